This design comes from an exercise in tuning for small area, a short achievable clock period and few clock cycles on the open sky130 flow, not from production work.
RTL that was checked went through simulation tests only; none was proved equivalent to the original.
The runs stand in the order in which they began. Some may have run side by side, so a run need not build on the results above it, and the first need not be the original design.
Some runs may be left out. An edit can pass the tests and still lose a function that they never use.
The RTL of runs 1 and 2 was laid out without a check of its function.
No activity file was given, so power comes from the tool's default toggle rates.

File: flow/design.v
module hqd_bsx (
    input  wire        clk,
    input  wire        rst,
    input  wire        reg_we,
    input  wire [3:0]  reg_addr,
    input  wire [15:0] reg_wdata,
    output reg  [15:0] reg_rdata,
    input  wire        g_we,
    input  wire [7:0]  g_row,
    input  wire [7:0]  g_col,
    input  wire        g_d,
    output wire        s_valid,
    output wire [1:0]  s_sym,
    input  wire        s_ready
);
    localparam integer NMAX = 33;
    localparam [3:0] R_CMD     = 4'd0;
    localparam [3:0] R_STATUS  = 4'd1;
    localparam [3:0] R_SIZE    = 4'd2;
    localparam [3:0] R_MASK    = 4'd3;
    localparam [3:0] R_FMTRAW  = 4'd4;
    localparam [3:0] R_FMTINFO = 4'd5;
    localparam [3:0] R_COUNT   = 4'd6;
    localparam [3:0] R_VERSION = 4'd7;
    localparam [3:0] R_PROW    = 4'd8;
    localparam [3:0] R_PCOL    = 4'd9;
    localparam [3:0] R_PRES    = 4'd10;
    localparam [7:0] C_NOP   = 8'h00;
    localparam [7:0] C_FMT   = 8'h01;
    localparam [7:0] C_SCAN  = 8'h02;
    localparam [7:0] C_RUN   = 8'h03;
    localparam [7:0] C_PROBE = 8'h04;
    localparam [3:0] E_NONE    = 4'd0;
    localparam [3:0] E_SHAPE   = 4'd1;
    localparam [3:0] E_BOUNDS  = 4'd2;
    localparam [3:0] E_ILLEGAL = 4'd6;
    localparam [1:0] S_IDLE = 2'd0;
    localparam [1:0] S_FMT  = 2'd1;
    localparam [1:0] S_SCAN = 2'd2;
    localparam [1:0] S_END  = 2'd3;
    localparam [14:0] FMT_KEY = 15'h5412;
    function should_invert;
        input [2:0] m;
        input [7:0] r;
        input [7:0] c;
        reg   [15:0] prod;
        reg   [8:0]  sum;
        begin
            prod = r * c;
            sum  = r + c;
            case (m)
                3'd0: should_invert = (sum % 2) == 0;
                3'd1: should_invert = (r % 2) == 0;
                3'd2: should_invert = (c % 3) == 0;
                3'd3: should_invert = (sum % 3) == 0;
                3'd4: should_invert = ((r / 2) + ((c / 3) % 2)) == 0;
                3'd5: should_invert = ((prod % 2) + (prod % 3)) == 0;
                3'd6: should_invert = (((prod % 2) + (prod % 3)) % 2) == 0;
                default: should_invert = (((prod % 2) + (sum % 2)) % 2) == 0;
            endcase
        end
    endfunction
    function is_function_pattern;
        input [7:0] n;
        input [7:0] r;
        input [7:0] c;
        reg p1, p2, p3, p4, p5;
        begin
            p1 = ({1'b0, c} + 9'd8 >= {1'b0, n}) && (r <= 8'd8);
            p2 = ({1'b0, c} + 9'd9 >= {1'b0, n}) && ({1'b0, c} + 9'd5 <= {1'b0, n}) &&
                 ({1'b0, r} + 9'd9 >= {1'b0, n}) && ({1'b0, r} + 9'd5 <= {1'b0, n});
            p3 = (r == 8'd6) || (c == 8'd6);
            p4 = (c <= 8'd8) && (r <= 8'd8);
            p5 = (c <= 8'd8) && ({1'b0, r} + 9'd7 >= {1'b0, n});
            is_function_pattern = p1 || p2 || p3 || p4 || p5;
        end
    endfunction
    reg [NMAX*NMAX-1:0] grid;           
    reg [1:0]  seq;
    reg        cmd_run;                 
    reg [3:0]  fmt_i;
    reg [14:0] rawsh;
    reg [7:0]  n_cur;                   
    reg [7:0]  scan_col0;               
    reg [7:0]  scan_t;                  
    reg        scan_side;               
    reg        st_done;
    reg        st_fmtv;
    reg [3:0]  st_err;
    reg [7:0]  size_r;
    reg [2:0]  mask_r;
    reg [14:0] fmtraw_r;
    reg [14:0] fmtinfo_r;
    reg [15:0] count_r;
    reg [7:0]  prow_r;
    reg [7:0]  pcol_r;
    reg [3:0]  pres_r;
    wire busy = (seq != S_IDLE);
    wire size_legal = (size_r >= 8'd21) && (size_r <= NMAX) && (size_r[1:0] == 2'b01);
    wire [7:0] version = size_legal ? (((size_r - 8'd21) >> 2) + 8'd1) : 8'd0;
    reg [7:0] fmt_row;
    always @(*) begin
        if (fmt_i <= 4'd5)
            fmt_row = {4'd0, fmt_i};
        else if (fmt_i <= 4'd7)
            fmt_row = {4'd0, fmt_i} + 8'd1;
        else
            fmt_row = n_cur - 8'd15 + {4'd0, fmt_i};
    end
    wire       scan_up  = (scan_col0[1:0] == 2'b00);
    wire [7:0] scan_row = scan_up ? (n_cur - 8'd1 - scan_t) : scan_t;
    wire [7:0] scan_col = scan_col0 - {7'd0, scan_side};
    reg [7:0] rd_row;
    reg [7:0] rd_col;
    always @(*) begin
        case (seq)
            S_FMT:   begin rd_row = fmt_row;  rd_col = 8'd8;     end
            S_SCAN:  begin rd_row = scan_row; rd_col = scan_col; end
            default: begin rd_row = prow_r;   rd_col = pcol_r;   end
        endcase
    end
    wire [7:0] n_cur_or_size = busy ? n_cur : size_r;
    wire in_store = (rd_row < NMAX) && (rd_col < NMAX);
    wire rd_mod   = in_store ? grid[rd_row * NMAX + rd_col] : 1'b0;
    wire rd_func  = is_function_pattern(n_cur_or_size, rd_row, rd_col);
    wire rd_inv   = should_invert(mask_r, rd_row, rd_col);
    wire rd_bit   = rd_mod ^ rd_inv;
    wire scan_data = (seq == S_SCAN) && !rd_func;
    assign s_valid = scan_data || (seq == S_END);
    assign s_sym   = (seq == S_END) ? 2'd2 : {1'b0, rd_bit};
    wire   xfer    = s_valid && s_ready;
    always @(*) begin
        case (reg_addr)
            R_STATUS:  reg_rdata = {8'd0, st_err, 1'b0, st_fmtv, st_done, busy};
            R_SIZE:    reg_rdata = {8'd0, size_r};
            R_MASK:    reg_rdata = {13'd0, mask_r};
            R_FMTRAW:  reg_rdata = {1'b0, fmtraw_r};
            R_FMTINFO: reg_rdata = {1'b0, fmtinfo_r};
            R_COUNT:   reg_rdata = count_r;
            R_VERSION: reg_rdata = {8'd0, version};
            R_PROW:    reg_rdata = {8'd0, prow_r};
            R_PCOL:    reg_rdata = {8'd0, pcol_r};
            R_PRES:    reg_rdata = {12'd0, pres_r};
            default:   reg_rdata = 16'd0;
        endcase
    end
    always @(posedge clk) begin
        if (g_we && !busy && (g_row < NMAX) && (g_col < NMAX))
            grid[g_row * NMAX + g_col] <= g_d;
    end
    wire       cmd_wr = reg_we && (reg_addr == R_CMD) && !busy;
    wire [7:0] cmd_w  = reg_wdata[7:0];
    wire [14:0] raw_full = {rd_mod, rawsh[13:0]};
    wire [14:0] f_full   = raw_full ^ FMT_KEY;
    wire scan_last_row  = (scan_t == n_cur - 8'd1);
    wire scan_last_pair = (scan_col0 == 8'd3);
    wire scan_step      = (seq == S_SCAN) && (rd_func || s_ready);
    always @(posedge clk) begin
        if (rst) begin
            seq       <= S_IDLE;
            cmd_run   <= 1'b0;
            fmt_i     <= 4'd0;
            rawsh     <= 15'd0;
            n_cur     <= 8'd0;
            scan_col0 <= 8'd0;
            scan_t    <= 8'd0;
            scan_side <= 1'b0;
            st_done   <= 1'b0;
            st_fmtv   <= 1'b0;
            st_err    <= E_NONE;
            size_r    <= 8'd0;
            mask_r    <= 3'd0;
            fmtraw_r  <= 15'd0;
            fmtinfo_r <= 15'd0;
            count_r   <= 16'd0;
            prow_r    <= 8'd0;
            pcol_r    <= 8'd0;
            pres_r    <= 4'd0;
        end else begin
            if (reg_we && !busy) begin
                case (reg_addr)
                    R_SIZE: size_r <= reg_wdata[7:0];
                    R_MASK: mask_r <= reg_wdata[2:0];
                    R_PROW: prow_r <= reg_wdata[7:0];
                    R_PCOL: pcol_r <= reg_wdata[7:0];
                    default: ;
                endcase
            end
            case (seq)
                S_IDLE: begin
                    if (cmd_wr && cmd_w != C_NOP) begin
                        st_done <= 1'b0;
                        st_err  <= E_NONE;
                        if (cmd_w > C_PROBE) begin
                            st_err <= E_ILLEGAL;
                        end else if (!size_legal) begin
                            st_err <= E_SHAPE;
                        end else if (cmd_w == C_PROBE) begin
                            if (prow_r >= size_r || pcol_r >= size_r) begin
                                st_err <= E_BOUNDS;
                            end else begin
                                pres_r  <= {rd_bit, rd_inv, rd_func, rd_mod};
                                st_done <= 1'b1;
                            end
                        end else begin
                            n_cur   <= size_r;
                            cmd_run <= (cmd_w == C_RUN);
                            if (cmd_w == C_SCAN) begin
                                seq       <= S_SCAN;
                                count_r   <= 16'd0;
                                scan_col0 <= size_r - 8'd1;
                                scan_t    <= 8'd0;
                                scan_side <= 1'b0;
                            end else begin
                                seq     <= S_FMT;
                                st_fmtv <= 1'b0;
                                fmt_i   <= 4'd0;
                            end
                        end
                    end
                end
                S_FMT: begin
                    rawsh[fmt_i] <= rd_mod;
                    if (fmt_i == 4'd14) begin
                        fmtraw_r  <= raw_full;
                        fmtinfo_r <= f_full;
                        mask_r    <= f_full[12:10];
                        st_fmtv   <= 1'b1;
                        if (cmd_run) begin
                            seq       <= S_SCAN;
                            count_r   <= 16'd0;
                            scan_col0 <= n_cur - 8'd1;
                            scan_t    <= 8'd0;
                            scan_side <= 1'b0;
                        end else begin
                            seq     <= S_IDLE;
                            st_done <= 1'b1;
                        end
                    end else begin
                        fmt_i <= fmt_i + 4'd1;
                    end
                end
                S_SCAN: begin
                    if (scan_step) begin
                        if (!rd_func)
                            count_r <= count_r + 16'd1;
                        if (!scan_side) begin
                            scan_side <= 1'b1;
                        end else begin
                            scan_side <= 1'b0;
                            if (!scan_last_row) begin
                                scan_t <= scan_t + 8'd1;
                            end else begin
                                scan_t <= 8'd0;
                                if (scan_last_pair)
                                    seq <= S_END;
                                else if (scan_col0 == 8'd8)
                                    scan_col0 <= 8'd5;
                                else
                                    scan_col0 <= scan_col0 - 8'd2;
                            end
                        end
                    end
                end
                S_END: begin
                    if (xfer) begin
                        seq     <= S_IDLE;
                        st_done <= 1'b1;
                    end
                end
                default: seq <= S_IDLE;
            endcase
        end
    end
endmodule
File: flow/run.sh
#!/bin/bash
# synth_recipe.tcl (not shown) runs the flow's synth.tcl, then flattens the netlist and writes it again
# the make line also repeats each setting of config.mk as NAME=value (left out here)
make -C /OpenROAD-flow-scripts/flow DESIGN_CONFIG=/design/flow/config.mk WORK_HOME=/design/flow/orfs CLKGATE_MAP_FILE= SYNTH_SCRIPT=/design/flow/synth_recipe.tcl finish
File: flow/config.mk
export PLATFORM = sky130hd
export DESIGN_NAME = hqd_bsx
export DESIGN_NICKNAME = hqd_bsx
export VERILOG_FILES = /design/flow/design.v
export SDC_FILE = /design/flow/constraint.sdc
export NUM_CORES = 4
export LEC_CHECK = 0
export CAP_MARGIN = 20
export CORE_MARGIN = 2
export CORE_UTILIZATION = 40
export SLEW_MARGIN = 20
File: flow/constraint.sdc
create_clock -name core_clock -period 25.0 [get_ports {clk}]
set_input_delay 5.0000 -clock core_clock [delete_from_list [all_inputs] [get_ports {clk}]]
set_output_delay 5.0000 -clock core_clock [all_outputs]
set_load 0.01 [all_outputs]
==> summary.md, run 1 <==
| Metric | Value |
|---|---|
| Max IR drop VDD | 0.0722 mV |
| Die extent in y | 450 µm |
| Switching Power | 1.51 mW |
| Area share of the leading cell type in the synthesized netlist | 41.1% |
| Kind of start point of the critical path | flop |
| Post-Route Skew | 0.0687 ns |
| Slowest stage delay, CP | 0.61 ns |
| Final-layout setup total negative slack | 0 ns |
| Root buffer cell | clkbuf_16 |
| Dominant cell by count in the synthesized netlist | nand2_1 |
| Antenna violations before repair | 8 |
| Cell-internal power | 3.49 mW |
| Avg Vias per Cell | 6.00 |
| Half-perimeter wire length after detailed placement | 140000 µm |
| Total count of max-transition violations in the final report | 0 |
| Worst hold slack after final layout | 0.453 ns |
| Leakage power total | 28.5 nW |
| Maximum fanout encountered on the critical timing path | 16 |
| Worst-skew pair later-pin latency | 0.80 ns |
| Post-synthesis sequential area ratio | 44.1% |
| RD Place Congestion | 0.903 |
| Logic pwr share | 15.5% |
| Final core area utilization | 44.2% |
| CTS sink cnt | 1207 |
| TritonRoute pass-1 iters | 8 |
| Count of different cell masters after synthesis | 127 |
| Final Setup Violations | 0 |
| Total global-route track usage | 22.0% |
| Most prevalent standard cell on the critical path | ha_1 |
| Total power of the final layout | 4.99 mW |
| Type of the most critical hold path | flop to flop |
| Critical path capture point type | output pin |
| Via count | 60000 |
| Total Routed Length | 229000 µm |
| Final hold viol count | 0 |
| Time the final worst path needs with I/O delays and setup | 23.76 ns |
| Remaining max-slew budget at the tightest pin | 18.7% |
| WS Path Type | flop to output pin |
| Number of global-route vias before repair | 58500 |
| Number of input and output port buffers inserted | 52 |
| Post-Synthesis Cell Area | 0.0795 mm² |
| Count of boundary I/O pins | 61 |
| Main flop type after synthesis | edfxtp_1 |
| Tightest Pin Transition | 1.22 ns |
| Starting density of the core | 40.3% |
| Remaining global-route overflow | 0 |
| Maximum clock rate | 42.1 MHz |
| Setup slack after layout | 1.24 ns |
| Clock network fraction of total power | 40.7% |
| Dominant cells by area after synthesis | edfxtp_1, mux4_2, mux2_2 |
| Area of the die | 0.202 mm² |
| Post-synthesis async set-or-reset flop share | 0% |
| Maximum clock insertion buffer count | 3 |
| Gate Count Post-Synth | 7461 |
| Pwr per Cell Area | 57.2 mW/mm² |
| Library cell with the largest summed area after synthesis | edfxtp_1 |
| Switching fraction of total power | 30.2% |
| Clock-pin transition on the worst setup and hold timing paths | 0.06 ns |
| Number of flops mapped to enable cells by yosys | 1089 |
| Average cell area after synthesis | 10.7 µm² |
| Sequential fraction of design power | 43.8% |
| Yosys reg bits | 1207 |
| Pin count of the biggest net entering global routing | 189 |
| Outcome | no timing/DRC/antenna violations |
| Detailed-route DRC error count | 0 |
| Layout overhead on the synthesized area | 9.76% |
| H-tree levels | 4 |
| Place WS | 2.11 ns |
| Total number of nets in the final design | 7546 |
| Count of filler cells inserted in the layout | 18500 |
| Share of post-route cells with drive strength above 1 | 21.5% |
| Detail Route Antenna Nets | 0 |
| Total CTS buffers | 140 |
| CTS tree | done |
| Max-cap violations | 0 |
| Iter 0 DRT Violations | 6909 |
| Data arrival time of the worst path | 18.76 ns |
| Critical path's slowest cell | a32oi_1 |
| RSZ-0062 raised after global routing | false |
| Final worst path period share | 95.1% |
| Global-route wire length before repair | 355000 µm |
| Number of rows created at floorplan | 163 |
| Post-DR wirelength/cell | 23.0 µm |
| Worst EP required | 20.00 ns |
| Yosys warning total | 1 |
| Die outline width | 450 µm |
| Core Box Area | 0.197 mm² |
| Commonest cells in the netlist | nand2_1, edfxtp_1, mux2_2 |
| Buffers inserted during post-CTS setup optimization | 0 |
==> routing by layer <==
metal / global-route usage, % / wire, µm
met5: 0 / 37
met2: 35.8 / 108000
met3: 3.64 / 18500
met4: 6.84 / 7070
met1: 30.1 / 96300
==> critical path, delay by kind of cell (launching register included) <==
kind,cells,cell delay (ns)
AOI/OAI and AO/OA,20,5.78
DFF,1,0.46
buffers and inverters,7,1.42
xor gates and xnor gates,7,1.50
adders and majority gates,11,4.49
muxes,1,0.54
and+or+nand+nor,15,3.74
==> state kept, by name, summed over array words and instances (netlist names), 4 cells and up <==
signal     flops
grid        1089
count_r       16
fmtinfo_r     15
rawsh         14
n_cur          8
pcol_r         8
prow_r         8
scan_col0      8
scan_t         8
size_r         8
fmtraw_r       5
fmt_i          4
pres_r         4
==> cells in the final DEF (no fill, tap or decap), types with 37 or more instances in the layout <==
| cell | count |
|---|---|
| edfxtp_1 | 1089 |
| clkbuf_16 | 142 |
| nor3_1 | 80 |
| a21oi_1 | 204 |
| clkdlybuf4s50_1 | 50 |
| o21ai_0 | 508 |
| ha_1 | 209 |
| clkbuf_1 | 41 |
| mux2_2 | 713 |
| xor2_1 | 51 |
| nor2b_1 | 41 |
| xnor2_1 | 135 |
| nand4_1 | 37 |
| mux4_2 | 362 |
| dfxtp_1 | 118 |
| mux2i_1 | 82 |
| nor2_1 | 433 |
| nand2_1 | 1384 |
| nand2b_1 | 68 |
| buf_4 | 158 |
| fa_1 | 51 |
| inv_1 | 169 |
| nand3_1 | 483 |
==> power groups by stage <==
stage	clock (mW)	sequential, mW	combinational, mW
2_1_floorplan	0	2.25	0.405
3_5_place_dp	0	2.23	0.753
3_3_place_gp	0	2.23	0.747
4_1_cts	2.07	2.19	0.756
5_1_grt	2.14	2.19	0.801
6_report	2.03	2.19	0.773
==> path summary, 6_finish.rpt <==
kind | start | end | slack [ns] | cells past startpoint
max | n_cur[0] | s_sym[0] | 1.24 | 61
min | rawsh[5] | rawsh[5] | 0.45 | 2
max reg2reg | n_cur[0] | pres_r[3] | 7.37 | 60
min reg2reg | rawsh[5] | rawsh[5] | 0.45 | 2
==> kinds of logic after synthesis <==
group                      after synthesis  synth area share (%)
AOI/OAI and AO/OA                     1111                  8.61
xor gates and xnor gates               196                  2.23
adders and majority gates              269                  4.72
buffers and inverters                  759                  3.62
DFF                                   1207                  44.1
muxes                                 1160                  21.4
and+or+nand+nor                       2759                  15.3
==> metrics by stage <==
step	std cells	cell area, µm²
after CTS	9993	87200
after global placement	9733	82700
after floorplan	7461	79600
after detailed placement	9734	82800
after global routing	9996	87300
final	9999	87300
==> timing repair <==
action                                  CTS  global route
endpoints found under the setup margin    0             1
hold buffers                              0             0
gates resized for setup                   0             1
==> layout make-up <==
cell class                 instances  area, µm²  share of cell area [%]
clock inverter                    75        762                   0.873
inverter                         178        683                   0.783
antenna                            4       10.0                  0.0115
clock buffer                     184       3720                    4.26
sequential                      1207      35100                    40.2
multi-input combinational       5495      41900                    48.0
timing repair buffer             216       1830                    2.09
tap                             2640       3300                    3.78
==> run 2, diff against run 1 <==
==> flow/design.v (replaced) <==
module hqd_bsx (
    input  wire        clk,
    input  wire        rst,
    input  wire        reg_we,
    input  wire [3:0]  reg_addr,
    input  wire [15:0] reg_wdata,
    output reg  [15:0] reg_rdata,
    input  wire        g_we,
    input  wire [7:0]  g_row,
    input  wire [7:0]  g_col,
    input  wire        g_d,
    output wire        s_valid,
    output wire [1:0]  s_sym,
    input  wire        s_ready
);
    localparam integer NMAX = 33;
    localparam [3:0] R_CMD     = 4'd0;
    localparam [3:0] R_STATUS  = 4'd1;
    localparam [3:0] R_SIZE    = 4'd2;
    localparam [3:0] R_MASK    = 4'd3;
    localparam [3:0] R_FMTRAW  = 4'd4;
    localparam [3:0] R_FMTINFO = 4'd5;
    localparam [3:0] R_COUNT   = 4'd6;
    localparam [3:0] R_VERSION = 4'd7;
    localparam [3:0] R_PROW    = 4'd8;
    localparam [3:0] R_PCOL    = 4'd9;
    localparam [3:0] R_PRES    = 4'd10;
    localparam [1:0] EC_NONE    = 2'd0;    
    localparam [1:0] EC_SHAPE   = 2'd1;    
    localparam [1:0] EC_BOUNDS  = 2'd2;    
    localparam [1:0] EC_ILLEGAL = 2'd3;    
    localparam [14:0] FMT_KEY = 15'h5412;
    localparam [63:0] MOD3_1  = 64'h2492492492492492;
    localparam [63:0] MOD3_2  = 64'h4924924924924924;
    localparam [63:0] DIV3_EV = 64'h71c71c71c71c71c7;
    reg [NMAX*NMAX-1:0] grid;           
    reg        sc_busy;                 
    reg        sc_end;                  
    reg [5:0]  sc_row;
    reg [5:0]  sc_col;
    reg        sc_side;                 
    reg        sc_up;
    reg [3:0]  sc_k;                    
    reg        st_done;
    reg        st_fmtv;
    reg [1:0]  st_err;
    reg [7:0]  size_r;
    reg [2:0]  mask_r;
    reg [14:0] fmtraw_r;
    reg [9:0]  count_r;
    reg [7:0]  prow_r;
    reg [7:0]  pcol_r;
    reg [2:0]  pres_r;                  
    wire busy = sc_busy;
    wire size_legal = (size_r >= 8'd21) && (size_r <= NMAX) && (size_r[1:0] == 2'b01);
    wire [7:0] version = size_legal ? (((size_r - 8'd21) >> 2) + 8'd1) : 8'd0;
    reg [5:0] n_m1;
    always @(*) begin
        case (size_r[3:2])
            2'b01:   n_m1 = 6'd20;
            2'b10:   n_m1 = 6'd24;
            2'b11:   n_m1 = 6'd28;
            default: n_m1 = 6'd32;
        endcase
    end
    wire [5:0] n_m4  = n_m1 - 6'd3;
    wire [5:0] n_m5  = n_m1 - 6'd4;
    wire [5:0] n_m7  = n_m1 - 6'd6;
    wire [5:0] n_m8  = n_m1 - 6'd7;
    wire [5:0] n_m9  = n_m1 - 6'd8;
    wire [5:0] n_m10 = n_m1 - 6'd9;
    wire [5:0] rd_row = busy ? sc_row : prow_r[5:0];
    wire [5:0] rd_col = busy ? sc_col : pcol_r[5:0];
    wire [NMAX-1:0] rsel;
    wire [NMAX-1:0] csel;
    wire [NMAX-1:0] colbit;
    genvar gi, gj;
    generate
        for (gi = 0; gi < NMAX; gi = gi + 1) begin : g_sel
            assign rsel[gi] = (rd_row == gi);
            assign csel[gi] = (rd_col == gi);
        end
        for (gj = 0; gj < NMAX; gj = gj + 1) begin : g_colrd
            wire [NMAX-1:0] cv;
            for (gi = 0; gi < NMAX; gi = gi + 1) begin : g_cell
                assign cv[gi] = grid[gi*NMAX + gj];
            end
            assign colbit[gj] = |(cv & rsel);
        end
    endgenerate
    wire rd_mod = |(colbit & csel);
    wire [1:0] r3 = {MOD3_2[rd_row], MOD3_1[rd_row]};
    wire [1:0] c3 = {MOD3_2[rd_col], MOD3_1[rd_col]};
    wire       r0 = rd_row[0];
    wire       c0 = rd_col[0];
    wire       s3z = (r3 == 2'd0 && c3 == 2'd0) || (r3 == 2'd1 && c3 == 2'd2) ||
                     (r3 == 2'd2 && c3 == 2'd1);                   
    wire       p3z = (r3 == 2'd0) || (c3 == 2'd0);                 
    wire       p3o = !p3z && (r3 == c3);                           
    wire       p2  = r0 & c0;                                      
    reg        rd_inv;
    always @(*) begin
        case (mask_r)
            3'd0:    rd_inv = !(r0 ^ c0);
            3'd1:    rd_inv = !r0;
            3'd2:    rd_inv = (c3 == 2'd0);
            3'd3:    rd_inv = s3z;
            3'd4:    rd_inv = (rd_row[5:1] == 5'd0) && DIV3_EV[rd_col];
            3'd5:    rd_inv = !p2 && p3z;
            3'd6:    rd_inv = p2 ? p3o : !p3o;
            default: rd_inv = !r0 && !c0;
        endcase
    end
    wire rd_bit = rd_mod ^ rd_inv;
    wire [5:0] pr = prow_r[5:0];
    wire [5:0] pc = pcol_r[5:0];
    wire rd_func = ((pc >= n_m8) && (pr <= 6'd8)) ||
                   ((pc >= n_m9) && (pc <= n_m5) && (pr >= n_m9) && (pr <= n_m5)) ||
                   (pr == 6'd6) || (pc == 6'd6) ||
                   ((pc <= 6'd8) && (pr <= 6'd8)) ||
                   ((pc <= 6'd8) && (pr >= n_m7));
    assign s_valid = sc_busy;
    assign s_sym   = {sc_end, !sc_end & rd_bit};
    wire   xfer    = sc_busy && s_ready;
    reg [3:0] err_code;
    always @(*) begin
        case (st_err)
            EC_NONE:   err_code = 4'd0;
            EC_SHAPE:  err_code = 4'd1;
            EC_BOUNDS: err_code = 4'd2;
            default:   err_code = 4'd6;
        endcase
    end
    wire [14:0] fmtinfo = fmtraw_r ^ (st_fmtv ? FMT_KEY : 15'd0);
    always @(*) begin
        case (reg_addr)
            R_STATUS:  reg_rdata = {8'd0, err_code, 1'b0, st_fmtv, st_done, busy};
            R_SIZE:    reg_rdata = {8'd0, size_r};
            R_MASK:    reg_rdata = {13'd0, mask_r};
            R_FMTRAW:  reg_rdata = {1'b0, fmtraw_r};
            R_FMTINFO: reg_rdata = {1'b0, fmtinfo};
            R_COUNT:   reg_rdata = {6'd0, count_r};
            R_VERSION: reg_rdata = {8'd0, version};
            R_PROW:    reg_rdata = {8'd0, prow_r};
            R_PCOL:    reg_rdata = {8'd0, pcol_r};
            R_PRES:    reg_rdata = {12'd0, pres_r[2] ^ pres_r[0], pres_r};
            default:   reg_rdata = 16'd0;
        endcase
    end
    wire [NMAX-1:0] wrow;
    wire [NMAX-1:0] wcol;
    generate
        for (gi = 0; gi < NMAX; gi = gi + 1) begin : g_wsel
            assign wrow[gi] = g_we && !busy && (g_row == gi);
            assign wcol[gi] = (g_col == gi);
        end
        for (gi = 0; gi < NMAX; gi = gi + 1) begin : g_wr
            for (gj = 0; gj < NMAX; gj = gj + 1) begin : g_wc
                always @(posedge clk)
                    if (wrow[gi] && wcol[gj])
                        grid[gi*NMAX + gj] <= g_d;
            end
        end
    endgenerate
    wire [14:0] raw;
    assign raw[0] = grid[0*NMAX + 8];
    assign raw[1] = grid[1*NMAX + 8];
    assign raw[2] = grid[2*NMAX + 8];
    assign raw[3] = grid[3*NMAX + 8];
    assign raw[4] = grid[4*NMAX + 8];
    assign raw[5] = grid[5*NMAX + 8];
    assign raw[6] = grid[7*NMAX + 8];
    assign raw[7] = grid[8*NMAX + 8];
    generate
        for (gi = 8; gi < 15; gi = gi + 1) begin : g_fmt
            reg b;
            always @(*) begin
                case (size_r[3:2])
                    2'b01:   b = grid[(21 - 15 + gi)*NMAX + 8];
                    2'b10:   b = grid[(25 - 15 + gi)*NMAX + 8];
                    2'b11:   b = grid[(29 - 15 + gi)*NMAX + 8];
                    default: b = grid[(33 - 15 + gi)*NMAX + 8];
                endcase
            end
            assign raw[gi] = b;
        end
    endgenerate
    wire [14:0] f_full = raw ^ FMT_KEY;
    wire k_top  = (sc_k <= 4'd3) || (sc_k >= 4'd6);
    wire k_bot  = (sc_k >= 4'd6);
    wire k_aln  = (sc_k == 4'd2) || (sc_k == 4'd3);
    wire k_half = (sc_k == 4'd4);
    reg [5:0] row_nx;
    reg       row_last;
    always @(*) begin
        if (!sc_up) begin
            if (sc_row == 6'd5 && !k_top)        row_nx = 6'd7;
            else if (k_aln && sc_row == n_m10)   row_nx = n_m4;
            else                                 row_nx = sc_row + 6'd1;
            row_last = (sc_row == (k_bot ? n_m8 : n_m1));
        end else begin
            if (sc_row == 6'd7 && !k_top)        row_nx = 6'd5;
            else if (k_aln && sc_row == n_m4)    row_nx = n_m10;
            else                                 row_nx = sc_row - 6'd1;
            row_last = (sc_row == (k_top ? 6'd9 : 6'd0));
        end
    end
    wire nx_half = k_half && (row_nx >= n_m9) && (row_nx <= n_m5);
    wire [3:0] k_nx   = (sc_k == 4'd5) ? ((sc_col == 6'd9) ? 4'd6 : 4'd5) : sc_k + 4'd1;
    wire       up_nx  = (sc_k == 4'd7) ? sc_up : !sc_up;
    wire       top_nx = (k_nx <= 4'd3) || (k_nx >= 4'd6);
    wire       bot_nx = (k_nx >= 4'd6);
    wire [5:0] col_nx = (sc_k == 4'd6) ? sc_col - 6'd2 : sc_col - 6'd1;
    wire [5:0] row_st = up_nx ? (bot_nx ? n_m8 : n_m1) : (top_nx ? 6'd9 : 6'd0);
    wire       last_pair = (sc_k == 4'd8);
    wire       cmd_wr = reg_we && (reg_addr == R_CMD) && !busy;
    wire [7:0] cmd_w  = reg_wdata[7:0];
    always @(posedge clk) begin
        if (rst) begin
            sc_busy   <= 1'b0;
            sc_end    <= 1'b0;
            sc_row    <= 6'd0;
            sc_col    <= 6'd0;
            sc_side   <= 1'b0;
            sc_up     <= 1'b0;
            sc_k      <= 4'd0;
            st_done   <= 1'b0;
            st_fmtv   <= 1'b0;
            st_err    <= EC_NONE;
            size_r    <= 8'd0;
            mask_r    <= 3'd0;
            fmtraw_r  <= 15'd0;
            count_r   <= 10'd0;
            prow_r    <= 8'd0;
            pcol_r    <= 8'd0;
            pres_r    <= 3'd0;
        end else if (!busy) begin
            if (reg_we) begin
                case (reg_addr)
                    R_SIZE: size_r <= reg_wdata[7:0];
                    R_MASK: mask_r <= reg_wdata[2:0];
                    R_PROW: prow_r <= reg_wdata[7:0];
                    R_PCOL: pcol_r <= reg_wdata[7:0];
                    default: ;
                endcase
            end
            if (cmd_wr && cmd_w != 8'h00) begin
                st_done <= 1'b0;
                st_err  <= EC_NONE;
                if (cmd_w > 8'h04) begin
                    st_err <= EC_ILLEGAL;
                end else if (!size_legal) begin
                    st_err <= EC_SHAPE;
                end else if (cmd_w == 8'h04) begin
                    if (prow_r >= size_r || pcol_r >= size_r) begin
                        st_err <= EC_BOUNDS;
                    end else begin
                        pres_r  <= {rd_inv, rd_func, rd_mod};
                        st_done <= 1'b1;
                    end
                end else begin
                    if (cmd_w[0]) begin
                        fmtraw_r <= raw;
                        mask_r   <= f_full[12:10];
                        st_fmtv  <= 1'b1;
                    end
                    if (cmd_w == 8'h01) begin
                        st_done <= 1'b1;
                    end else begin
                        sc_busy <= 1'b1;
                        sc_end  <= 1'b0;
                        count_r <= 10'd0;
                        sc_row  <= n_m1;
                        sc_col  <= n_m1;
                        sc_side <= 1'b0;
                        sc_up   <= 1'b1;
                        sc_k    <= 4'd0;
                    end
                end
            end
        end else if (s_ready) begin
            if (sc_end) begin
                sc_busy <= 1'b0;
                sc_end  <= 1'b0;
                st_done <= 1'b1;
            end else begin
                count_r <= count_r + 10'd1;
                if (!sc_side) begin
                    sc_side <= 1'b1;
                    sc_col  <= sc_col - 6'd1;
                end else if (!row_last) begin
                    sc_row  <= row_nx;
                    sc_side <= nx_half;
                    if (!nx_half)
                        sc_col <= sc_col + 6'd1;
                end else if (last_pair) begin
                    sc_end  <= 1'b1;
                end else begin
                    sc_k    <= k_nx;
                    sc_up   <= up_nx;
                    sc_row  <= row_st;
                    sc_col  <= col_nx;
                    sc_side <= 1'b0;
                end
            end
        end
    end
endmodule
==> run 2 against run 1 <==
  * Maximum frequency up 83%
  * Non-clock buffer count down 31
  * Area after synthesis fell by 33%
  * Worst setup slack improved by 11 ns
  * Count of clock-buffer cells in the layout down 39
  * Sequential cell count decreased by 39
  * Critical path type is now primary input to output pin
  * Final cell count shrank 36%
  * Critical path depth is 54 lower
  * Die area down 32%
  * Clock power down 14%
  * Still clean
  * Sequential power shrank 2%
  * Highest routed layer unchanged
==> summary.md, run 2 <==
| Metric | Value |
|---|---|
| Outcome | no timing/DRC/antenna violations |
| Post-synthesis async set-or-reset flop share | 0% (unchanged) |
| Total number of nets in the final design | 4677 (-38%) |
| Post-CTS Resized | 0 (unchanged) |
| Max-cap violations | 0 (unchanged) |
| Number of buffers inserted for hold repair after clock tree synthesis | 0 (unchanged) |
| Number of flip-flops in the largest register | 1089 (unchanged) |
| Multi-input combinational cell area | 0.0179 mm² (-57%) |
| Total number of cells along the worst setup path | 7 (-89%) |
| Largest registers | grid (1089), fmtraw_r (15), count_r (10) |
| Avg Vias per Cell | 6.58 (+9.7%) |
| Global-route wire length before repair | 290000 µm (-18%) |
| Place WS | 12.14 ns (+10.03 ns) |
| Most prevalent standard cell on the critical path | clkdlybuf4s50_1 |
| Total Routed Length | 209000 µm (-9.0%) |
| Buffers inserted during post-CTS setup optimization | 0 (unchanged) |
| Post-DR wirelength/cell | 32.4 µm (+41%) |
| Critical path capture point type | output pin |
| Slowest stage delay, CP | 0.89 ns (+0.28 ns) |
| Final-layout setup total negative slack | 0 ns (unchanged) |
| Kind of cell adding the most delay to the critical path | buffers and inverters |
| Cells along the critical path | clkdlybuf4s50_1 > nand2b_1 > nor2_1 > a22o_1 > nor3_1 > o21ai_0 > clkdlybuf4s50_1 |
| Total CTS buffers | 118 (-16%) |
| Dominant cells by area after synthesis | edfxtp_1, nor2_1, a22oi_1 |
| Count of boundary I/O pins | 61 (unchanged) |
| Gate Count Post-Synth | 4671 (-37%) |
| Post-Synthesis Cell Area | 0.0536 mm² (-33%) |
| Commonest cells in the netlist | nor2_1, edfxtp_1, clkbuf_1 |
| RD Place Congestion | 0.908 (+0.59%) |
| Iter 0 DRT Violations | 7803 (+13%) |
| Worst EP required | 20.00 ns (about the same) |
| Area of the die | 0.137 mm² (-32%) |
| CTS sink cnt | 1168 (-3.2%) |
| Main flop type after synthesis | edfxtp_1 |
| Core Box Area | 0.133 mm² (-33%) |
| Count of filler cells inserted in the layout | 12400 (-33%) |
| Half-perimeter wire length after detailed placement | 115000 µm (-18%) |
| Kind of start point of the critical path | primary input |
| Setup slack after layout | 12.01 ns (+10.77 ns) |
| Total buffers and inverters traversed by the critical path | 2 (-5) |
| Type of the most critical hold path | flop to flop |
| Library cell with the largest summed area after synthesis | edfxtp_1 |
| Remaining global-route overflow | 0 (unchanged) |
| Leakage power total | 17.9 nW (-37%) |
| Maximum fanout encountered on the critical timing path | 17 (+1) |
| Count of different cell masters after synthesis | 102 (-20%) |
| Root buffer cell | clkbuf_16 |
| Total count of max-transition violations in the final report | 0 (unchanged) |
| CTS tree | done |
| Number of input and output port buffers inserted | 51 (-1.9%) |
| Most common library cell in the layout ignoring fill and taps | nor2_1 |
| Antenna violations before repair | 10 (+2) |
| Pin count of the biggest net entering global routing | 148 (-22%) |
| Top library cells by usage in the layout, fill and taps aside | nor2_1, edfxtp_1, a22oi_1, nand2_1, a21oi_1 |
| Max IR drop VDD | 0.0614 mV (-15%) |
| Final Setup Violations | 0 (unchanged) |
| Die extent in y | 370 µm (-18%) |
| H-tree levels | 3 (-1) |
| Tightest Pin Transition | 1.25 ns (+0.0290 ns) |
| Final hold viol count | 0 (unchanged) |
| Sequential standard cell area | 0.0343 mm² (-2.2%) |
| Number of rows created at floorplan | 134 (-18%) |
| Starting density of the core | 40.2% (-0.046 points) |
| Final core area utilization | 45.0% (+0.76 points) |
| TritonRoute pass-1 iters | 9 (+1) |
| WS Path Type | primary input to output pin |
| Number of flops mapped to enable cells by yosys | 1089 (unchanged) |
| Die outline width | 370 µm (-18%) |
| Clock-pin transition on the worst setup and hold timing paths | 0.06 ns (about the same) |
| Hold Path Cell Cnt | 2 (unchanged) |
| RSZ-0062 raised after global routing | false |
| Yosys warning total | 1 (unchanged) |
| Critical path's slowest cell | clkdlybuf4s50_1 |
| Maximum clock insertion buffer count | 3 (unchanged) |
| Final worst path period share | 52.0% (-43 points) |
| Average cell area after synthesis | 11.5 µm² (+7.6%) |
| Remaining max-slew budget at the tightest pin | 16.0% (-2.7 points) |
| Layout overhead on the synthesized area | 11.8% |
| Worst-skew pair later-pin latency | 0.77 ns (-0.03 ns) |
| Detail Route Antenna Nets | 0 (unchanged) |
| Detailed-route DRC error count | 0 (unchanged) |
| Time the final worst path needs with I/O delays and setup | 12.99 ns (-10.77 ns) |
| Via count | 42400 (-29%) |
| Pwr per Cell Area | 66.6 mW/mm² (+16%) |
| Number of global-route vias before repair | 38800 (-34%) |
| Yosys reg bits | 1168 (-3.2%) |
| Maximum clock rate | 77.0 MHz (+83%) |
| Register-to-Register Path Depth | 14 (-77%) |
| Data arrival time of the worst path | 7.99 ns (-10.77 ns) |
| Post-synthesis sequential area ratio | 64.0% (+20 points) |
| Total global-route track usage | 29.7% (+7.7 points) |
| Dominant cell by count in the synthesized netlist | nor2_1 |
| Largest Register | grid |
| Share of post-route cells with drive strength above 1 | 9.35% (-12 points) |
| Area share of the leading cell type in the synthesized netlist | 61.0% (+20 points) |
| Post-Route Skew | 0.0762 ns (+0.00748 ns) |
==> run 2: power breakdown <==
part           switching, mW  internal (mW)
combinational         0.0826         0.0242
sequential           0.00143           2.13
clock                  0.785          0.957
total                  0.869           3.12
==> run 2: cells by family after synthesis <==
group	Yosys count	share of synthesized area [%]
AOI/OAI and AO/OA	1055	14.9
xor gates and xnor gates	43	0.703
adders and majority gates	72	1.68
buffers and inverters	466	3.56
DFF	1168	64.0
muxes	26	0.509
other	2	0.0140
and+or+nand+nor	1839	14.6
==> run 2: worst paths after layout <==
path | end | start | slack, ns
worst max register to register | pres_r[0] | sc_busy | 18.78
worst min register to register | fmtraw_r[8] | fmtraw_r[8] | 0.46
worst min-delay path | fmtraw_r[8] | fmtraw_r[8] | 0.46
worst max-delay path | reg_rdata[3] | reg_addr[0] | 12.01
==> run 2: area by class of cell <==
cell class                 instances  area share (%)
tap                             1768            3.69
timing repair buffer             185            2.55
multi-input combinational       3039            29.9
antenna                            5          0.0209
sequential                      1168            57.3
clock inverter                    76           0.972
clock buffer                     145            5.27
inverter                          51           0.320
==> run 2: per-stage QoR <==
stage	instances	power, mW	area [µm²]	hold slack, ns
6_report	6437	3.98	59900	0.463
5_1_grt	6432	4.06	59900	0.484
4_1_cts	6430	3.98	59800	0.463
3_5_place_dp	6209	2.28	56100	0.454
3_3_place_gp	6209	2.28	56000	0.454
2_1_floorplan	4673	2.22	53600	0.427
==> run 2: worst register-to-register path, stage by stage (launching register included) <==
cell	delay (ns)
dfxtp_4	0.56
mux2i_1	0.54
ha_2	0.66
buf_4	0.58
inv_1	0.47
o32ai_4	0.69
buf_4	0.66
a22oi_1	0.26
o2111ai_1	0.15
nor3_1	0.17
a21oi_1	0.39
o21bai_1	0.25
a22oi_1	0.11
mux2_2	0.39
a311oi_1	0.26
==> run 2: routing by layer <==
metal  share of wire, %  vias up  global-route usage [%]  wire, µm
met5              0.016        -                       0        34
met4                5.3        6                    13.0     11100
met3                 13      611                    6.38     27900
met2                 45     3218                    46.5     93500
met1                 36    21200                    39.8     76100
li1                   -    17300                       -         -
==> run 3, diff against run 2 <==
--- a/flow/design.v
+++ b/flow/design.v
@@ -52,25 +52,62 @@
     reg [7:0]  pcol_r;
     reg [2:0]  pres_r;                  
     wire busy = sc_busy;
-    wire size_legal = (size_r >= 8'd21) && (size_r <= NMAX) && (size_r[1:0] == 2'b01);
-    wire [7:0] version = size_legal ? (((size_r - 8'd21) >> 2) + 8'd1) : 8'd0;
-    reg [5:0] n_m1;
-    always @(*) begin
-        case (size_r[3:2])
-            2'b01:   n_m1 = 6'd20;
-            2'b10:   n_m1 = 6'd24;
-            2'b11:   n_m1 = 6'd28;
-            default: n_m1 = 6'd32;
+    wire size_legal = (size_r == 8'd21) || (size_r == 8'd25) || (size_r == 8'd29) ||
+                      (size_r == 8'd33);
+    reg [2:0] version;
+    always @(*) begin
+        case (size_r)
+            8'd21:   version = 3'd1;
+            8'd25:   version = 3'd2;
+            8'd29:   version = 3'd3;
+            8'd33:   version = 3'd4;
+            default: version = 3'd0;
+        endcase
+    end
+    localparam integer T_GE   = 0;      
+    localparam integer T_LE   = 1;      
+    localparam integer T_EQ   = 2;      
+    localparam integer T_IN   = 3;      
+    function [255:0] ntab;
+        input integer kind;
+        input integer a;
+        input integer b;
+        integer v, x, n;
+        begin
+            for (v = 0; v < 4; v = v + 1) begin
+                n = (v == 0) ? 33 : 17 + 4 * v;
+                for (x = 0; x < 64; x = x + 1) begin
+                    case (kind)
+                        T_GE:    ntab[v*64 + x] = (x >= n - a);
+                        T_LE:    ntab[v*64 + x] = (x <= n - a);
+                        T_EQ:    ntab[v*64 + x] = (x == n - a);
+                        default: ntab[v*64 + x] = (x >= n - a) && (x <= n - b);
+                    endcase
+                end
+            end
+        end
+    endfunction
+    localparam [255:0] TAB_GE_N8   = ntab(T_GE, 8, 0);
+    localparam [255:0] TAB_GE_N7   = ntab(T_GE, 7, 0);
+    localparam [255:0] TAB_GE_N0   = ntab(T_GE, 0, 0);
+    localparam [255:0] TAB_IN_9_5  = ntab(T_IN, 9, 5);
+    localparam [255:0] TAB_IN_8_4  = ntab(T_IN, 8, 4);
+    localparam [255:0] TAB_EQ_N1   = ntab(T_EQ, 1, 0);
+    localparam [255:0] TAB_EQ_N4   = ntab(T_EQ, 4, 0);
+    localparam [255:0] TAB_EQ_N8   = ntab(T_EQ, 8, 0);
+    localparam [255:0] TAB_EQ_N10  = ntab(T_EQ, 10, 0);
+    wire [1:0] nsel = size_r[3:2];
+    reg [5:0] n_m1, n_m4, n_m8, n_m10;
+    always @(*) begin
+        case (nsel)
+            2'b01:   begin n_m1 = 6'd20; n_m4 = 6'd17; n_m8 = 6'd13; n_m10 = 6'd11; end
+            2'b10:   begin n_m1 = 6'd24; n_m4 = 6'd21; n_m8 = 6'd17; n_m10 = 6'd15; end
+            2'b11:   begin n_m1 = 6'd28; n_m4 = 6'd25; n_m8 = 6'd21; n_m10 = 6'd19; end
+            default: begin n_m1 = 6'd32; n_m4 = 6'd29; n_m8 = 6'd25; n_m10 = 6'd23; end
         endcase
     end
-    wire [5:0] n_m4  = n_m1 - 6'd3;
-    wire [5:0] n_m5  = n_m1 - 6'd4;
-    wire [5:0] n_m7  = n_m1 - 6'd6;
-    wire [5:0] n_m8  = n_m1 - 6'd7;
-    wire [5:0] n_m9  = n_m1 - 6'd8;
-    wire [5:0] n_m10 = n_m1 - 6'd9;
-    wire [5:0] rd_row = busy ? sc_row : prow_r[5:0];
-    wire [5:0] rd_col = busy ? sc_col : pcol_r[5:0];
+    wire [5:0] rd_row = sc_row;
+    wire [5:0] rd_col = sc_col;
     wire [NMAX-1:0] rsel;
     wire [NMAX-1:0] csel;
     wire [NMAX-1:0] colbit;
@@ -112,13 +149,15 @@
         endcase
     end
     wire rd_bit = rd_mod ^ rd_inv;
-    wire [5:0] pr = prow_r[5:0];
-    wire [5:0] pc = pcol_r[5:0];
-    wire rd_func = ((pc >= n_m8) && (pr <= 6'd8)) ||
-                   ((pc >= n_m9) && (pc <= n_m5) && (pr >= n_m9) && (pr <= n_m5)) ||
+    wire [5:0] pr = rd_row;
+    wire [5:0] pc = rd_col;
+    wire pr_le8 = (pr <= 6'd8);
+    wire pc_le8 = (pc <= 6'd8);
+    wire rd_func = (TAB_GE_N8[{nsel, pc}] && pr_le8) ||
+                   (TAB_IN_9_5[{nsel, pc}] && TAB_IN_9_5[{nsel, pr}]) ||
                    (pr == 6'd6) || (pc == 6'd6) ||
-                   ((pc <= 6'd8) && (pr <= 6'd8)) ||
-                   ((pc <= 6'd8) && (pr >= n_m7));
+                   (pc_le8 && pr_le8) ||
+                   (pc_le8 && TAB_GE_N7[{nsel, pr}]);
     assign s_valid = sc_busy;
     assign s_sym   = {sc_end, !sc_end & rd_bit};
     wire   xfer    = sc_busy && s_ready;
@@ -140,7 +179,7 @@
             R_FMTRAW:  reg_rdata = {1'b0, fmtraw_r};
             R_FMTINFO: reg_rdata = {1'b0, fmtinfo};
             R_COUNT:   reg_rdata = {6'd0, count_r};
-            R_VERSION: reg_rdata = {8'd0, version};
+            R_VERSION: reg_rdata = {13'd0, version};
             R_PROW:    reg_rdata = {8'd0, prow_r};
             R_PCOL:    reg_rdata = {8'd0, pcol_r};
             R_PRES:    reg_rdata = {12'd0, pres_r[2] ^ pres_r[0], pres_r};
@@ -194,18 +233,18 @@
     reg       row_last;
     always @(*) begin
         if (!sc_up) begin
-            if (sc_row == 6'd5 && !k_top)        row_nx = 6'd7;
-            else if (k_aln && sc_row == n_m10)   row_nx = n_m4;
-            else                                 row_nx = sc_row + 6'd1;
-            row_last = (sc_row == (k_bot ? n_m8 : n_m1));
+            if (sc_row == 6'd5 && !k_top)                     row_nx = 6'd7;
+            else if (k_aln && TAB_EQ_N10[{nsel, sc_row}])     row_nx = n_m4;
+            else                                              row_nx = sc_row + 6'd1;
+            row_last = k_bot ? TAB_EQ_N8[{nsel, sc_row}] : TAB_EQ_N1[{nsel, sc_row}];
         end else begin
-            if (sc_row == 6'd7 && !k_top)        row_nx = 6'd5;
-            else if (k_aln && sc_row == n_m4)    row_nx = n_m10;
-            else                                 row_nx = sc_row - 6'd1;
+            if (sc_row == 6'd7 && !k_top)                     row_nx = 6'd5;
+            else if (k_aln && TAB_EQ_N4[{nsel, sc_row}])      row_nx = n_m10;
+            else                                              row_nx = sc_row - 6'd1;
             row_last = (sc_row == (k_top ? 6'd9 : 6'd0));
         end
     end
-    wire nx_half = k_half && (row_nx >= n_m9) && (row_nx <= n_m5);
+    wire nx_half = k_half && TAB_IN_8_4[{nsel, sc_row}];
     wire [3:0] k_nx   = (sc_k == 4'd5) ? ((sc_col == 6'd9) ? 4'd6 : 4'd5) : sc_k + 4'd1;
     wire       up_nx  = (sc_k == 4'd7) ? sc_up : !sc_up;
     wire       top_nx = (k_nx <= 4'd3) || (k_nx >= 4'd6);
@@ -239,20 +278,21 @@
                 case (reg_addr)
                     R_SIZE: size_r <= reg_wdata[7:0];
                     R_MASK: mask_r <= reg_wdata[2:0];
-                    R_PROW: prow_r <= reg_wdata[7:0];
-                    R_PCOL: pcol_r <= reg_wdata[7:0];
+                    R_PROW: begin prow_r <= reg_wdata[7:0]; sc_row <= reg_wdata[5:0]; end
+                    R_PCOL: begin pcol_r <= reg_wdata[7:0]; sc_col <= reg_wdata[5:0]; end
                     default: ;
                 endcase
             end
             if (cmd_wr && cmd_w != 8'h00) begin
                 st_done <= 1'b0;
                 st_err  <= EC_NONE;
-                if (cmd_w > 8'h04) begin
+                if (cmd_w[7:3] != 5'd0 || (cmd_w[2] && cmd_w[1:0] != 2'd0)) begin
                     st_err <= EC_ILLEGAL;
                 end else if (!size_legal) begin
                     st_err <= EC_SHAPE;
                 end else if (cmd_w == 8'h04) begin
-                    if (prow_r >= size_r || pcol_r >= size_r) begin
+                    if (prow_r[7:6] != 2'd0 || pcol_r[7:6] != 2'd0 ||
+                        TAB_GE_N0[{nsel, prow_r[5:0]}] || TAB_GE_N0[{nsel, pcol_r[5:0]}]) begin
                         st_err <= EC_BOUNDS;
                     end else begin
                         pres_r  <= {rd_inv, rd_func, rd_mod};
@@ -283,6 +323,8 @@
                 sc_busy <= 1'b0;
                 sc_end  <= 1'b0;
                 st_done <= 1'b1;
+                sc_row  <= prow_r[5:0];
+                sc_col  <= pcol_r[5:0];
             end else begin
                 count_r <= count_r + 10'd1;
                 if (!sc_side) begin
==> flow/flow/run.sh (new file) <==
#!/bin/bash
# The standard layout (standard.sh, unchanged synthesis and steps) with two make settings:
# timing repair aims for 14 ns of setup slack instead of 0, and clock-tree sinks are clustered
# in groups of up to 20 (diameter up to 100 um) without dummy loads.
# make's full output goes to standard_flow.log in this folder; ORFS's per-step logs stay under orfs/logs.
set -euo pipefail
bash standard.sh \
  SETUP_SLACK_MARGIN=14 \
  "CTS_ARGS=-sink_clustering_enable -repair_clock_nets -dont_use_dummy_load -sink_clustering_size 20 -sink_clustering_max_diameter 100" \
  finish > standard_flow.log 2>&1
==> flow/standard.sh (new file) <==
#!/bin/bash
# synth_recipe.tcl (not shown) runs the flow's synth.tcl, then flattens the netlist and writes it again
# the make line also repeats each setting of config.mk as NAME=value (left out here)
make -C /OpenROAD-flow-scripts/flow DESIGN_CONFIG=/design/flow/config.mk WORK_HOME=/design/flow/orfs CLKGATE_MAP_FILE= SYNTH_SCRIPT=/design/flow/synth_recipe.tcl "${@:-finish}"
--- a/flow/config.mk
+++ b/flow/config.mk
@@ -7,5 +7,5 @@
 export LEC_CHECK = 0
 export CAP_MARGIN = 20
 export CORE_MARGIN = 2
-export CORE_UTILIZATION = 40
+export CORE_UTILIZATION = 60
 export SLEW_MARGIN = 20
removed: flow/run.sh
==> run 3 against run 2 <==
  * Still clean
  * First-iteration DRC count rose by 0.18%
  * Sequential share of layout area grew 3.9 points
  * Count of clock-buffer cells in the layout decreased by 77
  * Clock power is 36% lower
==> summary.md, run 3 <==
| Metric | Value |
|---|---|
| Dominant cells by area after synthesis | edfxtp_1, nor2_1, a22oi_1 |
| Maximum fanout encountered on the critical timing path | 17 (unchanged) |
| Slowest stage delay, CP | 0.76 ns (-0.13 ns) |
| Time the final worst path needs with I/O delays and setup | 11.25 ns (-1.74 ns) |
| Final worst path period share | 45.0% (-6.9 points) |
| Total power of the final layout | 3.35 mW (-16%) |
| Xor and xnor fraction of the mapped netlist area | 0.455% (-0.25 points) |
| Dominant cell by count in the synthesized netlist | nor2_1 |
| Clock network fraction of total power | 33.1% (-11 points) |
| Compound-cell area share of the yosys netlist | 11.4% (-3.5 points) |
| Most common library cell in the layout ignoring fill and taps | nor2_1 |
| Half-perimeter wire length after detailed placement | 103000 µm (-10%) |
| Post-synthesis async set-or-reset flop share | 0% (unchanged) |
| Clock-pin transition on the worst setup and hold timing paths | 0.08 ns (+0.02 ns) |
| Global-route wire length before repair | 268000 µm (-7.4%) |
| Total buffers and inverters traversed by the critical path | 3 (+1) |
| Remaining max-slew budget at the tightest pin | 22.9% (+6.9 points) |
| Core Box Area | 0.0855 mm² (-36%) |
| Number of input and output port buffers inserted | 51 (unchanged) |
| Total CTS buffers | 68 (-42%) |
| Sequential fraction of design power | 63.7% (+10 points) |
| Cell-internal power | 2.64 mW (-15%) |
| Final-layout setup total negative slack | 0 ns (unchanged) |
| Critical path's slowest cell | dfxtp_2 |
| Final Setup Violations | 0 (unchanged) |
| Combinational family with the most area after synthesis | simple AND/OR/NAND/NOR gates |
| TritonRoute pass-1 iters | 7 (-2) |
| Total global-route track usage | 42.6% (+13 points) |
| WS Path Type | flop to output pin |
| Root buffer cell | clkbuf_16 |
| Data arrival time of the worst path | 6.25 ns (-1.74 ns) |
| Pwr per Cell Area | 59.8 mW/mm² (-10%) |
| Area of the die | 0.0890 mm² (-35%) |
| Basic-gate share of the synthesized area counting and, or, nand and nor cells | 17.0% (+2.4 points) |
| Tightest Pin Transition | 1.16 ns (-0.0925 ns) |
| Worst EP required | 20.00 ns (about the same) |
| RSZ-0062 raised after global routing | true |
| Main flop type after synthesis | edfxtp_1 |
| Worst-skew pair later-pin latency | 0.68 ns (-0.09 ns) |
| Most prevalent standard cell on the critical path | buf_4 |
| Post-synthesis sequential area ratio | 65.9% (+1.9 points) |
| Number of rows created at floorplan | 107 (-20%) |
| Largest registers | grid (1089), fmtraw_r (15), count_r (10) |
| Register-to-Register Path Depth | 11 (-3) |
| Total number of nets in the final design | 4467 (-4.5%) |
| Switching Power | 0.705 mW (-19%) |
| Cells along the critical path | nor4b_2 > buf_4 > and2_1 > buf_4 > a22oi_1 > nand4_1 > nor4_1 > a211o_1 > a41oi_1 > o31ai_4 > a22o_1 > a21oi_1 > clkdlybuf4s50_1 |
| Beginning of the worst register-to-register path | size_r[2] |
| Final core area utilization | 65.5% (+21 points) |
| Library cell with the largest summed area after synthesis | edfxtp_1 |
| Outcome | no timing/DRC/antenna violations |
| Kind of cell adding the most delay to the critical path | compound AO/OA/AOI/OAI gates |
| Number of flip-flops in the largest register | 1089 (unchanged) |
| Worst hold slack after final layout | 0.454 ns (-0.00868 ns) |
| Adder-cell share of the synthesized area | 0.765% (-0.92 points) |
| Leakage power total | 17.0 nW (-4.8%) |
| Max IR drop VDD | 0.0545 mV (-11%) |
| Type of the most critical hold path | flop to flop |
| Yosys reg bits | 1168 (unchanged) |
| Max-cap violations | 0 (unchanged) |
| Detail Route Antenna Nets | 0 (unchanged) |
| Post-Synthesis Cell Area | 0.0520 mm² (-3.0%) |
| Yosys warning total | 1 (unchanged) |
| Total number of cells along the worst setup path | 13 (+6) |
| Top library cells by usage in the layout, fill and taps aside | nor2_1, edfxtp_1, a22oi_1, nand2_1, nand3_1 |
| Switching fraction of total power | 21.1% (-0.76 points) |
| Count of different cell masters after synthesis | 88 (-14%) |
| Starting density of the core | 60.8% (+21 points) |
| Critical path capture point type | output pin |
| Commonest cells in the netlist | nor2_1, edfxtp_1, clkbuf_1 |
| Post-DR wirelength/cell | 34.7 µm (+7.1%) |
| Gate Count Post-Synth | 4538 (-2.8%) |
| Iter 0 DRT Violations | 7817 (+0.18%) |
| Area share of the leading cell type in the synthesized netlist | 62.9% (+1.9 points) |
| H-tree levels | 3 (unchanged) |
| Post-Route Skew | 0.0598 ns (-0.0164 ns) |
| Capture point of the worst path | s_sym[0] |
| Largest Register | grid |
| Average cell area after synthesis | 11.5 µm² (-0.11%) |
| Avg Vias per Cell | 7.23 (+9.8%) |
| Die extent in y | 298 µm (-19%) |
| Count of boundary I/O pins | 61 (unchanged) |
| Antenna violations before repair | 9 (-1) |
| Maximum clock insertion buffer count | 3 (unchanged) |
| Final hold viol count | 0 (unchanged) |
| Remaining global-route overflow | 0 (unchanged) |
| Multiplexer fraction of the synthesized cell area | 0.823% (+0.31 points) |
| Detailed-route DRC error count | 0 (unchanged) |
| Worst r2r dst | sc_col[2] |
| Worst setup startpoint | sc_row[3] |
| Die outline width | 298 µm (-19%) |
| Number of flops mapped to enable cells by yosys | 1089 (unchanged) |
| Layout overhead on the synthesized area | 7.85% |
| Number of global-route vias before repair | 36600 (-5.5%) |
| RD Place Congestion | 0.926 (+1.9%) |
| Share of post-route cells with drive strength above 1 | 9.29% (-0.059 points) |
| Pin count of the biggest net entering global routing | 145 (-2.0%) |
| Flop-to-flop setup slack | 19.91 ns (+1.13 ns) |
| CTS sink cnt | 1168 (unchanged) |
| Logic pwr share | 3.2% (+0.5 points) |
| Via count | 40100 (-5.5%) |
| Total count of max-transition violations in the final report | 0 (unchanged) |
| Maximum clock rate | 88.9 MHz (+15%) |
| CTS tree | done |
| Kind of start point of the critical path | flop |
| Total Routed Length | 192000 µm (-7.8%) |
==> run 3: changes by cell type after synthesis, sizes merged, moves of 31 or more <==
cell and change:
nand4 +43, a21oi -63, and3 +76, a22oi +46, ha -41, nand3 +89
a222oi -44, clkbuf +31, o21ai -31, o22ai -38, a32oi -50
==> run 3: kinds of logic (layout without fill, tap and decap cells) <==
logic type,after synthesis,in the layout
buffers and inverters,463,316
flip-flops,1168,1168
other,1,6
AO/OA/AOI/OAI,785,785
AND/OR/NAND/NOR,2020,2021
adder cells (fa/ha/maj),32,32
XOR/XNOR,27,27
multiplexers,42,42
==> run 3: repair_timing <==
action | CTS | global route
pin swaps | 23 | 16
endpoints found under the setup margin | 16 | 9
hold buffers | 0 | 0
setup buffers | 34 | 11
cloned | 1 | 0
resized for setup | 127 | 23
hold endpoints to repair | 0 | 0
==> run 3: worst min path at each step <==
stage / to / slack (ns) / startpoint / depth (start not counted)
floorplan: fmtraw_r[13] / 0.43 / fmtraw_r[13] / 2
global placement: fmtraw_r[13] / 0.44 / fmtraw_r[13] / 2
detailed placement: fmtraw_r[13] / 0.44 / fmtraw_r[13] / 2
CTS: fmtraw_r[13] / 0.45 / fmtraw_r[13] / 2
global route: fmtraw_r[13] / 0.50 / fmtraw_r[13] / 2
finish: fmtraw_r[13] / 0.45 / fmtraw_r[13] / 2
==> run 3: layer usage <==
layer | vias up | part of all wire [%] | track usage [%]
li1 | 16400 | - | -
met1 | 19700 | 34 | 56.6
met2 | 3230 | 44 | 65.2
met3 | 722 | 14 | 9.48
met4 | 8 | 7.1 | 24.3
met5 | - | 0.038 | 0
==> run 3: worst register-to-register path, stage by stage, from the launching register on <==
cell and delay [ns]:
dfxtp_1 0.55, inv_1 0.52, ha_1 0.64, nor3_1 0.13, o21ai_0 0.24, nand2_1 0.08
or4_1 0.61, or3b_1 0.74, nand2b_1 0.43, a21oi_1 0.07, a2111oi_0 0.75, a221oi_1 0.16
==> run 3: power groups by stage <==
stage / clock network (mW) / logic [mW] / registers, mW
final: 1.11 / 0.107 / 2.13
after global routing: 1.16 / 0.110 / 2.13
after CTS: 1.10 / 0.0989 / 2.13
after detailed placement: 0 / 0.0930 / 2.18
after global placement: 0 / 0.0923 / 2.18
after floorplan: 0 / 0.0378 / 2.18
==> run 3: cell type report <==
| cell class | count | area [µm²] |
|---|---|---|
| Inverter | 34 | 140 |
| Tap cell | 1144 | 1430 |
| Fill cell | 6793 | 29500 |
| Multi-Input combinational cell | 2908 | 16600 |
| Antenna cell | 5 | 12.5 |
| Timing Repair Buffer | 214 | 1870 |
| Clock buffer | 68 | 1700 |
| Sequential cell | 1168 | 34300 |
==> run 3: per-stage QoR <==
stage          worst slack [ns]  cells  cell area, µm²
2_1_floorplan             14.01   4538           52100
3_3_place_gp              12.22   5415           53500
3_5_place_dp              12.25   5417           53500
4_1_cts                   13.83   5520           55700
5_1_grt                   13.75   5536           56100
6_report                  13.75   5541           56100
Testbench counts for the RTL of run 3, summed over its fixed seeds: cycles 32,224.
==> run 4, diff against run 3 <==
--- a/flow/design.v
+++ b/flow/design.v
@@ -36,6 +36,8 @@
     reg [NMAX*NMAX-1:0] grid;           
     reg        sc_busy;                 
     reg        sc_end;                  
+    reg        sc_last;                 
+    reg        s_bit;                   
     reg [5:0]  sc_row;
     reg [5:0]  sc_col;
     reg        sc_side;                 
@@ -106,11 +108,12 @@
             default: begin n_m1 = 6'd32; n_m4 = 6'd29; n_m8 = 6'd25; n_m10 = 6'd23; end
         endcase
     end
-    wire [5:0] rd_row = sc_row;
+    wire       gw_ok  = g_we && !busy;
+    wire [5:0] rd_row = gw_ok ? g_row[5:0] : sc_row;
     wire [5:0] rd_col = sc_col;
     wire [NMAX-1:0] rsel;
     wire [NMAX-1:0] csel;
-    wire [NMAX-1:0] colbit;
+    wire [NMAX-1:0] colbit;             
     genvar gi, gj;
     generate
         for (gi = 0; gi < NMAX; gi = gi + 1) begin : g_sel
@@ -159,8 +162,7 @@
                    (pc_le8 && pr_le8) ||
                    (pc_le8 && TAB_GE_N7[{nsel, pr}]);
     assign s_valid = sc_busy;
-    assign s_sym   = {sc_end, !sc_end & rd_bit};
-    wire   xfer    = sc_busy && s_ready;
+    assign s_sym   = {sc_end, s_bit};
     reg [3:0] err_code;
     always @(*) begin
         case (st_err)
@@ -187,18 +189,16 @@
         endcase
     end
     wire [NMAX-1:0] wrow;
-    wire [NMAX-1:0] wcol;
+    wire [NMAX-1:0] wdat;
     generate
         for (gi = 0; gi < NMAX; gi = gi + 1) begin : g_wsel
-            assign wrow[gi] = g_we && !busy && (g_row == gi);
-            assign wcol[gi] = (g_col == gi);
+            assign wrow[gi] = gw_ok && (g_row == gi);
+            assign wdat[gi] = (g_col == gi) ? g_d : colbit[gi];
         end
         for (gi = 0; gi < NMAX; gi = gi + 1) begin : g_wr
-            for (gj = 0; gj < NMAX; gj = gj + 1) begin : g_wc
-                always @(posedge clk)
-                    if (wrow[gi] && wcol[gj])
-                        grid[gi*NMAX + gj] <= g_d;
-            end
+            always @(posedge clk)
+                if (wrow[gi])
+                    grid[gi*NMAX +: NMAX] <= wdat;
         end
     endgenerate
     wire [14:0] raw;
@@ -252,12 +252,32 @@
     wire [5:0] col_nx = (sc_k == 4'd6) ? sc_col - 6'd2 : sc_col - 6'd1;
     wire [5:0] row_st = up_nx ? (bot_nx ? n_m8 : n_m1) : (top_nx ? 6'd9 : 6'd0);
     wire       last_pair = (sc_k == 4'd8);
+    wire [2:0] scan_mask = reg_wdata[0] ? f_full[12:10] : mask_r;
+    reg        corner;
+    always @(*) begin
+        case (nsel)
+            2'b01:   corner = grid[20*NMAX + 20];
+            2'b10:   corner = grid[24*NMAX + 24];
+            2'b11:   corner = grid[28*NMAX + 28];
+            default: corner = grid[32*NMAX + 32];
+        endcase
+    end
+    reg        first_inv;
+    always @(*) begin
+        case (scan_mask)
+            3'd0, 3'd1, 3'd7: first_inv = 1'b1;
+            3'd4:             first_inv = 1'b0;
+            default:          first_inv = (nsel == 2'b10);
+        endcase
+    end
     wire       cmd_wr = reg_we && (reg_addr == R_CMD) && !busy;
     wire [7:0] cmd_w  = reg_wdata[7:0];
     always @(posedge clk) begin
         if (rst) begin
             sc_busy   <= 1'b0;
             sc_end    <= 1'b0;
+            sc_last   <= 1'b0;
+            s_bit     <= 1'b0;
             sc_row    <= 6'd0;
             sc_col    <= 6'd0;
             sc_side   <= 1'b0;
@@ -309,10 +329,12 @@
                     end else begin
                         sc_busy <= 1'b1;
                         sc_end  <= 1'b0;
+                        sc_last <= 1'b0;
+                        s_bit   <= corner ^ first_inv;
                         count_r <= 10'd0;
                         sc_row  <= n_m1;
-                        sc_col  <= n_m1;
-                        sc_side <= 1'b0;
+                        sc_col  <= n_m1 - 6'd1;
+                        sc_side <= 1'b1;
                         sc_up   <= 1'b1;
                         sc_k    <= 4'd0;
                     end
@@ -327,22 +349,28 @@
                 sc_col  <= pcol_r[5:0];
             end else begin
                 count_r <= count_r + 10'd1;
-                if (!sc_side) begin
-                    sc_side <= 1'b1;
-                    sc_col  <= sc_col - 6'd1;
-                end else if (!row_last) begin
-                    sc_row  <= row_nx;
-                    sc_side <= nx_half;
-                    if (!nx_half)
-                        sc_col <= sc_col + 6'd1;
-                end else if (last_pair) begin
-                    sc_end  <= 1'b1;
+                if (sc_last) begin
+                    sc_end <= 1'b1;
+                    s_bit  <= 1'b0;
                 end else begin
-                    sc_k    <= k_nx;
-                    sc_up   <= up_nx;
-                    sc_row  <= row_st;
-                    sc_col  <= col_nx;
-                    sc_side <= 1'b0;
+                    s_bit <= rd_bit;
+                    if (!sc_side) begin
+                        sc_side <= 1'b1;
+                        sc_col  <= sc_col - 6'd1;
+                    end else if (!row_last) begin
+                        sc_row  <= row_nx;
+                        sc_side <= nx_half;
+                        if (!nx_half)
+                            sc_col <= sc_col + 6'd1;
+                    end else if (last_pair) begin
+                        sc_last <= 1'b1;
+                    end else begin
+                        sc_k    <= k_nx;
+                        sc_up   <= up_nx;
+                        sc_row  <= row_st;
+                        sc_col  <= col_nx;
+                        sc_side <= 1'b0;
+                    end
                 end
             end
         end
==> flow/flow/run.sh (replaced) <==
#!/bin/bash
# The standard layout (standard.sh: unchanged synthesis and steps) with two make settings:
# timing repair aims for 14 ns of setup slack instead of 0, and the clock tree uses clkbuf_8
# with sink clusters of up to 12 (diameter up to 60 um) and no dummy loads.
# make's full output goes to standard_flow.log here; ORFS's per-step logs stay under orfs/logs.
set -euo pipefail
bash standard.sh \
  SETUP_SLACK_MARGIN=14 \
  "CTS_ARGS=-sink_clustering_enable -repair_clock_nets -dont_use_dummy_load -sink_clustering_size 12 -sink_clustering_max_diameter 60 -buf_list sky130_fd_sc_hd__clkbuf_8" \
  finish > standard_flow.log 2>&1
==> run 4 against run 3 <==
  * Final cell count fell by 17%
  * Core utilization up 0.71 points
  * Sequential share of layout area grew 3.5 points
  * Area after synthesis fell by 7.0%
  * Global-route usage grew 2.2 points
  * Via count fell by 9.9%
  * Count of clock-buffer cells in the layout grew 45
  * Non-clock buffer count rose by 1
  * Register-to-register slack worse by 1.3 ns
  * Synthesized cell count down 24%
  * Worst setup slack worse by 0.0098 ns
  * Critical path depth fell by 5
  * Critical path type is now primary input to output pin
  * Critical endpoint is now reg_rdata[1]
==> summary.md, run 4 <==
| Metric | Value |
|---|---|
| Count of boundary I/O pins | 61 (unchanged) |
| Gate Count Post-Synth | 3444 (-24%) |
| Post-Route Skew | 0.188 ns (+0.128 ns) |
| Slowest stage delay, CP | 0.34 ns (-0.42 ns) |
| Setup slack after layout | 13.74 ns (-0.00980 ns) |
| Xor and xnor fraction of the mapped netlist area | 0.544% (+0.089 points) |
| Place WS | 11.98 ns (-0.263 ns) |
| Dominant cell by count in the synthesized netlist | edfxtp_1 |
| Average cell area after synthesis | 14.0 µm² (+22%) |
| Number of global-route vias before repair | 33500 (-8.7%) |
| Total number of nets in the final design | 3607 (-19%) |
| Max-cap violations | 0 (unchanged) |
| Number of rows created at floorplan | 104 (-2.8%) |
| Cells along the critical path | buf_8 > nand2b_4 > nor3_4 > buf_4 > a22o_1 > a2111oi_4 > o21ai_2 > buf_2 |
| Multiplexer fraction of the synthesized cell area | 1.20% (+0.38 points) |
| Post-synthesis async set-or-reset flop share | 0% (unchanged) |
| Final hold viol count | 0 (unchanged) |
| Largest registers | grid (1089), fmtraw_r (15), count_r (10) |
| Root buffer cell | clkbuf_8 |
| Worst-skew pair later-pin latency | 0.86 ns (+0.18 ns) |
| WS Path Type | primary input to output pin |
| Pwr per Cell Area | 66.1 mW/mm² (+11%) |
| Detailed-route DRC error count | 0 (unchanged) |
| Number of flops mapped to enable cells by yosys | 1089 (unchanged) |
| Post-DR wirelength/cell | 40.4 µm (+16%) |
| Number of buffers inserted for hold repair after clock tree synthesis | 0 (unchanged) |
| Antenna violations before repair | 11 (+2) |
| Number of placed instances, taps included | 4452 (-18%) |
| Global-route wire length before repair | 256000 µm (-4.4%) |
| Final worst path period share | 45.1% (about the same) |
| Critical path's slowest cell | a2111oi_4 |
| Starting density of the core | 60.3% (-0.48 points) |
| Remaining global-route overflow | 0 (unchanged) |
| Layout overhead on the synthesized area | 9.89% |
| Post-synthesis sequential area ratio | 71.0% (+5.1 points) |
| Adder-cell share of the synthesized area | 0.725% (-0.040 points) |
| Total Routed Length | 186000 µm (-3.4%) |
| Worst setup startpoint | reg_addr[3] |
| Yosys warning total | 1 (unchanged) |
| Yosys reg bits | 1170 (+0.17%) |
| Total CTS buffers | 113 (+66%) |
| Iter 0 DRT Violations | 7029 (-10%) |
| Critical path capture point type | output pin |
| Beginning of the worst register-to-register path | sc_busy |
| Remaining max-slew budget at the tightest pin | 22.1% (-0.87 points) |
| Kind of start point of the critical path | primary input |
| Combinational family with the most area after synthesis | compound AO/OA/AOI/OAI gates |
| Max IR drop VDD | 0.0584 mV (+7.1%) |
| Clock-pin transition on the worst setup and hold timing paths | 0.08 ns (about the same) |
| Half-perimeter wire length after detailed placement | 103000 µm (-0.59%) |
| Avg Vias per Cell | 7.85 (+8.6%) |
| Final-layout setup total negative slack | 0 ns (unchanged) |
| Hold path startpoint | fmtraw_r[11] |
| Die outline width | 288 µm (-3.5%) |
| Die extent in y | 288 µm (-3.5%) |
| Post-Synthesis Cell Area | 0.0483 mm² (-7.0%) |
| Kind of cell adding the most delay to the critical path | compound AO/OA/AOI/OAI gates |
| RD Place Congestion | 0.975 (+5.3%) |
| Most common library cell in the layout ignoring fill and taps | edfxtp_1 |
| Detail Route Antenna Nets | 0 (unchanged) |
| Total count of max-transition violations in the final report | 0 (unchanged) |
| RSZ-0062 raised after global routing | true |
| Main flop type after synthesis | edfxtp_1 |
| Time the final worst path needs with I/O delays and setup | 11.26 ns (+0.00980 ns) |
| Outcome | no timing/DRC/antenna violations |
| Top library cells by usage in the layout, fill and taps aside | edfxtp_1, a22oi_1, nand2_1, nor2_1, buf_4 |
| Share of post-route cells with drive strength above 1 | 13.1% (+3.8 points) |
| Core Box Area | 0.0802 mm² (-6.3%) |
| Leakage power total | 16.6 nW (-2.7%) |
| Total global-route track usage | 44.8% (+2.2 points) |
| Area share of the leading cell type in the synthesized netlist | 67.7% (+4.8 points) |
| Basic-gate share of the synthesized area counting and, or, nand and nor cells | 9.14% (-7.9 points) |
| TritonRoute pass-1 iters | 8 (+1) |
| Commonest cells in the netlist | edfxtp_1, a22oi_1, nand2_1 |
| Library cell with the largest summed area after synthesis | edfxtp_1 |
| Maximum clock rate | 88.8 MHz (about the same) |
| Tightest Pin Transition | 1.17 ns (+0.00927 ns) |
| Worst EP required | 20.00 ns (about the same) |
| CTS sink cnt | 1170 (+0.17%) |
| Dominant cells by area after synthesis | edfxtp_1, a22oi_1, dfxtp_1 |
| Count of different cell masters after synthesis | 86 (-2.3%) |
| Fin cells | 4600 (-17%) |
| Number of flip-flops in the largest register | 1089 (unchanged) |
| Compound-cell area share of the yosys netlist | 15.0% (+3.7 points) |
| Final core area utilization | 66.2% (+0.71 points) |
| Area of the die | 0.0828 mm² (-7.0%) |
| Total buffers and inverters traversed by the critical path | 3 (unchanged) |
| H-tree levels | 3 (unchanged) |
| Maximum fanout encountered on the critical timing path | 7 (-10) |
| Total power of the final layout | 3.51 mW (+4.8%) |
| Pin count of the biggest net entering global routing | 74 (-49%) |
| Maximum clock insertion buffer count | 3 (unchanged) |
| Via count | 36100 (-9.9%) |
| Number of input and output port buffers inserted | 51 (unchanged) |
| CTS tree | done |
| Final Setup Violations | 0 (unchanged) |
| Largest Register | grid |
| Type of the most critical hold path | flop to flop |
| Data arrival time of the worst path | 6.26 ns (about the same) |
[run 4: cell types whose count changed after synthesis, sizes merged, moves of 33 or more]
cell	delta
and3	-77
nor3	+33
nand4	+52
o22ai	+52
clkbuf	-183
nor2	-1048
o21ai	+33
nand3	-86
a21oi	+46
[run 4: per-stage QoR]
step	area, µm²	hold slack (ns)
2_1_floorplan	48400	0.427
3_3_place_gp	50900	0.441
3_5_place_dp	51000	0.455
4_1_cts	52800	0.467
5_1_grt	53100	0.492
6_report	53100	0.461
[run 4: timing repair]
item,CTS,global route
resized for setup,99,22
pin swaps,15,14
setup endpoints to repair,15,15
setup buffers,21,9
[run 4: worst paths after layout]
| path | endpoint | slack (ns) | cells after the start |
|---|---|---|---|
| setup / recovery | reg_rdata[1] | 13.74 | 8 |
| hold / removal | fmtraw_r[11] | 0.46 | 2 |
| setup reg to reg | pres_r[0] | 18.61 | 14 |
| hold reg to reg | fmtraw_r[11] | 0.46 | 2 |
[run 4: kinds of logic after synthesis]
family,count (synthesis)
AOI/OAI and AO/OA,999
adders and majority gates,28
other,1
xor gates and xnor gates,30
buffers and inverters,269
muxes,53
and+or+nand+nor,894
DFF,1170
[run 4: metal layers]
metal | vias up | track usage (%) | share of wire, %
li1 | 14100 | - | -
met1 | 17700 | 60.3 | 34
met2 | 3494 | 63.7 | 42
met3 | 792 | 15.1 | 17
met4 | 14 | 26.4 | 7.6
met5 | - | 0 | 0.051
[run 4: power breakdown]
part | switching (mW) | total [mW] | internal [mW]
clock network | 0.607 | 1.01 | 0.399
logic | 0.233 | 0.298 | 0.0654
registers | 0.00277 | 2.21 | 2.20
total | 0.843 | 3.51 | 2.67
[run 4: layout make-up]
type / instances / area [µm²]
tap: 1060 / 1330
clock buffer: 113 / 1560
antenna: 5 / 12.5
timing repair buffer: 215 / 1810
fill: 5754 / 27100
multi-input combinational: 2005 / 13900
sequential: 1170 / 34300
inverter: 32 / 128
[run 4: tightest hold or removal path, cell delays in order (launching register included)]
cell and delay [ns]:
dfxtp_1 0.31, nand2_1 0.05, a21oi_1 0.05
Testbench counts for the RTL of run 4, summed over its fixed seeds: cycles 32,224.
==> run 5, diff against run 4 <==
==> flow/flow/run.sh (replaced) <==
#!/bin/bash
# The standard layout (standard.sh: unchanged synthesis and steps) with three make settings:
# - timing repair aims for 14 ns of setup slack instead of 0;
# - the clock tree uses clkbuf_8, sink clusters of up to 16 (diameter up to 60 um), no dummy loads;
# - every input and output port still gets a buffer, a buf_2.
# make's full output goes to standard_flow.log here; ORFS's per-step logs stay under orfs/logs.
set -euo pipefail
bash standard.sh \
  SETUP_SLACK_MARGIN=14 \
  "CTS_ARGS=-sink_clustering_enable -repair_clock_nets -dont_use_dummy_load -sink_clustering_size 16 -sink_clustering_max_diameter 60 -buf_list sky130_fd_sc_hd__clkbuf_8" \
  "BUFFER_PORTS_ARGS=-buffer_cell sky130_fd_sc_hd__buf_2" \
  finish > standard_flow.log 2>&1
==> run 5 against run 4 <==
  * Still clean
  * Synthesized cell count is the same
  * Sequential cell count is the same
  * Clock skew shrank 0.039 ns
  * Hold slack lost 0.0023 ns
  * Power shrank 2.5%
  * Die area is the same
  * Area after synthesis is the same
  * Combinational power is essentially flat
  * Non-clock buffer count shrank 3
  * Critical path type unchanged
  * Critical endpoint is now reg_rdata[0]
  * Highest routed layer unchanged
==> summary.md, run 5 <==
| Metric | Value |
|---|---|
| Outcome | no timing/DRC/antenna violations |
| Layout overhead on the synthesized area | 9.00% |
| TritonRoute pass-1 iters | 10 (+2) |
| H-tree levels | 3 (unchanged) |
| Final-layout setup total negative slack | 0 ns (unchanged) |
| Library cell with the largest summed area after synthesis | edfxtp_1 |
| Max IR drop VDD | 0.0653 mV (+12%) |
| Number of buffers inserted for hold repair after clock tree synthesis | 0 (unchanged) |
| Global-route wire length before repair | 253000 µm (-1.4%) |
| Die outline width | 288 µm (unchanged) |
| Total buffers and inverters traversed by the critical path | 2 (-1) |
| Final Setup Violations | 0 (unchanged) |
| CTS tree | done |
| Leakage power total | 16.4 nW (-0.88%) |
| Number of rows created at floorplan | 104 (unchanged) |
| Pin count of the biggest net entering global routing | 89 (+20%) |
| Data arrival time of the worst path | 6.28 ns (+0.02 ns) |
| Share of post-route cells with drive strength above 1 | 13.7% (+0.62 points) |
| CTS sink cnt | 1170 (unchanged) |
| Critical path capture point type | output pin |
| Core Box Area | 0.0802 mm² (unchanged) |
| Capture point of the worst path | reg_rdata[0] |
| Worst-skew pair later-pin latency | 0.78 ns (-0.08 ns) |
| Worst EP required | 20.00 ns (about the same) |
| Starting density of the core | 60.3% (unchanged) |
| Remaining max-slew budget at the tightest pin | 10.1% (-12 points) |
| Worst hold slack after final layout | 0.459 ns (-0.00231 ns) |
| Top library cells by usage in the layout, fill and taps aside | edfxtp_1, a22oi_1, nand2_1, nor2_1, buf_4 |
| Flop-to-flop setup slack | 18.93 ns (+0.32 ns) |
| Count of different cell masters after synthesis | 86 (unchanged) |
| Total CTS buffers | 94 (-17%) |
| Count of filler cells inserted in the layout | 5796 (+0.73%) |
| Yosys warning total | 1 (unchanged) |
| Worst r2r dst | pres_r[0] |
| Die extent in y | 288 µm (unchanged) |
| Main flop type after synthesis | edfxtp_1 |
| Final hold viol count | 0 (unchanged) |
| Area of the die | 0.0828 mm² (unchanged) |
| Kind of cell adding the most delay to the critical path | compound AO/OA/AOI/OAI gates |
| Largest registers | grid (1089), fmtraw_r (15), count_r (10) |
| Cells along the critical path | buf_12 > nor2_1 > nand2_1 > o32ai_2 > a221o_1 > a221oi_2 > o21ai_1 > buf_2 |
| Remaining global-route overflow | 0 (unchanged) |
| Avg Vias per Cell | 7.80 (-0.64%) |
| Slowest stage delay, CP | 0.28 ns (-0.06 ns) |
| Gate Count Post-Synth | 3444 (unchanged) |
| Root buffer cell | clkbuf_8 |
| Tightest Pin Transition | 1.34 ns (+0.176 ns) |
| Detail Route Antenna Nets | 0 (unchanged) |
| Number of flops mapped to enable cells by yosys | 1089 (unchanged) |
| Half-perimeter wire length after detailed placement | 103000 µm (+0.66%) |
| Number of global-route vias before repair | 32900 (-1.7%) |
| Clock-pin transition on the worst setup and hold timing paths | 0.10 ns (+0.02 ns) |
| Maximum clock insertion buffer count | 3 (unchanged) |
| RD Place Congestion | 0.987 (+1.3%) |
| Pwr per Cell Area | 65.0 mW/mm² (-1.7%) |
| Largest Register | grid |
| RSZ-0062 raised after global routing | true |
| Post-synthesis async set-or-reset flop share | 0% (unchanged) |
| Total global-route track usage | 44.3% (-0.45 points) |
| Type of the most critical hold path | flop to flop |
| Worst setup startpoint | reg_addr[3] |
| WS Path Type | primary input to output pin |
| Critical path's slowest cell | a221o_1 |
| Antenna violations before repair | 14 (+3) |
| Count of boundary I/O pins | 61 (unchanged) |
| Final worst path period share | 45.1% (+0.072 points) |
| Max-cap violations | 0 (unchanged) |
| Place WS | 13.08 ns (+1.09 ns) |
| Post-Route Skew | 0.149 ns (-0.0387 ns) |
| Number of input and output port buffers inserted | 51 (unchanged) |
| Yosys reg bits | 1170 (unchanged) |
| Commonest cells in the netlist | edfxtp_1, a22oi_1, nand2_1 |
| Iter 0 DRT Violations | 7238 (+3.0%) |
| Area share of the leading cell type in the synthesized netlist | 67.7% (unchanged) |
| Beginning of the worst register-to-register path | sc_busy |
| Setup slack after layout | 13.72 ns (-0.0181 ns) |
| Maximum clock rate | 88.6 MHz (-0.16%) |
| Via count | 35700 (-1.1%) |
| Maximum fanout encountered on the critical timing path | 7 (unchanged) |
| Time the final worst path needs with I/O delays and setup | 11.28 ns (+0.0181 ns) |
| Total count of max-transition violations in the final report | 0 (unchanged) |
| Most common library cell in the layout ignoring fill and taps | edfxtp_1 |
| Register-to-Register Path Depth | 15 (+1) |
| Post-Synthesis Cell Area | 0.0483 mm² (unchanged) |
| Total Routed Length | 185000 µm (-0.30%) |
| Post-DR wirelength/cell | 40.5 µm (+0.13%) |
| Detailed-route DRC error count | 0 (unchanged) |
| Dominant cell by count in the synthesized netlist | edfxtp_1 |
| Kind of start point of the critical path | primary input |
| Dominant cells by area after synthesis | edfxtp_1, a22oi_1, dfxtp_1 |
| Average cell area after synthesis | 14.0 µm² (unchanged) |
| Number of flip-flops in the largest register | 1089 (unchanged) |
| Total number of cells along the worst setup path | 8 (unchanged) |
| Total number of nets in the final design | 3585 (-0.61%) |
| Post-synthesis sequential area ratio | 71.0% (unchanged) |
## run 5: metrics by stage
stage                     utilization [%]  total power, mW  instance area (µm²)  std cells
after floorplan                         -             2.39                48400       3444
after global placement               63.2             2.51                50700       4455
after detailed placement             63.3             2.52                50700       4455
after CTS                            65.3             3.39                52400       4564
after global routing                 65.7             3.48                52700       4575
final                                65.7             3.42                52700       4580
## run 5: how the worst min path moves through the flow
stage / start / cells past startpoint / slack (ns) / end
after floorplan: fmtraw_r[13] / 2 / 0.43 / fmtraw_r[13]
after global placement: fmtraw_r[11] / 2 / 0.44 / fmtraw_r[11]
after detailed placement: fmtraw_r[13] / 2 / 0.45 / fmtraw_r[13]
after CTS: fmtraw_r[13] / 2 / 0.46 / fmtraw_r[13]
after global routing: fmtraw_r[8] / 2 / 0.48 / fmtraw_r[8]
final: fmtraw_r[13] / 2 / 0.46 / fmtraw_r[13]
## run 5: logic make-up (layout without fill, tap and decap cells)
family / count (synthesis) / in the layout / share of synthesized area, %
XOR/XNOR: 30 / 30 / 0.544
adder cells (fa/ha/maj): 28 / 28 / 0.725
other: 1 / 8 / 0.00776
flip-flops: 1170 / 1170 / 71.0
buffers and inverters: 269 / 338 / 2.30
AND/OR/NAND/NOR: 894 / 894 / 9.14
multiplexers: 53 / 53 / 1.20
AO/OA/AOI/OAI: 999 / 999 / 15.0
## run 5: area by class of cell
cell class / instances / area, µm² / area share [%]
sequential: 1170 / 34300 / 65.2
multi-input combinational: 2005 / 14000 / 26.6
timing repair buffer: 212 / 1600 / 3.03
tap: 1060 / 1330 / 2.52
clock buffer: 94 / 1290 / 2.46
inverter: 32 / 125 / 0.238
antenna: 7 / 17.5 / 0.0333
## run 5: power breakdown
| group | switching, mW | total, mW | internal [mW] | leakage, nW |
|---|---|---|---|---|
| combinational | 0.233 | 0.296 | 0.0630 | 5.19 |
| clock | 0.585 | 0.920 | 0.335 | 0.676 |
| sequential | 0.00237 | 2.20 | 2.20 | 10.5 |
| total | 0.821 | 3.42 | 2.60 | 16.4 |
## run 5: routing by layer
layer	global-route usage (%)	routed length (µm)	vias up	part of all wire, %
met4	25.0	13400	10	7.2
met1	59.9	63100	17600	34
met3	14.4	30400	776	16
met2	63.8	78400	3282	42
met5	0	63	-	0.034
li1	-	-	14000	-
## run 5: repair_timing
action | in CTS | in global routing
resized for setup | 50 | 13
setup endpoints to repair | 15 | 8
pin swaps | 12 | 9
setup buffers | 15 | 9
## run 5: worst min-delay path: cells and delay by family, from the launching register on
kind	cells	cell delay, ns
DFF	1	0.32
and+or+nand+nor	1	0.05
AOI/OAI and AO/OA	1	0.05
==> run 6, diff against run 5 <==
==> flow/flow/run.sh (replaced) <==
#!/bin/bash
# The standard layout (standard.sh: unchanged synthesis and steps) with these make settings:
# - timing repair aims for 14 ns of setup slack instead of 0;
# - the floorplan step removes the synthesis buffers (REMOVE_ABC_BUFFERS) instead of
#   repairing timing with them, and repair_design rebuffers as needed;
# - the clock tree uses clkbuf_8, sink clusters of up to 16 (diameter up to 60 um), no dummy loads;
# - every input and output port still gets a buffer, a buf_2.
# make's full output goes to standard_flow.log here; ORFS's per-step logs stay under orfs/logs.
set -euo pipefail
bash standard.sh \
  SETUP_SLACK_MARGIN=14 \
  REMOVE_ABC_BUFFERS=1 \
  "CTS_ARGS=-sink_clustering_enable -repair_clock_nets -dont_use_dummy_load -sink_clustering_size 16 -sink_clustering_max_diameter 60 -buf_list sky130_fd_sc_hd__clkbuf_8" \
  "BUFFER_PORTS_ARGS=-buffer_cell sky130_fd_sc_hd__buf_2" \
  finish > standard_flow.log 2>&1
==> run 6 against run 5 <==
  * Critical path type unchanged
  * Register-to-register slack got worse by 0.41 ns
  * Critical endpoint is now reg_rdata[1]
  * Still clean on timing, DRC and antenna
  * Power down 0.41%
  * Via count about the same
  * Final cell count unchanged
==> summary.md, run 6 <==
| Metric | Value |
|---|---|
| Combinational family with the most area after synthesis | compound AO/OA/AOI/OAI gates |
| Root buffer cell | clkbuf_8 |
| Number of global-route vias before repair | 33100 (+0.58%) |
| Worst-skew pair later-pin latency | 0.78 ns (about the same) |
| Core Box Area | 0.0802 mm² (unchanged) |
| Max IR drop VDD | 0.0646 mV (-0.98%) |
| Yosys warning total | 1 (unchanged) |
| Largest Register | grid |
| Sequential fraction of design power | 64.7% (+0.3 points) |
| CTS tree | done |
| Number of buffers inserted for hold repair after clock tree synthesis | 0 (unchanged) |
| Gate Count Post-Synth | 3444 (unchanged) |
| CTS sink cnt | 1170 (unchanged) |
| Main flop type after synthesis | edfxtp_1 |
| Total count of max-transition violations in the final report | 0 (unchanged) |
| Type of the most critical hold path | flop to flop |
| Post-synthesis async set-or-reset flop share | 0% (unchanged) |
| Multi-input combinational cell area | 0.0139 mm² (-0.67%) |
| RSZ-0062 raised after global routing | true |
| Outcome | no timing/DRC/antenna violations |
| Tightest Pin Transition | 1.31 ns (-0.0356 ns) |
| Final Setup Violations | 0 (unchanged) |
| Worst EP required | 20.00 ns (about the same) |
| Area share of the leading cell type in the synthesized netlist | 67.7% (unchanged) |
| Count of filler cells inserted in the layout | 5861 (+1.1%) |
| Basic-gate share of the synthesized area counting and, or, nand and nor cells | 9.14% (unchanged) |
| Starting density of the core | 60.3% (unchanged) |
| Critical path's slowest cell | a2111oi_4 |
| Detail Route Antenna Nets | 0 (unchanged) |
| Slowest stage delay, CP | 0.27 ns (about the same) |
| Die outline width | 288 µm (unchanged) |
| Max-cap violations | 0 (unchanged) |
| Largest registers | grid (1089), fmtraw_r (15), count_r (10) |
| Post-synthesis sequential area ratio | 71.0% (unchanged) |
| TritonRoute pass-1 iters | 19 (+9) |
| Switching fraction of total power | 24.2% (+0.17 points) |
| Clock-pin transition on the worst setup and hold timing paths | 0.07 ns (-0.03 ns) |
| Final worst path period share | 44.9% (-0.28 points) |
| Detailed-route DRC error count | 0 (unchanged) |
| Pwr per Cell Area | 64.8 mW/mm² (-0.23%) |
| Number of flip-flops in the largest register | 1089 (unchanged) |
| Count of boundary I/O pins | 61 (unchanged) |
| Number of rows created at floorplan | 104 (unchanged) |
| Average cell area after synthesis | 14.0 µm² (unchanged) |
| Total number of nets in the final design | 3587 (+0.056%) |
| Adder-cell share of the synthesized area | 0.725% (unchanged) |
| Antenna violations before repair | 8 (-6) |
| RD Place Congestion | 0.980 (-0.73%) |
| Dominant cells by area after synthesis | edfxtp_1, a22oi_1, dfxtp_1 |
| Half-perimeter wire length after detailed placement | 101000 µm (-1.8%) |
| Post-place instance area | 0.0508 mm² (+0.12%) |
| Most common library cell in the layout ignoring fill and taps | edfxtp_1 |
| Pin count of the biggest net entering global routing | 90 (+1.1%) |
| Total Routed Length | 184000 µm (-0.98%) |
| Clock network fraction of total power | 26.6% (-0.3 points) |
| Cells along the critical path | buf_12 > nor2b_2 > a22oi_2 > o22ai_4 > a2111oi_4 > o21ai_1 > buf_2 |
| Data arrival time of the worst path | 6.21 ns (-0.07 ns) |
| Final-layout setup total negative slack | 0 ns (unchanged) |
| Area of the die | 0.0828 mm² (unchanged) |
| Dominant cell by count in the synthesized netlist | edfxtp_1 |
| Global-route wire length before repair | 253000 µm (about the same) |
| Iter 0 DRT Violations | 6875 (-5.0%) |
| Yosys reg bits | 1170 (unchanged) |
| Maximum clock insertion buffer count | 3 (unchanged) |
| Total global-route track usage | 44.1% (-0.19 points) |
| Post-route cell area | 0.0526 mm² (-0.18%) |
| Cell-internal power | 2.58 mW (-0.64%) |
| Remaining max-slew budget at the tightest pin | 12.7% (+2.7 points) |
| Total CTS buffers | 89 (-5.3%) |
| Time the final worst path needs with I/O delays and setup | 11.21 ns (-0.0694 ns) |
| Maximum clock rate | 89.2 MHz (+0.62%) |
| Number of input and output port buffers inserted | 51 (unchanged) |
| Critical path capture point type | output pin |
| Maximum fanout encountered on the critical timing path | 6 (-1) |
| Count of different cell masters after synthesis | 86 (unchanged) |
| WS Path Type | primary input to output pin |
| Via count | 35700 (-0.070%) |
| Logic pwr share | 8.7% (about the same) |
| Library cell with the largest summed area after synthesis | edfxtp_1 |
| Post-DR wirelength/cell | 40.1 µm (-0.98%) |
| Post-Synthesis Cell Area | 0.0483 mm² (unchanged) |
| Sequential standard cell area | 0.0343 mm² (unchanged) |
| H-tree levels | 3 (unchanged) |
| Post-Route Skew | 0.0926 ns (-0.0567 ns) |
| Top library cells by usage in the layout, fill and taps aside | edfxtp_1, a22oi_1, nand2_1, nor2_1, buf_4 |
| Share of post-route cells with drive strength above 1 | 13.5% (-0.21 points) |
| Commonest cells in the netlist | edfxtp_1, a22oi_1, nand2_1 |
| Kind of start point of the critical path | primary input |
| Die extent in y | 288 µm (unchanged) |
| Compound-cell area share of the yosys netlist | 15.0% (unchanged) |
| Remaining global-route overflow | 0 (unchanged) |
| Number of flops mapped to enable cells by yosys | 1089 (unchanged) |
| Multiplexer fraction of the synthesized cell area | 1.20% (unchanged) |
| Switching Power | 0.824 mW (+0.32%) |
| Layout overhead on the synthesized area | 8.81% |
| Final hold viol count | 0 (unchanged) |
| Avg Vias per Cell | 7.79 (about the same) |
| Leakage power total | 16.4 nW (-0.17%) |
| Xor and xnor fraction of the mapped netlist area | 0.544% (unchanged) |
run 6: cell counts after synthesis:
Identical to the previous run, type by type.
run 6: power groups by stage:
| stage | clock network, mW | logic (mW) | registers [mW] |
|---|---|---|---|
| 2_1_floorplan | 0 | 0.130 | 2.25 |
| 3_3_place_gp | 0 | 0.261 | 2.25 |
| 3_5_place_dp | 0 | 0.271 | 2.25 |
| 4_1_cts | 0.897 | 0.276 | 2.20 |
| 5_1_grt | 0.961 | 0.303 | 2.20 |
| 6_report | 0.905 | 0.298 | 2.20 |
run 6: final cells by class:
cell class	instances	share of cell area (%)
flip-flops and latches	1170	65.3
multi-input cells	2005	26.4
repair buffers	219	3.17
well taps	1060	2.52
clock buffers	89	2.33
inverters	32	0.243
diodes	5	0.0238
run 6: timing repair:
action	in CTS	in global routing
pin swaps	9	12
endpoints found under the setup margin	12	8
cloned	0	1
resized for setup	49	14
setup buffers	15	8
run 6: metal layers:
layer / vias to the layer above / routed length, µm / global-route usage (%)
met2: 3441 / 78400 / 64.6
met4: 14 / 12800 / 22.7
met3: 753 / 30300 / 13.6
li1: 14000 / - / -
met5: - / 136 / 0
met1: 17500 / 62000 / 60.1
run 6: stage by stage:
step           instances  setup slack (ns)  hold WS (ns)  utilization, %  power [mW]
2_1_floorplan       3207             13.42         0.421               -        2.38
3_3_place_gp        4461             12.93         0.455            63.3        2.51
3_5_place_dp        4461             13.28         0.459            63.4        2.52
4_1_cts             4565             13.76         0.469            65.2        3.38
5_1_grt             4576             13.73         0.494            65.6        3.47
6_report            4580             13.79         0.473            65.6        3.41
run 6: kinds of logic (layout without fill, tap and decap cells):
kind of cell,Yosys count,after routing
XOR/XNOR,30,30
buffers and inverters,269,340
multiplexers,53,53
flip-flops,1170,1170
AND/OR/NAND/NOR,894,894
adder cells (fa/ha/maj),28,28
other,1,6
AO/OA/AOI/OAI,999,999
run 6: final timing paths:
| path | slack (ns) | start | depth (start not counted) | endpoint |
|---|---|---|---|---|
| hold / removal | 0.47 | fmtraw_r[13] | 2 | fmtraw_r[13] |
| setup reg to reg | 18.52 | sc_busy | 15 | s_bit |
| setup / recovery | 13.79 | reg_addr[2] | 7 | reg_rdata[1] |
| hold reg to reg | 0.47 | fmtraw_r[13] | 2 | fmtraw_r[13] |
run 6: critical path: cells and delay by family:
kind                   cells  cell delay (ns)
buffers and inverters      2             0.27
AO/OA/AOI/OAI              4             0.75
AND/OR/NAND/NOR            1             0.19

==> port drivers added, routing unchanged <==
The results above use ideal ports. As a check the final layouts listed here were re-extracted and re-timed, cells and wires unchanged.
Step 1 sets driving cells, clkbuf_16 on the clock port and buf_2 on the other inputs (assumed; they add their load-dependent delay and slew).
Step 2 moves the port delays by t, midway between the first and last clock arrival at a register: inputs arrive t later, outputs are due t later. That takes back most of the time a late clock gives input paths.
a / b / c = no drivers / after step 1 / after step 2; a / b = the first two.
| run | t (ns) | slack for setup (ns) | latest minus earliest clock arrival (ns) | pins driven straight from the clock port |
|---|---|---|---|---|
| run 1 | 0.851 | 1.236 / 1.155 / 2.005 | 0.075 / 0.075 | 1 |
| run 2 | 0.813 | 12.011 / 11.986 / 11.986 | 0.082 / 0.082 | 1 |
| run 3 | 0.714 | 13.746 / 13.672 / 13.678 | 0.069 / 0.070 | 1 |
| run 4 | 0.827 | 13.736 / 13.664 / 13.664 | 0.194 / 0.194 | 1 |
| run 5 | 0.776 | 13.718 / 13.647 / 13.647 | 0.155 / 0.155 | 1 |
| run 6 | 0.793 | 13.787 / 13.679 / 13.679 | 0.117 / 0.117 | 1 |
After both steps setup and hold are still met in every run listed. The setup slack of run 6, which loses most, moves by -0.108 ns with the drivers and by -0.108 ns with both steps.
